Background: an optimization exercise with open tools, aiming at small area and a short achievable clock period. Do not read the settings as production practice. RTL that was checked went through simulation tests only; none was proved equivalent to the original. Runs are listed by start time; runs that overlapped did not see each other's results, and the first one shown may already differ from the original design. Not every run is shown, and edits may drop behaviour that the tests do not exercise. Function not checked in run 4: the RTL went through the layout flow alone. Power is estimated from default activity; no workload was simulated.

[design/flow/run.sh]
#!/bin/bash
# synth_recipe.tcl (not shown) runs the flow's synth.tcl, then flattens the netlist and writes it again
# the make line also repeats each setting of config.mk as NAME=value (left out here)
make -C /OpenROAD-flow-scripts/flow DESIGN_CONFIG=/design/flow/config.mk WORK_HOME=/design/flow/orfs CLKGATE_MAP_FILE= SYNTH_SCRIPT=/design/flow/synth_recipe.tcl finish
[design/flow/config.mk]
export PLATFORM = sky130hd
export DESIGN_NAME = gemini
export DESIGN_NICKNAME = gemini
export VERILOG_FILES = /design/flow/design.v
export SDC_FILE = /design/flow/constraint.sdc
export NUM_CORES = 4
export LEC_CHECK = 0
export CAP_MARGIN = 20
export CORE_MARGIN = 2
export CORE_UTILIZATION = 40
export SLEW_MARGIN = 20
[design/flow/constraint.sdc]
create_clock -name core_clock -period 15.0 [get_ports {clk}]
set_input_delay 3.0000 -clock core_clock [delete_from_list [all_inputs] [get_ports {clk}]]
set_output_delay 3.0000 -clock core_clock [all_outputs]
set_load 0.01 [all_outputs]
[design/flow/design.v]
module gemini #(
    parameter [31:0] WRITE_PULSE    = 32'd2,
    parameter [31:0] READ_DELAY     = 32'd3,
    parameter [31:0] WRITE_DELAY    = 32'd1,
    parameter [31:0] HS_TIMEOUT     = 32'd100,
    parameter        HS_ENFORCE     = 1'b0,
    parameter        CAN_INIT_RESET = 1'b1,
    parameter [31:0] IDLE_TO_RESET  = 32'd12
) (
    input  wire        clk,
    input  wire        rst,
    input  wire        rx,
    input  wire        cmd_valid,
    input  wire [39:0] cmd,
    output wire        tx,
    output reg  [2:0]  resp_code,
    output reg  [31:0] resp_data
);
    localparam [1:0] CH_IDLE = 2'd0, CH_ASD = 2'd1, CH_APA = 2'd2, CH_AHT = 2'd3;
    localparam [1:0] FC_WFS = 2'd0, FC_WFD = 2'd1, FC_FE = 2'd2;
    localparam [2:0] R_OK = 3'd0, R_FULL = 3'd1, R_EMPTY = 3'd2, R_BUSY = 3'd3,
                     R_BADARG = 3'd4, R_ILLEGAL = 3'd5;
    localparam [7:0] OP_NOP = 8'h00, OP_SENDBIT = 8'h10, OP_SENDBYTE = 8'h11,
                     OP_HASDATA = 8'h12, OP_RECVBIT = 8'h13, OP_RECVBYTE = 8'h14,
                     OP_PULSE = 8'h15, OP_SETINIT = 8'h16, OP_SETIDLE = 8'h17,
                     OP_HSCLR = 8'h18, OP_BEGIN = 8'h20, OP_SENDSF = 8'h21,
                     OP_FCOMPLETE = 8'h22, OP_GETFRAME = 8'h23, OP_RESETFRAME = 8'h24,
                     OP_FBREAD = 8'h25, OP_FTODET = 8'h26, OP_FTOCNT = 8'h27,
                     OP_FTORESET = 8'h28, OP_STATUS = 8'h30, OP_FSTATUS = 8'h31;
    localparam [6:0] FIFO_CAP = 7'd64;
    localparam [8:0] FB_MAX   = 9'd256;
    reg [63:0] ib_mem, ob_mem;
    reg [5:0]  ib_rd,  ob_rd;
    reg [6:0]  ib_cnt, ob_cnt;
    reg [1:0]  ch_state;
    reg        self_init, frame_end, edge_flag, hs_err;
    reg [31:0] t_last;
    reg        rx_q;
    reg        tx_r;
    reg [31:0] pulse_cnt;
    reg        pulse_final;
    reg        can_init;
    reg [31:0] idle_to;
    reg        fc_en;
    reg [1:0]  fc_state;
    reg [8:0]  fb_len, fb_idx;
    reg        in_sub;
    reg [7:0]  acc;
    reg [3:0]  bitcnt;
    reg [31:0] fto_cnt;
    reg [7:0]  fb [0:255];
    reg [31:0] now;
    assign tx = tx_r;
    reg [63:0] n_ib_mem, n_ob_mem;
    reg [5:0]  n_ib_rd,  n_ob_rd;
    reg [6:0]  n_ib_cnt, n_ob_cnt;
    reg [1:0]  n_ch_state;
    reg        n_self_init, n_frame_end, n_edge_flag, n_hs_err;
    reg [31:0] n_t_last;
    reg        n_rx_q, n_tx;
    reg [31:0] n_pulse_cnt;
    reg        n_pulse_final;
    reg        n_can_init;
    reg [31:0] n_idle_to;
    reg        n_fc_en;
    reg [1:0]  n_fc_state;
    reg [8:0]  n_fb_len, n_fb_idx;
    reg        n_in_sub;
    reg [7:0]  n_acc;
    reg [3:0]  n_bitcnt;
    reg [31:0] n_fto_cnt;
    reg        fb_we;
    reg [7:0]  fb_waddr;
    reg [7:0]  fb_wdata;
    reg        pulse_busy;
    reg [7:0]  op;
    reg [31:0] arg;
    reg [31:0] argmask;
    reg        known;
    reg        ok;
    reg        b;
    reg [8:0]  word9;
    reg [3:0]  nbits;
    reg [7:0]  v;
    reg [31:0] elapsed;
    reg        complete;
    integer    i;
    always @* begin
        n_ib_mem = ib_mem;  n_ib_rd = ib_rd;  n_ib_cnt = ib_cnt;
        n_ob_mem = ob_mem;  n_ob_rd = ob_rd;  n_ob_cnt = ob_cnt;
        n_ch_state = ch_state;
        n_self_init = self_init; n_frame_end = frame_end;
        n_edge_flag = edge_flag; n_hs_err = hs_err;
        n_t_last = t_last;
        n_rx_q = rx_q; n_tx = tx_r;
        n_pulse_cnt = pulse_cnt; n_pulse_final = pulse_final;
        n_can_init = can_init; n_idle_to = idle_to;
        n_fc_en = fc_en; n_fc_state = fc_state;
        n_fb_len = fb_len; n_fb_idx = fb_idx;
        n_in_sub = in_sub; n_acc = acc; n_bitcnt = bitcnt;
        n_fto_cnt = fto_cnt;
        fb_we = 1'b0; fb_waddr = 8'd0; fb_wdata = 8'd0;
        resp_code = R_OK; resp_data = 32'd0;
        op = cmd[39:32]; arg = cmd[31:0];
        argmask = 32'd0; known = 1'b0; ok = 1'b1; b = 1'b0;
        word9 = 9'd0; nbits = 4'd0; v = 8'd0; complete = 1'b0;
        elapsed = now - t_last;
        if (rx && !rx_q) n_edge_flag = 1'b1;
        n_rx_q = rx;
        pulse_busy = (pulse_cnt != 32'd0);
        if (pulse_busy) begin
            n_pulse_cnt = pulse_cnt - 32'd1;
            if (n_pulse_cnt == 32'd0) n_tx = pulse_final;
        end
        if (cmd_valid) begin
            case (op)
                OP_NOP, OP_RECVBIT, OP_RECVBYTE, OP_HSCLR, OP_FCOMPLETE,
                OP_GETFRAME, OP_RESETFRAME, OP_FTODET, OP_FTOCNT,
                OP_FTORESET, OP_STATUS, OP_FSTATUS:
                    begin known = 1'b1; argmask = 32'h0000_0000; end
                OP_SENDBIT, OP_SETINIT:
                    begin known = 1'b1; argmask = 32'h0000_0001; end
                OP_SENDBYTE, OP_SENDSF, OP_HASDATA:
                    begin known = 1'b1; argmask = 32'h0000_00FF; end
                OP_PULSE, OP_SETIDLE:
                    begin known = 1'b1; argmask = 32'hFFFF_FFFF; end
                OP_BEGIN, OP_FBREAD:
                    begin known = 1'b1; argmask = 32'h0000_FFFF; end
                default:
                    begin known = 1'b0; argmask = 32'h0000_0000; end
            endcase
            if (!known || ((arg & ~argmask) != 32'd0)) begin
                resp_code = R_ILLEGAL;
            end else begin
                case (op)
                    OP_SENDBIT: begin
                        if (n_ob_cnt != FIFO_CAP) begin
                            n_ob_mem[n_ob_rd + n_ob_cnt[5:0]] = arg[0];
                            n_ob_cnt = n_ob_cnt + 7'd1;
                        end else begin
                            resp_code = R_FULL;
                        end
                    end
                    OP_SENDBYTE, OP_SENDSF: begin
                        word9 = {1'b1, arg[7:0]};
                        nbits = (op == OP_SENDSF) ? 4'd9 : 4'd8;
                        for (i = 0; i < 9; i = i + 1) begin
                            if (i < nbits) begin
                                b = word9[nbits - 1 - i];
                                if (n_ob_cnt != FIFO_CAP) begin
                                    n_ob_mem[n_ob_rd + n_ob_cnt[5:0]] = b;
                                    n_ob_cnt = n_ob_cnt + 7'd1;
                                end else begin
                                    ok = 1'b0;
                                end
                            end
                        end
                        if (!ok) resp_code = R_FULL;
                    end
                    OP_HASDATA: begin
                        resp_data = ({1'b0, n_ib_cnt} >= arg[7:0]) ? 32'd1 : 32'd0;
                    end
                    OP_RECVBIT: begin
                        if (n_ib_cnt == 7'd0) begin
                            resp_code = R_EMPTY;
                        end else begin
                            resp_data = {31'd0, n_ib_mem[n_ib_rd]};
                            n_ib_rd = n_ib_rd + 6'd1;
                            n_ib_cnt = n_ib_cnt - 7'd1;
                        end
                    end
                    OP_RECVBYTE: begin
                        if (n_ib_cnt < 7'd8) begin
                            resp_code = R_EMPTY;
                        end else begin
                            for (i = 0; i < 8; i = i + 1) begin
                                v = {v[6:0], n_ib_mem[n_ib_rd]};
                                n_ib_rd = n_ib_rd + 6'd1;
                                n_ib_cnt = n_ib_cnt - 7'd1;
                            end
                            resp_data = {24'd0, v};
                        end
                    end
                    OP_PULSE: begin
                        if (pulse_busy) begin
                            resp_code = R_BUSY;
                        end else if (arg[30:0] == 31'd0) begin
                            n_tx = arg[31];
                        end else begin
                            n_tx = 1'b1;
                            n_pulse_cnt = {1'b0, arg[30:0]};
                            n_pulse_final = arg[31];
                        end
                    end
                    OP_SETINIT:  n_can_init = arg[0];
                    OP_SETIDLE:  n_idle_to = arg;
                    OP_HSCLR:    n_hs_err = 1'b0;
                    OP_BEGIN: begin
                        if (arg[15:0] == 16'd0 || arg[15:0] > {7'd0, FB_MAX}) begin
                            resp_code = R_BADARG;
                        end else begin
                            n_fc_en = 1'b1;
                            n_fb_len = arg[8:0];
                            n_fb_idx = 9'd0;
                            n_in_sub = 1'b0; n_bitcnt = 4'd0; n_acc = 8'd0;
                            n_fc_state = FC_WFS;
                        end
                    end
                    OP_FCOMPLETE: begin
                        resp_data = (n_fc_en && n_fb_idx == n_fb_len) ? 32'd1 : 32'd0;
                    end
                    OP_GETFRAME: begin
                        resp_data = {23'd0, n_fb_idx};
                        n_fb_idx = 9'd0;
                    end
                    OP_RESETFRAME: n_fb_idx = 9'd0;
                    OP_FBREAD: begin
                        if (arg[15:0] >= {7'd0, n_fb_len})
                            resp_code = R_BADARG;
                        else
                            resp_data = {24'd0, fb[arg[7:0]]};
                    end
                    OP_FTODET:   resp_data = (n_fto_cnt != 32'd0) ? 32'd1 : 32'd0;
                    OP_FTOCNT:   resp_data = n_fto_cnt;
                    OP_FTORESET: n_fto_cnt = 32'd0;
                    OP_STATUS: begin
                        complete = n_fc_en && (n_fb_idx == n_fb_len);
                        resp_data = {2'b00, n_ob_cnt, n_ib_cnt,
                                     (n_fto_cnt != 32'd0), complete, n_in_sub,
                                     n_fc_state, n_fc_en, n_hs_err, n_can_init,
                                     (n_pulse_cnt != 32'd0), n_rx_q, n_tx,
                                     n_edge_flag, n_frame_end, n_self_init,
                                     n_ch_state};
                    end
                    OP_FSTATUS: begin
                        resp_data = {2'b00, n_acc, n_bitcnt, n_fb_len, n_fb_idx};
                    end
                    default: ;  
                endcase
            end
        end
        if (!pulse_busy && n_pulse_cnt == 32'd0) begin
            case (n_ch_state)
                CH_IDLE: begin
                    if (n_edge_flag) begin
                        n_edge_flag = 1'b0;
                        n_self_init = 1'b0;
                        n_frame_end = 1'b0;
                        n_t_last = now;
                        n_ch_state = CH_ASD;
                    end else if (n_can_init && n_ob_cnt != 7'd0 && n_frame_end) begin
                        b = n_ob_mem[n_ob_rd];
                        n_ob_rd = n_ob_rd + 6'd1;
                        n_ob_cnt = n_ob_cnt - 7'd1;
                        n_tx = 1'b1;
                        n_pulse_cnt = WRITE_PULSE;
                        n_pulse_final = b;
                        n_self_init = 1'b1;
                        n_frame_end = 1'b0;
                        n_t_last = now;
                        n_ch_state = CH_APA;
                    end else if (elapsed >= n_idle_to) begin
                        n_frame_end = 1'b1;
                    end
                end
                CH_ASD: begin
                    if (elapsed >= READ_DELAY) begin
                        if (n_ib_cnt != FIFO_CAP) begin
                            n_ib_mem[n_ib_rd + n_ib_cnt[5:0]] = n_rx_q;
                            n_ib_cnt = n_ib_cnt + 7'd1;
                        end
                        n_t_last = now;
                        if (n_ob_cnt == 7'd0) begin
                            if (!n_self_init) begin
                                n_tx = 1'b1;
                                n_pulse_cnt = WRITE_PULSE;
                                n_pulse_final = 1'b0;
                            end
                            n_ch_state = CH_IDLE;
                        end else begin
                            b = n_ob_mem[n_ob_rd];
                            n_ob_rd = n_ob_rd + 6'd1;
                            n_ob_cnt = n_ob_cnt - 7'd1;
                            n_tx = 1'b1;
                            n_pulse_cnt = WRITE_PULSE;
                            n_pulse_final = b;
                            n_ch_state = CH_APA;
                        end
                    end
                end
                CH_APA: begin
                    if (n_edge_flag) begin
                        n_edge_flag = 1'b0;
                        n_t_last = now;
                        n_ch_state = CH_AHT;
                    end else if (HS_ENFORCE && elapsed >= HS_TIMEOUT) begin
                        n_tx = 1'b0;
                        n_hs_err = 1'b1;
                        n_t_last = now;
                        n_ch_state = CH_IDLE;
                    end
                end
                default: begin  
                    if (elapsed >= WRITE_DELAY) begin
                        n_tx = 1'b0;
                        n_ch_state = CH_ASD;
                    end
                end
            endcase
        end
        if (n_fc_en) begin
            case (n_fc_state)
                FC_WFS: begin
                    if (n_frame_end) begin
                        if (n_ib_cnt != 7'd0) begin
                            n_ib_rd = n_ib_rd + 6'd1;
                            n_ib_cnt = n_ib_cnt - 7'd1;
                        end
                    end else begin
                        n_fb_idx = 9'd0;
                        n_in_sub = 1'b0; n_bitcnt = 4'd0; n_acc = 8'd0;
                        n_fc_state = FC_WFD;
                    end
                end
                FC_WFD: begin
                    if (n_ib_cnt != 7'd0) begin
                        b = n_ib_mem[n_ib_rd];
                        n_ib_rd = n_ib_rd + 6'd1;
                        n_ib_cnt = n_ib_cnt - 7'd1;
                        if (n_fb_idx == n_fb_len) begin
                        end else if (!n_in_sub) begin
                            if (b) begin
                                n_in_sub = 1'b1; n_bitcnt = 4'd0; n_acc = 8'd0;
                            end
                        end else begin
                            n_acc = {n_acc[6:0], b};
                            n_bitcnt = n_bitcnt + 4'd1;
                            if (n_bitcnt == 4'd8) begin
                                fb_we = 1'b1;
                                fb_waddr = n_fb_idx[7:0];
                                fb_wdata = n_acc;
                                n_fb_idx = n_fb_idx + 9'd1;
                                n_in_sub = 1'b0;
                                n_bitcnt = 4'd0;
                            end
                        end
                    end else if (n_frame_end) begin
                        if ((n_in_sub || n_fb_idx != 9'd0) && n_fb_idx < n_fb_len) begin
                            if (n_fto_cnt != 32'hFFFF_FFFF) n_fto_cnt = n_fto_cnt + 32'd1;
                            n_fb_idx = 9'd0;
                            n_in_sub = 1'b0; n_bitcnt = 4'd0; n_acc = 8'd0;
                        end
                        n_fc_state = FC_FE;
                    end
                end
                default: begin  
                    if (n_frame_end) begin
                        if (n_ib_cnt != 7'd0) begin
                            n_ib_rd = n_ib_rd + 6'd1;
                            n_ib_cnt = n_ib_cnt - 7'd1;
                        end
                    end else begin
                        n_fc_state = FC_WFS;
                    end
                end
            endcase
        end
        if (rst) begin
            resp_code = R_OK;
            resp_data = 32'd0;
        end
    end
    always @(posedge clk) begin
        if (rst) begin
            ib_rd <= 6'd0;  ib_cnt <= 7'd0;
            ob_rd <= 6'd0;  ob_cnt <= 7'd0;
            ch_state <= CH_IDLE;
            self_init <= 1'b0; frame_end <= 1'b0;
            edge_flag <= 1'b0; hs_err <= 1'b0;
            t_last <= 32'd0;
            rx_q <= 1'b1;
            tx_r <= 1'b0;
            pulse_cnt <= 32'd0; pulse_final <= 1'b0;
            can_init <= CAN_INIT_RESET;
            idle_to <= IDLE_TO_RESET;
            fc_en <= 1'b0; fc_state <= FC_WFS;
            fb_len <= 9'd0; fb_idx <= 9'd0;
            in_sub <= 1'b0; acc <= 8'd0; bitcnt <= 4'd0;
            fto_cnt <= 32'd0;
            now <= 32'd0;
        end else begin
            ib_rd <= n_ib_rd;  ib_cnt <= n_ib_cnt;
            ob_rd <= n_ob_rd;  ob_cnt <= n_ob_cnt;
            ch_state <= n_ch_state;
            self_init <= n_self_init; frame_end <= n_frame_end;
            edge_flag <= n_edge_flag; hs_err <= n_hs_err;
            t_last <= n_t_last;
            rx_q <= n_rx_q;
            tx_r <= n_tx;
            pulse_cnt <= n_pulse_cnt; pulse_final <= n_pulse_final;
            can_init <= n_can_init;
            idle_to <= n_idle_to;
            fc_en <= n_fc_en; fc_state <= n_fc_state;
            fb_len <= n_fb_len; fb_idx <= n_fb_idx;
            in_sub <= n_in_sub; acc <= n_acc; bitcnt <= n_bitcnt;
            fto_cnt <= n_fto_cnt;
            now <= now + 32'd1;
        end
    end
    always @(posedge clk) begin
        if (!rst) begin
            ib_mem <= n_ib_mem;
            ob_mem <= n_ob_mem;
        end
    end
    always @(posedge clk) begin
        if (!rst && fb_we) fb[fb_waddr] <= fb_wdata;
    end
endmodule
==> results of run 1 <==
-- state kept, by name, indices dropped and copies added (netlist names), 8 cells and up --
name / count
idle_to: 32
ob_mem: 64
fb: 2048
fto_cnt: 32
acc: 8
t_last: 32
fb_len: 9
fb_idx: 9
ib_mem: 64
pulse_cnt: 32
now: 32
-- final timing paths --
kind | from | endpoint | slack [ns] | cells past startpoint
max | ob_cnt[0] | resp_code[0] | 0.84 | 47
min | t_last[9] | t_last[9] | 0.45 | 2
min reg2reg | t_last[9] | t_last[9] | 0.45 | 2
max reg2reg | ob_cnt[0] | pulse_final | 1.64 | 56
-- cells by family (layout without fill, tap and decap cells) --
| group | count (synthesis) | count (layout) | synth area share |
|---|---|---|---|
| other cells | 0 | 13 | 0 |
| xor+xnor | 317 | 317 | 0.0250 |
| mux | 1305 | 1305 | 0.162 |
| buf+inv | 782 | 967 | 0.0243 |
| fa+ha+maj | 202 | 202 | 0.0211 |
| simple gates | 2918 | 2918 | 0.108 |
| compound gates | 1724 | 1724 | 0.0942 |
| flops | 2405 | 2405 | 0.565 |
-- per-layer routing --
metal  vias to the layer above  global-route usage
met5                         -                   0
met4                        10               0.133
met3                       783              0.0394
met2                      4143               0.435
met1                     44200               0.362
li1                      37500                   -
-- synthesized netlist by cell type, types with 77 or more instances --
cell / n / area, um2
a22oi_1: 114 / 856
clkbuf_1: 478 / 1790
o21ai_0: 396 / 1980
and3_1: 81 / 507
xor2_1: 131 / 1150
nor3_1: 160 / 801
nand3_1: 258 / 1290
dfxtp_1: 229 / 4580
xnor2_1: 161 / 1410
mux2i_1: 710 / 7110
a21oi_1: 357 / 1790
nor2_1: 1057 / 3970
a31oi_1: 91 / 569
edfxtp_1: 2176 / 65300
mux4_2: 558 / 12600
inv_1: 190 / 713
nand4_1: 80 / 500
nand2_1: 825 / 3100
buf_1: 77 / 289
a221oi_1: 143 / 1250
ha_1: 191 / 2390
-- per-stage QoR --
stage | area [um2] | hold slack, ns
finish | 138000 | 0.446
global route | 138000 | 0.473
CTS | 138000 | 0.451
detailed placement | 130000 | 0.443
floorplan | 124000 | 0.432
global placement | 130000 | 0.437
-- power breakdown --
group	internal [mW]	switching, mW
logic	0.374	0.761
clock network	3.75	2.75
registers	7.25	0.0706
-- timing repair --
action,4_1_cts,5_1_grt
endpoints found under the setup margin,1,3
pin swaps,0,1
resized for setup,3,11
setup buffers,0,1
-- cell type report --
cell class                 instances  share of cell area
antenna                           13            0.000235
clock buffer                     331              0.0522
clock inverter                   145              0.0101
inverter                         202             0.00558
multi-input combinational       6466               0.370
sequential                      2405               0.506
tap                             4120              0.0373
timing repair buffer             289              0.0187
-- worst max-delay path: cells and delay by family, from the launching register on --
kind                     cells  cell delay [ns]
buffers and inverters       10             1.78
XOR/XNOR                     6             1.62
AND/OR/NAND/NOR             17             3.58
adder cells (fa/ha/maj)      9             1.86
AO/OA/AOI/OAI                5             1.15
flip-flops                   1             0.31
==> impl_metrics.tcl, run 1 <==
set metrics [dict create \
    status "finished clean" \
    cts_tree "built" \
    ys_types 119 \
    yosys_warnings 2 \
    netlist_area_um2 124000 \
    fin_skew_ns 0.123 \
    ys_ff_latch 2405 \
    worstPathArrival_ns 11.16 \
    fin_crit_sh 0.944 \
    syn_area_per_cell_um2 12.8 \
    p_total_mw 15.0 \
    synth_ff_type "edfxtp_1" \
    irDropWorstVdd_uv 94.3 \
    cts_root_buf "clkbuf_16" \
    grt_overflow 0 \
    die_h_um 560 \
    crit_fanout 10 \
    seq_area_frac_synth 0.565 \
    cts_max_level 5 \
    maxSlewViolCount 0 \
    max_freq_mhz 70.6 \
    final_antenna_net_count 0 \
    grt_max_degree 217 \
    start_kind "flop" \
    final_common_cell "edfxtp_1" \
    syn_to_final_growth_pct 11.8 \
    cap_violations 0 \
    tightest_slew_ns 1.23 \
    die_width_um 560 \
    multi_input_area_um2 51200 \
    synth_edf_count 2176 \
    cp_slowest_cell "clkdlybuf4s50_1" \
    routedWlPerCell_um 31.4 \
    finalNetCount 9876 \
    setup_viol 0 \
    wl_met1_mm 177 \
    grt.total_usage 0.271 \
    drc 0 \
    regArea_um2 69900 \
    grt_pass1_wl_mm 621 \
    hp-class "flop to flop" \
    period_minus_slack_ns 14.16 \
    drtPass1Iterations 7 \
    maxUsedRoutingLayer "met5" \
    antenna_found_initial 22 \
    cts_hold_buf 0 \
    cts_made_buffers 266 \
    critical_path_class "flop to output pin" \
    stdcell_count 14000 \
    netlist_instances 9653 \
    rsz0062_at_grt "no" \
    route.met2.wl_mm 205 \
    fp.dieArea_um2 314000 \
    leakagePower_nw 41.2 \
    crit_required_ns 12.00 \
    cts_sinks 2405 \
    setup_slack_ns 0.835 \
    postSynth.asyncResetShare 0 \
    hold_viol 0 \
    clock_latency_ns 0.92 \
    wl_met3_mm 32.4 \
    n_fill_cell 27700 \
    cpPeakStageDelay_ns 0.60 \
    drtIter0Drc 11000 \
    start_util 0.401 \
    fp.coreArea_um2 308000 \
    setup_tns_ns 0 \
    clk_path_buf_depth 4 \
    drive_gt1_frac 0.137 \
    fin_util 0.449 \
    grt_pass1_vias 83300 \
    post-place-ws_ns 0.626 \
    portBuffers 79 \
    post-dp-hpwl_mm 306 \
    row_count 204 \
    relSlewSlack 0.173 \
    io_pins 80 \
    totalWireLength_mm 439 \
    p_per_area_nw_per_um2 108 \
    vias_per_cell 6.20 \
    cpMostUsedCell "ha_1" \
    cp-end-kind "output pin" \
    clk_pin_slew_ns 0.07 \
    placedCellCount 13500 \
    final_cell_mix "2,176 x edfxtp_1, 1,048 x nor2_1, 824 x nand2_1" \
    gp_congestion 1.00 \
    vias 86600 \
]
==> run 2, diff against run 1 <==
==> design/flow/design.v (replaced) <==
module gemini #(
    parameter [31:0] WRITE_PULSE    = 32'd2,
    parameter [31:0] READ_DELAY     = 32'd3,
    parameter [31:0] WRITE_DELAY    = 32'd1,
    parameter [31:0] HS_TIMEOUT     = 32'd100,
    parameter        HS_ENFORCE     = 1'b0,
    parameter        CAN_INIT_RESET = 1'b1,
    parameter [31:0] IDLE_TO_RESET  = 32'd12
) (
    input  wire        clk,
    input  wire        rst,
    input  wire        rx,
    input  wire        cmd_valid,
    input  wire [39:0] cmd,
    output wire        tx,
    output reg  [2:0]  resp_code,
    output reg  [31:0] resp_data
);
    localparam [1:0] CH_IDLE = 2'd0, CH_ASD = 2'd1, CH_APA = 2'd2, CH_AHT = 2'd3;
    localparam [1:0] FC_WFS = 2'd0, FC_WFD = 2'd1, FC_FE = 2'd2;
    localparam [2:0] R_OK = 3'd0, R_FULL = 3'd1, R_EMPTY = 3'd2, R_BUSY = 3'd3,
                     R_BADARG = 3'd4, R_ILLEGAL = 3'd5;
    localparam [7:0] OP_NOP = 8'h00, OP_SENDBIT = 8'h10, OP_SENDBYTE = 8'h11,
                     OP_HASDATA = 8'h12, OP_RECVBIT = 8'h13, OP_RECVBYTE = 8'h14,
                     OP_PULSE = 8'h15, OP_SETINIT = 8'h16, OP_SETIDLE = 8'h17,
                     OP_HSCLR = 8'h18, OP_BEGIN = 8'h20, OP_SENDSF = 8'h21,
                     OP_FCOMPLETE = 8'h22, OP_GETFRAME = 8'h23, OP_RESETFRAME = 8'h24,
                     OP_FBREAD = 8'h25, OP_FTODET = 8'h26, OP_FTOCNT = 8'h27,
                     OP_FTORESET = 8'h28, OP_STATUS = 8'h30, OP_FSTATUS = 8'h31;
    reg [63:0] ibq, obq;           
    reg [6:0]  ib_cnt, ob_cnt;
    reg [1:0]  ch_state;
    reg        self_init, frame_end, edge_flag, hs_err;
    reg [31:0] elapsed;            
    reg        rx_q;
    reg        tx_r;
    reg [30:0] pulse_cnt;
    reg        pulse_final;
    reg        can_init;
    reg [31:0] idle_to;
    reg        fc_en;
    reg [1:0]  fc_state;
    reg [8:0]  fb_len, fb_idx;
    reg        in_sub;
    reg [7:0]  acc;
    reg [3:0]  bitcnt;
    reg [31:0] fto_cnt;
    reg [7:0]  fb [0:255];
    assign tx = tx_r;
    wire [7:0]  op  = cmd[39:32];
    wire [31:0] arg = cmd[31:0];
    wire z_31_16 = (arg[31:16] == 16'd0);
    wire z_15_8  = (arg[15:8]  == 8'd0);
    wire z_7_1   = (arg[7:1]   == 7'd0);
    wire z_none  = z_31_16 & z_15_8 & z_7_1 & ~arg[0];
    wire z_b0    = z_31_16 & z_15_8 & z_7_1;
    wire z_b8    = z_31_16 & z_15_8;
    wire z_b16   = z_31_16;
    reg legal;
    always @* begin
        case (op)
            OP_NOP, OP_RECVBIT, OP_RECVBYTE, OP_HSCLR, OP_FCOMPLETE,
            OP_GETFRAME, OP_RESETFRAME, OP_FTODET, OP_FTOCNT,
            OP_FTORESET, OP_STATUS, OP_FSTATUS:    legal = z_none;
            OP_SENDBIT, OP_SETINIT:                legal = z_b0;
            OP_SENDBYTE, OP_SENDSF, OP_HASDATA:    legal = z_b8;
            OP_PULSE, OP_SETIDLE:                  legal = 1'b1;
            OP_BEGIN, OP_FBREAD:                   legal = z_b16;
            default:                               legal = 1'b0;
        endcase
    end
    wire go = cmd_valid & legal;
    wire c_sendbit   = go & (op == OP_SENDBIT);
    wire c_sendbyte  = go & (op == OP_SENDBYTE);
    wire c_sendsf    = go & (op == OP_SENDSF);
    wire c_hasdata   = go & (op == OP_HASDATA);
    wire c_recvbit   = go & (op == OP_RECVBIT);
    wire c_recvbyte  = go & (op == OP_RECVBYTE);
    wire c_pulse     = go & (op == OP_PULSE);
    wire c_setinit   = go & (op == OP_SETINIT);
    wire c_setidle   = go & (op == OP_SETIDLE);
    wire c_hsclr     = go & (op == OP_HSCLR);
    wire c_begin     = go & (op == OP_BEGIN);
    wire c_fcomplete = go & (op == OP_FCOMPLETE);
    wire c_getframe  = go & (op == OP_GETFRAME);
    wire c_resetframe= go & (op == OP_RESETFRAME);
    wire c_fbread    = go & (op == OP_FBREAD);
    wire c_ftodet    = go & (op == OP_FTODET);
    wire c_ftocnt    = go & (op == OP_FTOCNT);
    wire c_ftoreset  = go & (op == OP_FTORESET);
    wire c_status    = go & (op == OP_STATUS);
    wire c_fstatus   = go & (op == OP_FSTATUS);
    wire e1         = edge_flag | (rx & ~rx_q);
    wire pulse_busy = (pulse_cnt != 31'd0);
    wire pulse_last = (pulse_cnt == 31'd1);
    wire tx1        = pulse_last ? pulse_final : tx_r;
    wire       ob_push = c_sendbit | c_sendbyte | c_sendsf;
    wire [3:0] ob_k    = c_sendsf ? 4'd9 : (c_sendbyte ? 4'd8 : 4'd1);
    wire [8:0] ob_s    = c_sendsf ? {1'b1, arg[7:0]} :
                         c_sendbyte ? {arg[7:0], 1'b0} : {arg[0], 8'd0};   
    wire [6:0] ob_free = 7'd64 - ob_cnt;
    wire       ob_fits = ({3'd0, ob_k} <= ob_free);
    wire [6:0] ob_m    = ob_push ? (ob_fits ? {3'd0, ob_k} : ob_free) : 7'd0;
    wire [6:0] ob_c1   = ob_cnt + ob_m;
    wire ib_rbit_ok  = c_recvbit  & (ib_cnt != 7'd0);
    wire ib_rbyte_ok = c_recvbyte & (ib_cnt >= 7'd8);
    wire [6:0] ib_c1 = ib_cnt - (ib_rbyte_ok ? 7'd8 : (ib_rbit_ok ? 7'd1 : 7'd0));
    wire pulse_ok   = c_pulse & ~pulse_busy;
    wire pulse_zero = (arg[30:0] == 31'd0);
    wire pulse_load = pulse_ok & ~pulse_zero;
    wire can_init2 = c_setinit ? arg[0] : can_init;
    wire [31:0] idle_to2 = c_setidle ? arg : idle_to;
    wire begin_bad = (arg[15:0] == 16'd0) | (arg[15:0] > 16'd256);
    wire begin_ok  = c_begin & ~begin_bad;
    wire fc_en3    = fc_en | begin_ok;
    wire [8:0] fb_len3 = begin_ok ? arg[8:0] : fb_len;
    wire [8:0] fb_idx3 = (begin_ok | c_getframe | c_resetframe) ? 9'd0 : fb_idx;
    wire       in_sub3 = begin_ok ? 1'b0 : in_sub;
    wire [3:0] bitcnt3 = begin_ok ? 4'd0 : bitcnt;
    wire [7:0] acc3    = begin_ok ? 8'd0 : acc;
    wire [1:0] fc_state3 = begin_ok ? FC_WFS : fc_state;
    wire [31:0] fto3   = c_ftoreset ? 32'd0 : fto_cnt;
    wire hs_err3       = c_hsclr ? 1'b0 : hs_err;
    wire fb_rd_bad = (arg[15:0] >= {7'd0, fb_len});
    wire [7:0] fb_rdata = fb[arg[7:0]];
    wire complete = fc_en & (fb_idx == fb_len);
    wire fto_nz   = (fto_cnt != 32'd0);
    always @* begin
        resp_code = R_OK;
        resp_data = 32'd0;
        if (cmd_valid & ~legal)
            resp_code = R_ILLEGAL;
        if (ob_push & ~ob_fits)
            resp_code = R_FULL;
        if ((c_recvbit & ~ib_rbit_ok) | (c_recvbyte & ~ib_rbyte_ok))
            resp_code = R_EMPTY;
        if (c_pulse & pulse_busy)
            resp_code = R_BUSY;
        if ((c_begin & begin_bad) | (c_fbread & fb_rd_bad))
            resp_code = R_BADARG;
        if (c_hasdata & ({1'b0, ib_cnt} >= arg[7:0])) resp_data[0] = 1'b1;
        if (ib_rbit_ok)  resp_data[0] = ibq[0];
        if (ib_rbyte_ok) resp_data[7:0] = {ibq[0], ibq[1], ibq[2], ibq[3],
                                           ibq[4], ibq[5], ibq[6], ibq[7]};
        if (c_fcomplete) resp_data[0] = complete;
        if (c_getframe)  resp_data[8:0] = fb_idx;
        if (c_fbread & ~fb_rd_bad) resp_data[7:0] = fb_rdata;
        if (c_ftodet)    resp_data[0] = fto_nz;
        if (c_ftocnt)    resp_data = fto_cnt;
        if (c_status)
            resp_data = {2'b00, ob_cnt, ib_cnt, fto_nz, complete, in_sub,
                         fc_state, fc_en, hs_err, can_init,
                         (pulse_busy & ~pulse_last), rx, tx1,
                         e1, frame_end, self_init, ch_state};
        if (c_fstatus)
            resp_data = {2'b00, acc, bitcnt, fb_len, fb_idx};
        if (rst) begin
            resp_code = R_OK;
            resp_data = 32'd0;
        end
    end
    wire run4 = ~pulse_busy & ~pulse_load;
    wire ob_head = (ob_cnt == 7'd0) ? ob_s[8] : obq[0];
    wire ob_nz1  = (ob_c1 != 7'd0);
    reg  [1:0] ch4;
    reg        si4, fe4, e4, set4;
    reg        ob_pop, ib_push;
    reg        tx4;
    reg        ld4;        
    reg        pf4;        
    always @* begin
        ch4 = ch_state; si4 = self_init; fe4 = frame_end; e4 = e1; set4 = 1'b0;
        ob_pop = 1'b0; ib_push = 1'b0; ld4 = 1'b0; pf4 = 1'b0;
        tx4 = 1'b0;  
        if (run4) begin
            case (ch_state)
                CH_IDLE: begin
                    if (e1) begin
                        e4 = 1'b0; si4 = 1'b0; fe4 = 1'b0; set4 = 1'b1; ch4 = CH_ASD;
                    end else if (can_init2 & ob_nz1 & frame_end) begin
                        ob_pop = 1'b1; ld4 = 1'b1; pf4 = ob_head;
                        si4 = 1'b1; fe4 = 1'b0; set4 = 1'b1; ch4 = CH_APA;
                    end else if (elapsed >= idle_to2) begin
                        fe4 = 1'b1;
                    end
                end
                CH_ASD: begin
                    if (elapsed >= READ_DELAY) begin
                        ib_push = (ib_c1 != 7'd64);
                        set4 = 1'b1;
                        if (!ob_nz1) begin
                            if (!self_init) begin ld4 = 1'b1; pf4 = 1'b0; end
                            ch4 = CH_IDLE;
                        end else begin
                            ob_pop = 1'b1; ld4 = 1'b1; pf4 = ob_head; ch4 = CH_APA;
                        end
                    end
                end
                CH_APA: begin
                    if (e1) begin
                        e4 = 1'b0; set4 = 1'b1; ch4 = CH_AHT;
                    end
                end
                default: begin
                    if (elapsed >= WRITE_DELAY) begin
                        tx4 = 1'b1; ch4 = CH_ASD;
                    end
                end
            endcase
        end
    end
    wire hs_err4 = hs_err3;
    wire [6:0] ob_c2 = ob_c1 - {6'd0, ob_pop};
    wire [6:0] ib_c2 = ib_c1 + {6'd0, ib_push};
    reg ib_head;
    always @* begin
        if (ib_c1 == 7'd0)   ib_head = rx;
        else if (ib_rbyte_ok) ib_head = ibq[8];
        else if (ib_rbit_ok)  ib_head = ibq[1];
        else                  ib_head = ibq[0];
    end
    wire ib_nz2 = (ib_c2 != 7'd0);
    reg  [1:0] fc5;
    reg  [8:0] idx5;
    reg        sub5, ib_pop5, fb_we;
    reg  [3:0] bc5;
    reg  [7:0] acc5;
    reg  [31:0] fto5;
    always @* begin
        fc5 = fc_state3; idx5 = fb_idx3; sub5 = in_sub3; bc5 = bitcnt3; acc5 = acc3;
        fto5 = fto3; ib_pop5 = 1'b0; fb_we = 1'b0;
        if (fc_en3) begin
            case (fc_state3)
                FC_WFS: begin
                    if (fe4) begin
                        ib_pop5 = ib_nz2;
                    end else begin
                        idx5 = 9'd0; sub5 = 1'b0; bc5 = 4'd0; acc5 = 8'd0; fc5 = FC_WFD;
                    end
                end
                FC_WFD: begin
                    if (ib_nz2) begin
                        ib_pop5 = 1'b1;
                        if (fb_idx3 == fb_len3) begin
                        end else if (!in_sub3) begin
                            if (ib_head) begin sub5 = 1'b1; bc5 = 4'd0; acc5 = 8'd0; end
                        end else begin
                            acc5 = {acc3[6:0], ib_head};
                            bc5 = bitcnt3 + 4'd1;
                            if (bitcnt3 == 4'd7) begin
                                fb_we = 1'b1;
                                idx5 = fb_idx3 + 9'd1;
                                sub5 = 1'b0; bc5 = 4'd0;
                            end
                        end
                    end else if (fe4) begin
                        if ((in_sub3 | (fb_idx3 != 9'd0)) & (fb_idx3 < fb_len3)) begin
                            if (fto3 != 32'hFFFF_FFFF) fto5 = fto3 + 32'd1;
                            idx5 = 9'd0; sub5 = 1'b0; bc5 = 4'd0; acc5 = 8'd0;
                        end
                        fc5 = FC_FE;
                    end
                end
                default: begin
                    if (fe4) ib_pop5 = ib_nz2;
                    else     fc5 = FC_WFS;
                end
            endcase
        end
    end
    wire [71:0] ob_wv  = {63'd0, ob_s[0], ob_s[1], ob_s[2], ob_s[3], ob_s[4],
                          ob_s[5], ob_s[6], ob_s[7], ob_s[8]} << ob_cnt;
    reg  [64:0] ob_x;
    integer i;
    always @* begin
        for (i = 0; i < 64; i = i + 1)
            ob_x[i] = (ob_push && (i >= ob_cnt)) ? ob_wv[i] : obq[i];
        ob_x[64] = 1'b0;
    end
    wire [63:0] obq_n = ob_pop ? ob_x[64:1] : ob_x[63:0];
    wire [1:0] ib_p2 = ib_pop5 ? 2'd1 : 2'd0;
    wire [3:0] ib_sh = (ib_rbyte_ok ? 4'd8 : (ib_rbit_ok ? 4'd1 : 4'd0)) + {2'd0, ib_p2};
    wire [6:0] ib_wi = ib_c1 - {5'd0, ib_p2};
    wire [72:0] ibq_ext = {9'd0, ibq};
    reg  [63:0] ibq_n;
    always @* begin
        for (i = 0; i < 64; i = i + 1)
            ibq_n[i] = (ib_push && ib_wi == i) ? rx : ibq_ext[i + ib_sh];
    end
    wire [6:0] ib_c5 = ib_c2 - {6'd0, ib_pop5};
    always @(posedge clk) begin
        if (rst) begin
            ib_cnt <= 7'd0; ob_cnt <= 7'd0;
            ch_state <= CH_IDLE;
            self_init <= 1'b0; frame_end <= 1'b0;
            edge_flag <= 1'b0; hs_err <= 1'b0;
            elapsed <= 32'd0;
            rx_q <= 1'b1;
            tx_r <= 1'b0;
            pulse_cnt <= 31'd0; pulse_final <= 1'b0;
            can_init <= CAN_INIT_RESET;
            idle_to <= IDLE_TO_RESET;
            fc_en <= 1'b0; fc_state <= FC_WFS;
            fb_len <= 9'd0; fb_idx <= 9'd0;
            in_sub <= 1'b0; acc <= 8'd0; bitcnt <= 4'd0;
            fto_cnt <= 32'd0;
        end else begin
            ib_cnt <= ib_c5; ob_cnt <= ob_c2;
            ch_state <= ch4;
            self_init <= si4; frame_end <= fe4;
            edge_flag <= e4; hs_err <= hs_err4;
            elapsed <= set4 ? 32'd1 : elapsed + 32'd1;
            rx_q <= rx;
            if (ld4) begin
                tx_r <= 1'b1; pulse_cnt <= WRITE_PULSE[30:0]; pulse_final <= pf4;
            end else if (tx4) begin
                tx_r <= 1'b0;
            end else if (pulse_ok) begin
                tx_r <= pulse_zero ? arg[31] : 1'b1;
                if (!pulse_zero) begin
                    pulse_cnt <= arg[30:0]; pulse_final <= arg[31];
                end
            end else begin
                tx_r <= tx1;
                if (pulse_busy) pulse_cnt <= pulse_cnt - 31'd1;
            end
            can_init <= can_init2;
            idle_to <= idle_to2;
            fc_en <= fc_en3; fc_state <= fc5;
            fb_len <= fb_len3; fb_idx <= idx5;
            in_sub <= sub5; acc <= acc5; bitcnt <= bc5;
            fto_cnt <= fto5;
        end
    end
    always @(posedge clk) begin
        obq <= obq_n;
        ibq <= ibq_n;
    end
    always @(posedge clk) begin
        if (!rst && fb_we) fb[fb_idx3[7:0]] <= acc5;
    end
endmodule
==> run 2 against run 1 <==
Effect of this change: register-to-register slack improved by 4.6 ns; synthesized area fell by 18%; final area fell by 18%; non-clock buffer count fell by 92; clock skew fell by 0.029 ns; synthesized cell count fell by 37%; largest power group unchanged; critical path depth fell by 16; routed wire length fell by 38%; core utilization rose by 0.38 points; flip-flop and latch count fell by 45; largest cell class unchanged; die area fell by 18%.
==> impl_metrics.tcl, run 2 <==
set metrics [dict create \
    relSlewSlack 0.163 \
    r2r_start "ob_cnt[1]" \
    netlist_instances 6119 \
    routedWlPerCell_um 28.0 \
    netlist_area_um2 101000 \
    cts_tree "built" \
    final_common_cell "edfxtp_1" \
    fin_skew_ns 0.0940 \
    syn_area_per_cell_um2 16.5 \
    synthTopCellsByCount "2,051 x edfxtp_1, 651 x mux4_2, 651 x nor2_1" \
    cts_hold_buf 0 \
    finalNetCount 6322 \
    ctsResizeCount 0 \
    synth_ff_type "edfxtp_1" \
    die_width_um 506 \
    synth_edf_count 2051 \
    final_antenna_net_count 0 \
    final_cell_mix "2,051 x edfxtp_1, 651 x mux4_2, 650 x nor2_1" \
    hold_viol 0 \
    grt_pass1_wl_mm 398 \
    maxSlewViolCount 0 \
    seq_area_frac_synth 0.672 \
    start_kind "input pin" \
    critical_path_class "input pin to flop" \
    cp_slowest_cell "nor2b_1" \
    grt_pass1_vias 56700 \
    clk_pin_slew_ns 0.06 \
    cp-end-kind "flop" \
    yosysTopAreaCell "edfxtp_1" \
    max_freq_mhz 79.8 \
    worstPathArrival_ns 13.26 \
    fp.coreArea_um2 251000 \
    leakagePower_nw 31.8 \
    p_per_area_nw_per_um2 120 \
    ys_types 93 \
    start_util 0.402 \
    row_count 184 \
    fp.dieArea_um2 256000 \
    synth.most_common_cell "edfxtp_1" \
    tightest_slew_ns 1.25 \
    clk_path_buf_depth 3 \
    cts_made_buffers 235 \
    drtPass1Iterations 10 \
    synth_top_cell_area_share 0.610 \
    gp_congestion 0.930 \
    stdcell_count 9739 \
    grt_max_degree 257 \
    drc 0 \
    portBuffers 79 \
    die_h_um 506 \
    placedCellCount 9293 \
    irDropWorstVdd_uv 137 \
    clock_latency_ns 0.92 \
    synthTopCellsByArea "edfxtp_1 61%, mux4_2 15%, dfxtp_1 6.1%" \
    vias 57300 \
    cpMostUsedCell "ha_1" \
    status "finished clean" \
    cap_violations 0 \
    drtIter0Drc 7121 \
    crit_fanout 17 \
    setup_tns_ns 0 \
    min_from "obq[7]" \
    setup_viol 0 \
    io_pins 80 \
    post-cts-setup-buffers 0 \
    largest_reg_flops 2048 \
    period_minus_slack_ns 12.54 \
    yosys_warnings 1 \
    cts_root_buf "clkbuf_16" \
    crit_required_ns 15.72 \
    fin_crit_sh 0.836 \
    drive_gt1_frac 0.209 \
    antenna_found_initial 9 \
    grt.total_usage 0.210 \
    rsz0062_at_grt "no" \
    postSynth.asyncResetShare 0 \
    ys_ff_latch 2360 \
    cpPeakStageDelay_ns 0.63 \
    startpoint "cmd[37]" \
    grt_overflow 0 \
    cpLargestDelayFamily "simple AND/OR/NAND/NOR gates" \
    totalWireLength_mm 273 \
    r2r_setup_slack_ns 6.25 \
    crit_buf_inv 2 \
    syn_to_final_growth_pct 12.6 \
    cts_sinks 2360 \
    post-dp-hpwl_mm 168 \
    vias_per_cell 5.88 \
    cts_max_level 4 \
    hp-class "flop to flop" \
]
run 2: cell types whose count changed after synthesis, moves of 182 or more:
cell	delta
clkbuf_1	-228
mux2i_1	-506
nand2_1	-488
nand3_1	-182
nor2_1	-406
o21ai_0	-278
run 2: final timing paths:
path / depth (start not counted) / endpoint
max: 31 / ibq[48]
min: 2 / obq[6]
max reg2reg: 29 / ibq[48]
min reg2reg: 2 / obq[6]
run 2: worst reg2reg max path: cells and delay by family (launching register included):
family	cells	cell delay, ns
AO/OA/AOI/OAI	9	2.43
XOR/XNOR	1	0.21
adder cells (fa/ha/maj)	5	1.45
buffers and inverters	3	0.87
flip-flops	1	0.31
multiplexers	1	0.30
AND/OR/NAND/NOR	10	3.01
run 2: power by group:
part	internal (mW)	switching [mW]
combinational	0.227	0.406
clock	3.38	2.57
sequential	7.07	0.0402
run 2: layer usage:
metal / global-route usage / wire length [um] / part of all wire / vias up
met1: 0.293 / 114000 / 0.42 / 29900
met2: 0.336 / 130000 / 0.48 / 2362
met3: 0.0404 / 21400 / 0.078 / 426
met5: 0 / 36 / 0.00013 / -
met4: 0.0575 / 7670 / 0.028 / 6
li1: - / - / - / 24600
run 2: cell type report:
type / instances / area (um2)
antenna: 1 / 2.50
clock buffer: 288 / 6160
clock inverter: 153 / 1680
fill: 21500 / 138000
inverter: 75 / 289
multi-input combinational: 3317 / 31600
sequential: 2360 / 67800
tap: 3348 / 4190
timing repair buffer: 197 / 1910
run 2: kinds of logic after synthesis:
kind of cell,count (synthesis),synth area share
xor gates and xnor gates,98,0.00851
AOI/OAI and AO/OA,677,0.0452
muxes,973,0.179
adders and majority gates,92,0.0115
DFF,2360,0.672
and+or+nand+nor,1475,0.0668
buffers and inverters,443,0.0174
other,1,0.0000372
run 2: metrics by stage:
stage	utilization	cell area (um2)	hold WS (ns)	total power [mW]	setup slack (ns)
after global routing	0.452	114000	0.518	14.1	1.95
final	0.452	114000	0.493	13.7	2.46
after floorplan	-	101000	0.444	7.69	0.529
after CTS	0.452	114000	0.493	13.8	2.68
after global placement	0.421	106000	0.471	7.87	1.87
after detailed placement	0.421	106000	0.483	7.87	1.78
==> run 3, diff against run 2 <==
==> design/flow/design.v (replaced) <==
module gemini #(
    parameter [31:0] WRITE_PULSE    = 32'd2,
    parameter [31:0] READ_DELAY     = 32'd3,
    parameter [31:0] WRITE_DELAY    = 32'd1,
    parameter [31:0] HS_TIMEOUT     = 32'd100,
    parameter        HS_ENFORCE     = 1'b0,
    parameter        CAN_INIT_RESET = 1'b1,
    parameter [31:0] IDLE_TO_RESET  = 32'd12
) (
    input  wire        clk,
    input  wire        rst,
    input  wire        rx,
    input  wire        cmd_valid,
    input  wire [39:0] cmd,
    output wire        tx,
    output reg  [2:0]  resp_code,
    output reg  [31:0] resp_data
);
    localparam [1:0] CH_IDLE = 2'd0, CH_ASD = 2'd1, CH_APA = 2'd2, CH_AHT = 2'd3;
    localparam [1:0] FC_WFS = 2'd0, FC_WFD = 2'd1, FC_FE = 2'd2;
    localparam [2:0] R_OK = 3'd0, R_FULL = 3'd1, R_EMPTY = 3'd2, R_BUSY = 3'd3,
                     R_BADARG = 3'd4, R_ILLEGAL = 3'd5;
    localparam [7:0] OP_NOP = 8'h00, OP_SENDBIT = 8'h10, OP_SENDBYTE = 8'h11,
                     OP_HASDATA = 8'h12, OP_RECVBIT = 8'h13, OP_RECVBYTE = 8'h14,
                     OP_PULSE = 8'h15, OP_SETINIT = 8'h16, OP_SETIDLE = 8'h17,
                     OP_HSCLR = 8'h18, OP_BEGIN = 8'h20, OP_SENDSF = 8'h21,
                     OP_FCOMPLETE = 8'h22, OP_GETFRAME = 8'h23, OP_RESETFRAME = 8'h24,
                     OP_FBREAD = 8'h25, OP_FTODET = 8'h26, OP_FTOCNT = 8'h27,
                     OP_FTORESET = 8'h28, OP_STATUS = 8'h30, OP_FSTATUS = 8'h31;
    integer i;
    reg [63:0] obq;                
    reg [63:0] ibm;                
    reg [5:0]  ib_rd;
    reg [6:0]  ib_cnt, ob_cnt;
    reg [1:0]  ch_state;
    reg        self_init, frame_end, edge_flag, hs_err;
    reg [31:0] elapsed;            
    reg        rx_q;
    reg        tx_r;
    reg [30:0] pulse_cnt;
    reg        pulse_final;
    reg        can_init;
    reg [31:0] idle_to;
    reg        fc_en;
    reg [1:0]  fc_state;
    reg [8:0]  fb_len, fb_idx;
    reg        in_sub;
    reg [7:0]  acc;
    reg [3:0]  bitcnt;
    reg [31:0] fto_cnt;
    reg [7:0]  fb [0:255];
    reg        wb_valid;           
    assign tx = tx_r;
    wire ib_z   = (ib_cnt == 7'd0);
    wire ib_1   = (ib_cnt == 7'd1);
    wire ib_8   = (ib_cnt == 7'd8);
    wire ib_ge8 = (ib_cnt >= 7'd8);
    wire ib_64  = ib_cnt[6];
    wire ob_z   = (ob_cnt == 7'd0);
    wire ob_fit1 = ~ob_cnt[6];
    wire ob_fit8 = (ob_cnt <= 7'd56);
    wire ob_fit9 = (ob_cnt <= 7'd55);
    wire el_ge_rd   = (elapsed >= READ_DELAY);
    wire el_ge_wd   = (elapsed >= WRITE_DELAY);
    wire el_ge_idle = (elapsed >= idle_to);
    wire pulse_busy = (pulse_cnt != 31'd0);
    wire pulse_last = (pulse_cnt == 31'd1);
    wire tx1        = pulse_last ? pulse_final : tx_r;
    wire fc_eq   = (fb_idx == fb_len);
    wire fc_lt   = (fb_idx <  fb_len);
    wire len_z   = (fb_len == 9'd0);
    wire idx_z   = (fb_idx == 9'd0);
    wire complete = fc_en & fc_eq;
    wire fto_nz  = (fto_cnt != 32'd0);
    wire fto_max = (fto_cnt == 32'hFFFF_FFFF);
    reg [63:0] ob_oh, ob_th;
    always @* begin
        for (i = 0; i < 64; i = i + 1) begin
            ob_oh[i] = (ob_cnt == i);
            ob_th[i] = (ob_cnt <= i);
        end
    end
    reg [7:0] ib_lane, ib_o;
    reg [2:0] ib_row;
    always @* begin
        for (i = 0; i < 8; i = i + 1) begin
            ib_row = ib_rd[5:3] + ((i < ib_rd[2:0]) ? 3'd1 : 3'd0);
            ib_lane[i] = ibm[{ib_row, i[2:0]}];
        end
        for (i = 0; i < 8; i = i + 1)
            ib_o[i] = ib_lane[(ib_rd[2:0] + i) & 7];
    end
    wire [5:0] ib_rd8 = ib_rd + 6'd8;
    wire       ib_o8  = ibm[ib_rd8];
    wire [5:0] ib_wp  = ib_rd + ib_cnt[5:0];
    wire [7:0]  op  = cmd[39:32];
    wire [31:0] arg = cmd[31:0];
    wire z_31_16 = (arg[31:16] == 16'd0);
    wire z_15_8  = (arg[15:8]  == 8'd0);
    wire z_7_1   = (arg[7:1]   == 7'd0);
    wire z_none  = z_31_16 & z_15_8 & z_7_1 & ~arg[0];
    wire z_b0    = z_31_16 & z_15_8 & z_7_1;
    wire z_b8    = z_31_16 & z_15_8;
    wire z_b16   = z_31_16;
    reg legal;
    always @* begin
        case (op)
            OP_NOP, OP_RECVBIT, OP_RECVBYTE, OP_HSCLR, OP_FCOMPLETE,
            OP_GETFRAME, OP_RESETFRAME, OP_FTODET, OP_FTOCNT,
            OP_FTORESET, OP_STATUS, OP_FSTATUS:    legal = z_none;
            OP_SENDBIT, OP_SETINIT:                legal = z_b0;
            OP_SENDBYTE, OP_SENDSF, OP_HASDATA:    legal = z_b8;
            OP_PULSE, OP_SETIDLE:                  legal = 1'b1;
            OP_BEGIN, OP_FBREAD:                   legal = z_b16;
            default:                               legal = 1'b0;
        endcase
    end
    wire go = cmd_valid & legal;
    wire c_sendbit   = go & (op == OP_SENDBIT);
    wire c_sendbyte  = go & (op == OP_SENDBYTE);
    wire c_sendsf    = go & (op == OP_SENDSF);
    wire c_hasdata   = go & (op == OP_HASDATA);
    wire c_recvbit   = go & (op == OP_RECVBIT);
    wire c_recvbyte  = go & (op == OP_RECVBYTE);
    wire c_pulse     = go & (op == OP_PULSE);
    wire c_setinit   = go & (op == OP_SETINIT);
    wire c_setidle   = go & (op == OP_SETIDLE);
    wire c_hsclr     = go & (op == OP_HSCLR);
    wire c_begin     = go & (op == OP_BEGIN);
    wire c_fcomplete = go & (op == OP_FCOMPLETE);
    wire c_getframe  = go & (op == OP_GETFRAME);
    wire c_resetframe= go & (op == OP_RESETFRAME);
    wire c_fbread    = go & (op == OP_FBREAD);
    wire c_ftodet    = go & (op == OP_FTODET);
    wire c_ftocnt    = go & (op == OP_FTOCNT);
    wire c_ftoreset  = go & (op == OP_FTORESET);
    wire c_status    = go & (op == OP_STATUS);
    wire c_fstatus   = go & (op == OP_FSTATUS);
    wire e1 = edge_flag | (rx & ~rx_q);
    wire ob_push = c_sendbit | c_sendbyte | c_sendsf;
    wire ob_fits = c_sendbit ? ob_fit1 : (c_sendbyte ? ob_fit8 : ob_fit9);
    wire ob_full_resp = ob_push & ~ob_fits;
    wire ob_nz1  = ~ob_z | ob_push;
    wire [8:0] ob_s = c_sendsf   ? {arg[0], arg[1], arg[2], arg[3], arg[4], arg[5], arg[6], arg[7], 1'b1} :
                      c_sendbyte ? {1'b0,   arg[0], arg[1], arg[2], arg[3], arg[4], arg[5], arg[6], arg[7]} :
                                   {8'd0, arg[0]};
    wire ob_head = ob_z ? ob_s[0] : obq[0];
    wire p1_1 = c_recvbit  & ~ib_z;
    wire p1_8 = c_recvbyte & ib_ge8;
    wire ib_c1_z    = ib_z | (ib_1 & p1_1) | (ib_8 & p1_8);
    wire ib_c1_full = ib_64 & ~p1_1 & ~p1_8;
    wire pulse_ok   = c_pulse & ~pulse_busy;
    wire pulse_zero = (arg[30:0] == 31'd0);
    wire pulse_load = pulse_ok & ~pulse_zero;
    wire can_init2 = c_setinit ? arg[0] : can_init;
    wire timeout2  = c_setidle ? (elapsed >= arg) : el_ge_idle;
    wire begin_bad = (arg[15:0] == 16'd0) | (arg[15:0] > 16'd256);
    wire begin_ok  = c_begin & ~begin_bad;
    wire idx_clr   = begin_ok | c_getframe | c_resetframe;
    wire fb_rd_bad = (arg[15:0] >= {7'd0, fb_len});
    wire [7:0] wb_idx   = fb_idx[7:0] - 8'd1;
    wire       wb_hit   = wb_valid & (arg[7:0] == wb_idx);
    wire [7:0] fb_rdata = wb_hit ? acc : fb[arg[7:0]];
    always @* begin
        resp_code = R_OK;
        if (cmd_valid & ~legal)
            resp_code = R_ILLEGAL;
        if (ob_full_resp)
            resp_code = R_FULL;
        if ((c_recvbit & ib_z) | (c_recvbyte & ~ib_ge8))
            resp_code = R_EMPTY;
        if (c_pulse & pulse_busy)
            resp_code = R_BUSY;
        if ((c_begin & begin_bad) | (c_fbread & fb_rd_bad))
            resp_code = R_BADARG;
        if (rst)
            resp_code = R_OK;
        resp_data =
            ({32{c_hasdata & ({1'b0, ib_cnt} >= arg[7:0])}} & 32'd1) |
            ({32{p1_1}} & {31'd0, ib_o[0]}) |
            ({32{p1_8}} & {24'd0, ib_o[0], ib_o[1], ib_o[2], ib_o[3],
                                  ib_o[4], ib_o[5], ib_o[6], ib_o[7]}) |
            ({32{c_fcomplete}} & {31'd0, complete}) |
            ({32{c_getframe}} & {23'd0, fb_idx}) |
            ({32{c_fbread & ~fb_rd_bad}} & {24'd0, fb_rdata}) |
            ({32{c_ftodet}} & {31'd0, fto_nz}) |
            ({32{c_ftocnt}} & fto_cnt) |
            ({32{c_status}} & {2'b00, ob_cnt, ib_cnt, fto_nz, complete, in_sub,
                               fc_state, fc_en, hs_err, can_init,
                               (pulse_busy & ~pulse_last), rx, tx1,
                               e1, frame_end, self_init, ch_state}) |
            ({32{c_fstatus}} & {2'b00, acc, bitcnt, fb_len, fb_idx});
        if (rst)
            resp_data = 32'd0;
    end
    wire run4 = ~pulse_busy & ~pulse_load;
    reg  [1:0] ch4;
    reg        si4, fe4, e4, set4;
    reg        ob_pop, ib_push;
    reg        tx_lo4;     
    reg        ld4;        
    reg        pf4;        
    always @* begin
        ch4 = ch_state; si4 = self_init; fe4 = frame_end; e4 = e1; set4 = 1'b0;
        ob_pop = 1'b0; ib_push = 1'b0; ld4 = 1'b0; pf4 = 1'b0; tx_lo4 = 1'b0;
        if (run4) begin
            case (ch_state)
                CH_IDLE: begin
                    if (e1) begin
                        e4 = 1'b0; si4 = 1'b0; fe4 = 1'b0; set4 = 1'b1; ch4 = CH_ASD;
                    end else if (can_init2 & ob_nz1 & frame_end) begin
                        ob_pop = 1'b1; ld4 = 1'b1; pf4 = ob_head;
                        si4 = 1'b1; fe4 = 1'b0; set4 = 1'b1; ch4 = CH_APA;
                    end else if (timeout2) begin
                        fe4 = 1'b1;
                    end
                end
                CH_ASD: begin
                    if (el_ge_rd) begin
                        ib_push = ~ib_c1_full;
                        set4 = 1'b1;
                        if (!ob_nz1) begin
                            if (!self_init) ld4 = 1'b1;
                            ch4 = CH_IDLE;
                        end else begin
                            ob_pop = 1'b1; ld4 = 1'b1; pf4 = ob_head; ch4 = CH_APA;
                        end
                    end
                end
                CH_APA: begin
                    if (e1) begin
                        e4 = 1'b0; set4 = 1'b1; ch4 = CH_AHT;
                    end
                end
                default: begin
                    if (el_ge_wd) begin
                        tx_lo4 = 1'b1; ch4 = CH_ASD;
                    end
                end
            endcase
        end
    end
    wire ib_nz2  = ~ib_c1_z | ib_push;
    wire ib_head = ib_c1_z ? rx : (p1_8 ? ib_o8 : (p1_1 ? ib_o[1] : ib_o[0]));
    wire fc_en3  = fc_en | begin_ok;
    wire [1:0] fc_state3 = begin_ok ? FC_WFS : fc_state;
    wire in_sub3 = ~begin_ok & in_sub;
    wire eq3     = ~begin_ok & (c_getframe | c_resetframe ? len_z : fc_eq);
    wire lt3     = begin_ok | (c_getframe | c_resetframe ? ~len_z : fc_lt);
    wire idx_nz3 = ~idx_clr & ~idx_z;
    wire bc7     = ~begin_ok & (bitcnt == 4'd7);
    reg  [1:0] fc5;
    reg        ib_pop5, fb_we;
    reg        f_clr;      
    reg        f_start;    
    reg        f_shift;    
    reg        f_inc;      
    always @* begin
        fc5 = fc_state3; ib_pop5 = 1'b0; fb_we = 1'b0;
        f_clr = 1'b0; f_start = 1'b0; f_shift = 1'b0; f_inc = 1'b0;
        if (fc_en3) begin
            case (fc_state3)
                FC_WFS: begin
                    if (fe4) ib_pop5 = ib_nz2;
                    else begin f_clr = 1'b1; fc5 = FC_WFD; end
                end
                FC_WFD: begin
                    if (ib_nz2) begin
                        ib_pop5 = 1'b1;
                        if (eq3) begin
                        end else if (!in_sub3) begin
                            f_start = ib_head;
                        end else begin
                            f_shift = 1'b1;
                            fb_we = bc7;
                        end
                    end else if (fe4) begin
                        if ((in_sub3 | idx_nz3) & lt3) begin
                            f_inc = ~fto_max | c_ftoreset;
                            f_clr = 1'b1;
                        end
                        fc5 = FC_FE;
                    end
                end
                default: begin
                    if (fe4) ib_pop5 = ib_nz2;
                    else     fc5 = FC_WFS;
                end
            endcase
        end
    end
    wire       ob_sf = c_sendsf;
    wire [7:0] ob_b  = c_sendbit ? {8{arg[0]}} :
                       {arg[0], arg[1], arg[2], arg[3], arg[4], arg[5], arg[6], arg[7]};
    wire [2:0] ob_r  = ob_cnt[2:0] + {2'd0, ob_sf};
    reg  [7:0] ob_l;       
    reg  [64:0] ob_x;
    always @* begin
        for (i = 0; i < 8; i = i + 1)
            ob_l[i] = ob_b[(i - ob_r) & 7];
        for (i = 0; i < 64; i = i + 1)
            ob_x[i] = ob_th[i] ? (ob_l[i % 8] | (ob_sf & ob_oh[i])) : obq[i];
        ob_x[64] = 1'b0;
    end
    wire [63:0] obq_n = ob_pop ? ob_x[64:1] : ob_x[63:0];
    wire [6:0] ob_cnt_n =
        ob_full_resp ? (ob_pop ? 7'd63 : 7'd64) :
        c_sendsf     ? (ob_pop ? ob_cnt + 7'd8 : ob_cnt + 7'd9) :
        c_sendbyte   ? (ob_pop ? ob_cnt + 7'd7 : ob_cnt + 7'd8) :
        c_sendbit    ? (ob_pop ? ob_cnt        : ob_cnt + 7'd1) :
                       (ob_pop ? ob_cnt - 7'd1 : ob_cnt);
    wire [5:0] ib_rd_n = ib_rd + (p1_8 ? 6'd8 : {5'd0, p1_1}) + {5'd0, ib_pop5};
    wire [6:0] ib_cnt_n =
        p1_8 ? (ib_push ? (ib_pop5 ? ib_cnt - 7'd8 : ib_cnt - 7'd7)
                        : (ib_pop5 ? ib_cnt - 7'd9 : ib_cnt - 7'd8)) :
        p1_1 ? (ib_push ? (ib_pop5 ? ib_cnt - 7'd1 : ib_cnt)
                        : (ib_pop5 ? ib_cnt - 7'd2 : ib_cnt - 7'd1)) :
               (ib_push ? (ib_pop5 ? ib_cnt : ib_cnt + 7'd1)
                        : (ib_pop5 ? ib_cnt - 7'd1 : ib_cnt));
    wire [8:0] fb_idx_n = f_clr ? 9'd0 :
                          fb_we ? (idx_clr ? 9'd1 : fb_idx + 9'd1) :
                          idx_clr ? 9'd0 : fb_idx;
    wire [7:0] acc_n    = (f_clr | f_start | begin_ok) ? 8'd0 :
                          f_shift ? {acc[6:0], ib_head} : acc;
    wire [3:0] bitcnt_n = (f_clr | f_start | begin_ok | fb_we) ? 4'd0 :
                          f_shift ? bitcnt + 4'd1 : bitcnt;
    wire in_sub_n = f_start | (~f_clr & ~fb_we & in_sub3);
    wire [31:0] fto_n = f_inc ? (c_ftoreset ? 32'd1 : fto_cnt + 32'd1) :
                        c_ftoreset ? 32'd0 : fto_cnt;
    always @(posedge clk) begin
        if (rst) begin
            ib_cnt <= 7'd0; ob_cnt <= 7'd0; ib_rd <= 6'd0;
            ch_state <= CH_IDLE;
            self_init <= 1'b0; frame_end <= 1'b0;
            edge_flag <= 1'b0; hs_err <= 1'b0;
            elapsed <= 32'd0;
            rx_q <= 1'b1;
            tx_r <= 1'b0;
            pulse_cnt <= 31'd0; pulse_final <= 1'b0;
            can_init <= CAN_INIT_RESET;
            idle_to <= IDLE_TO_RESET;
            fc_en <= 1'b0; fc_state <= FC_WFS;
            fb_len <= 9'd0; fb_idx <= 9'd0;
            in_sub <= 1'b0; acc <= 8'd0; bitcnt <= 4'd0;
            fto_cnt <= 32'd0;
        end else begin
            ib_cnt <= ib_cnt_n; ob_cnt <= ob_cnt_n; ib_rd <= ib_rd_n;
            ch_state <= ch4;
            self_init <= si4; frame_end <= fe4;
            edge_flag <= e4;
            if (c_hsclr) hs_err <= 1'b0;
            elapsed <= set4 ? 32'd1 : elapsed + 32'd1;
            rx_q <= rx;
            if (ld4) begin
                tx_r <= 1'b1; pulse_cnt <= WRITE_PULSE[30:0]; pulse_final <= pf4;
            end else if (tx_lo4) begin
                tx_r <= 1'b0;
            end else if (pulse_ok) begin
                tx_r <= pulse_zero ? arg[31] : 1'b1;
                if (!pulse_zero) begin
                    pulse_cnt <= arg[30:0]; pulse_final <= arg[31];
                end
            end else begin
                tx_r <= tx1;
                if (pulse_busy) pulse_cnt <= pulse_cnt - 31'd1;
            end
            if (c_setinit) can_init <= arg[0];
            if (c_setidle) idle_to <= arg;
            fc_en <= fc_en3; fc_state <= fc5;
            if (begin_ok) fb_len <= arg[8:0];
            fb_idx <= fb_idx_n;
            in_sub <= in_sub_n; acc <= acc_n; bitcnt <= bitcnt_n;
            fto_cnt <= fto_n;
        end
    end
    always @(posedge clk) begin
        obq <= obq_n;
        wb_valid <= fb_we & ~rst;
        for (i = 0; i < 64; i = i + 1)
            if (ib_push && ib_wp == i) ibm[i] <= rx;
    end
    always @(posedge clk)
        if (wb_valid) fb[wb_idx] <= acc;
endmodule
==> design/flow/flow/run.sh (new file) <==
#!/bin/bash
# Own layout flow: the standard ORFS flow (standard synthesis unchanged)
# with these changes to how the layout is optimised:
#  - sizing may swap a cell for one of another footprint,
#  - the port buffers are buf_4 cells,
#  - the timing repair aims for extra setup slack on the worst endpoints,
#  - clock tree: small clock buffers and no dummy loads.
# Each ORFS step writes its own log under orfs/logs; make's output goes to
# flow_make.log.
set -uo pipefail
bash standard.sh \
  MATCH_CELL_FOOTPRINT=0 \
  "BUFFER_PORTS_ARGS=-buffer_cell sky130_fd_sc_hd__buf_4" \
  SETUP_SLACK_MARGIN=6.5 \
  TNS_END_PERCENT=10 \
  "CTS_ARGS=-sink_clustering_enable -repair_clock_nets -dont_use_dummy_load -buf_list {sky130_fd_sc_hd__clkbuf_4 sky130_fd_sc_hd__clkbuf_8}" \
  finish > flow_make.log 2>&1
==> design/flow/standard.sh (new file) <==
#!/bin/bash
# synth_recipe.tcl (not shown) runs the flow's synth.tcl, then flattens the netlist and writes it again
# the make line also repeats each setting of config.mk as NAME=value (left out here)
make -C /OpenROAD-flow-scripts/flow DESIGN_CONFIG=/design/flow/config.mk WORK_HOME=/design/flow/orfs CLKGATE_MAP_FILE= SYNTH_SCRIPT=/design/flow/synth_recipe.tcl "${@:-finish}"
--- a/design/flow/config.mk
+++ b/design/flow/config.mk
@@ -9,3 +9,3 @@
 export CORE_MARGIN = 2
-export CORE_UTILIZATION = 40
+export CORE_UTILIZATION = 55
 export SLEW_MARGIN = 20
removed: design/flow/run.sh
==> run 3 against run 2 <==
Effect of this change: setup slack better by 2.9 ns; maximum frequency is 31% higher; synthesized cell count is 1.5% lower; first-iteration DRC count is 3.6% lower; register-to-register slack better by 3.7 ns; cell count is 9.4% lower; critical endpoint is now resp_data[3]; largest cell class unchanged; largest power group unchanged.
==> impl_metrics.tcl, run 3 <==
set metrics [dict create \
    ys_ff_latch 2367 \
    synthTopCellsByArea "edfxtp_1 62%, mux4_2 16%, dfxtp_1 5.0%" \
    portBuffers 79 \
    drc 0 \
    post-dp-hpwl_mm 164 \
    ys_types 111 \
    grt_pass1_wl_mm 409 \
    grt_overflow 0 \
    stdcell_count 8825 \
    relSlewSlack 0.210 \
    setup_viol 0 \
    gp_congestion 0.915 \
    crit_required_ns 12.00 \
    synth_edf_count 2113 \
    yosysTopAreaCell "edfxtp_1" \
    maxSlewViolCount 0 \
    hold_viol 0 \
    io_pins 80 \
    die_h_um 434 \
    grt.total_usage 0.303 \
    hp-class "flop to flop" \
    power_switching_mw 2.74 \
    cpPeakStageDelay_ns 0.60 \
    yosys_warnings 1 \
    cts_root_buf "clkbuf_8" \
    synth.most_common_cell "edfxtp_1" \
    syn_to_final_growth_pct 10.9 \
    placedCellCount 8348 \
    irDropWorstVdd_uv 91.4 \
    fin_skew_ns 0.0889 \
    regArea_um2 68600 \
    row_count 157 \
    final_cell_mix "2,113 x edfxtp_1, 725 x mux4_2, 584 x nor2_1" \
    synth_ff_type "edfxtp_1" \
    netlist_instances 6027 \
    crit_buf_inv 4 \
    path_cells "buf_16 -> buf_16 -> buf_12 -> mux4_2 -> mux4_2 -> mux4_2 -> mux4_2 -> mux2_4 -> nand2_4 -> a31oi_4 -> buf_6" \
    status "finished clean" \
    grt_max_degree 194 \
    grt_pass1_vias 57700 \
    switching_share 0.220 \
    start_util 0.555 \
    cp-end-kind "output pin" \
    drive_gt1_frac 0.249 \
    combinationalPowerShare 0.053 \
    cpLargestDelayFamily "multiplexers" \
    max_freq_mhz 104 \
    postSynth.asyncResetShare 0 \
    largest_reg_flops 2048 \
    vias_per_cell 6.62 \
    clkPwrFrac 0.372 \
    worst_hold_slack_ns 0.452 \
    fin_util 0.615 \
    p_seq_frac 0.575 \
    drtPass1Iterations 6 \
    cts_max_level 5 \
    final_antenna_net_count 0 \
    antenna_found_initial 5 \
    clk_pin_slew_ns 0.05 \
    clock_latency_ns 1.07 \
    fp.dieArea_um2 189000 \
    drtIter0Drc 6865 \
    finalNetCount 6560 \
    syn_area_per_cell_um2 16.9 \
    final_common_cell "edfxtp_1" \
    period_minus_slack_ns 9.59 \
    die_width_um 434 \
    clk_path_buf_depth 4 \
    critical_path_class "input pin to output pin" \
    fin_crit_sh 0.639 \
    p_per_area_nw_per_um2 110 \
    cp_slowest_cell "mux4_2" \
    start_kind "input pin" \
    vias 58400 \
    seq_area_frac_synth 0.673 \
    cts_hold_buf 0 \
    totalWireLength_mm 283 \
    fp.coreArea_um2 183000 \
    n_fill_cell 13500 \
    setup_tns_ns 0 \
    routedWlPerCell_um 32.0 \
    synth_top_cell_area_share 0.623 \
    rsz0062_at_grt "yes" \
    leakagePower_nw 30.7 \
    cpMostUsedCell "mux4_2" \
    cap_violations 0 \
    worstPathArrival_ns 6.59 \
    netlist_area_um2 102000 \
    synthTopCellsByCount "2,113 x edfxtp_1, 725 x mux4_2, 609 x nor2_1" \
    power.internal_mw 9.74 \
    tightest_slew_ns 1.18 \
    cts_made_buffers 399 \
    cts_tree "built" \
    crit_fanout 7 \
    cts_sinks 2367 \
    multi_input_area_um2 31900 \
]
[run 3: cell count changes after synthesis, sizes merged, moves of 25 or more]
cell,change
nor2,-41
nand3,+26
dfxtp,-55
mux4,+74
buf,-25
mux2,-91
ha,+64
mux2i,-112
inv,+51
edfxtp,+62
[run 3: worst paths after layout]
check                                   from            to  slack, ns  cells after the start
worst min-delay path             idle_to[30]   idle_to[30]       0.45                      2
worst min register to register   idle_to[30]   idle_to[30]       0.45                      2
worst max-delay path                  cmd[0]  resp_data[3]       5.41                     11
worst max register to register  pulse_cnt[2]      ib_rd[4]       9.99                     13
[run 3: power by group through the flow]
stage / Combinational, mW / Clock [mW] / Sequential (mW)
floorplan: 0.449 / 0 / 7.30
global placement: 0.587 / 0 / 7.31
detailed placement: 0.593 / 0 / 7.31
CTS: 0.659 / 4.73 / 7.18
global route: 0.714 / 4.98 / 7.18
finish: 0.657 / 4.64 / 7.18
[run 3: tightest hold or removal path, cell delays in order, from the launching register on]
cell and delay (ns):
dfxtp_1 0.30, nand2_1 0.05, a21oi_1 0.05
[run 3: logic make-up after synthesis]
family,after synthesis,share of synthesized area
flip-flops,2367,0.673
AND/OR/NAND/NOR,1419,0.0643
multiplexers,844,0.172
AO/OA/AOI/OAI,645,0.0421
buffers and inverters,470,0.0179
adder cells (fa/ha/maj),158,0.0195
XOR/XNOR,124,0.0107
[run 3: repair_timing]
item	CTS	global route
setup endpoints to repair	35	35
setup buffers	22	1
resized for setup	129	18
pin swaps	0	2
gates cloned	47	0
[run 3: final cells by class]
type / count / share of cell area
diodes: 4 / 0.0000887
clock buffers: 399 / 0.0486
inverters: 127 / 0.00459
multi-input cells: 3190 / 0.283
flip-flops and latches: 2367 / 0.607
well taps: 2464 / 0.0273
repair buffers: 274 / 0.0292
[run 3: routing by layer]
metal  wire, um  up-vias  track usage  share of wire
met5         13        -            0       0.000046
met1     116000    30500        0.435           0.41
li1           -    24600            -              -
met3      23700      512       0.0581          0.084
met2     134000     2799        0.472           0.47
met4       9440        2        0.103          0.033
[run 3: per-stage QoR]
stage	area [um2]	total power [mW]	setup slack, ns
floorplan	102000	7.75	6.14
global placement	105000	7.89	3.77
detailed placement	105000	7.90	3.77
CTS	113000	12.6	5.44
global route	113000	12.9	5.42
finish	113000	12.5	5.41
==> run 4, diff against run 3 <==
--- a/design/flow/design.v
+++ b/design/flow/design.v
@@ -35,3 +35,3 @@
     reg [1:0]  ch_state;
-    reg        self_init, frame_end, edge_flag, hs_err;
+    reg        self_init, frame_end, edge_flag;
     reg [31:0] elapsed;            
@@ -138,2 +138,18 @@
     wire c_fstatus   = go & (op == OP_FSTATUS);
+    wire o_sendbit   = (op == OP_SENDBIT);
+    wire o_sendbyte  = (op == OP_SENDBYTE);
+    wire o_sendsf    = (op == OP_SENDSF);
+    wire o_hasdata   = (op == OP_HASDATA);
+    wire o_recvbit   = (op == OP_RECVBIT);
+    wire o_recvbyte  = (op == OP_RECVBYTE);
+    wire o_pulse     = (op == OP_PULSE);
+    wire o_begin     = (op == OP_BEGIN);
+    wire o_fcomplete = (op == OP_FCOMPLETE);
+    wire o_getframe  = (op == OP_GETFRAME);
+    wire o_fbread    = (op == OP_FBREAD);
+    wire o_ftodet    = (op == OP_FTODET);
+    wire o_ftocnt    = (op == OP_FTOCNT);
+    wire o_status    = (op == OP_STATUS);
+    wire o_fstatus   = (op == OP_FSTATUS);
+    wire o_push      = o_sendbit | o_sendbyte | o_sendsf;
     wire e1 = edge_flag | (rx & ~rx_q);
@@ -143,6 +159,4 @@
     wire ob_nz1  = ~ob_z | ob_push;
-    wire [8:0] ob_s = c_sendsf   ? {arg[0], arg[1], arg[2], arg[3], arg[4], arg[5], arg[6], arg[7], 1'b1} :
-                      c_sendbyte ? {1'b0,   arg[0], arg[1], arg[2], arg[3], arg[4], arg[5], arg[6], arg[7]} :
-                                   {8'd0, arg[0]};
-    wire ob_head = ob_z ? ob_s[0] : obq[0];
+    wire ob_s0   = o_sendsf | (o_sendbyte & arg[7]) | (o_sendbit & arg[0]);
+    wire ob_head = ob_z ? ob_s0 : obq[0];
     wire p1_1 = c_recvbit  & ~ib_z;
@@ -162,34 +176,52 @@
     wire       wb_hit   = wb_valid & (arg[7:0] == wb_idx);
-    wire [7:0] fb_rdata = wb_hit ? acc : fb[arg[7:0]];
+    wire [7:0] fb_tree;
+    genvar gb, gq, gk;
+    generate
+        for (gb = 0; gb < 8; gb = gb + 1) begin : g_rd
+            wire [255:0] col;
+            for (gk = 0; gk < 256; gk = gk + 1) begin : g_col
+                assign col[gk] = fb[gk][gb];
+            end
+            gemini_rdbit u (.d(col), .a(arg[7:0]), .y(fb_tree[gb]));
+        end
+    endgenerate
+    wire v_ok  = cmd_valid & ~rst;
+    wire vl    = v_ok & legal;
+    wire ob_fits_raw = o_sendbit ? ob_fit1 : (o_sendbyte ? ob_fit8 : ob_fit9);
+    wire full_raw  = o_push & ~ob_fits_raw;
+    wire empty_raw = (o_recvbit & ib_z) | (o_recvbyte & ~ib_ge8);
+    wire busy_raw  = o_pulse & pulse_busy;
+    wire bad_raw   = (o_begin & begin_bad) | (o_fbread & fb_rd_bad);
     always @* begin
-        resp_code = R_OK;
-        if (cmd_valid & ~legal)
-            resp_code = R_ILLEGAL;
-        if (ob_full_resp)
-            resp_code = R_FULL;
-        if ((c_recvbit & ib_z) | (c_recvbyte & ~ib_ge8))
-            resp_code = R_EMPTY;
-        if (c_pulse & pulse_busy)
-            resp_code = R_BUSY;
-        if ((c_begin & begin_bad) | (c_fbread & fb_rd_bad))
-            resp_code = R_BADARG;
-        if (rst)
-            resp_code = R_OK;
-        resp_data =
-            ({32{c_hasdata & ({1'b0, ib_cnt} >= arg[7:0])}} & 32'd1) |
-            ({32{p1_1}} & {31'd0, ib_o[0]}) |
-            ({32{p1_8}} & {24'd0, ib_o[0], ib_o[1], ib_o[2], ib_o[3],
-                                  ib_o[4], ib_o[5], ib_o[6], ib_o[7]}) |
-            ({32{c_fcomplete}} & {31'd0, complete}) |
-            ({32{c_getframe}} & {23'd0, fb_idx}) |
-            ({32{c_fbread & ~fb_rd_bad}} & {24'd0, fb_rdata}) |
-            ({32{c_ftodet}} & {31'd0, fto_nz}) |
-            ({32{c_ftocnt}} & fto_cnt) |
-            ({32{c_status}} & {2'b00, ob_cnt, ib_cnt, fto_nz, complete, in_sub,
-                               fc_state, fc_en, hs_err, can_init,
+        resp_code[0] = v_ok & (~legal | full_raw | busy_raw);
+        resp_code[1] = vl & (empty_raw | busy_raw);
+        resp_code[2] = v_ok & (~legal | bad_raw);
+    end
+    wire fb_ok   = o_fbread & ~fb_rd_bad;
+    wire fb_gate = vl & fb_ok & ~wb_hit;
+    wire [31:0] other_raw =
+            ({32{o_hasdata & ({1'b0, ib_cnt} >= arg[7:0])}} & 32'd1) |
+            ({32{o_recvbit & ~ib_z}} & {31'd0, ib_o[0]}) |
+            ({32{o_recvbyte & ib_ge8}} & {24'd0, ib_o[0], ib_o[1], ib_o[2], ib_o[3],
+                                          ib_o[4], ib_o[5], ib_o[6], ib_o[7]}) |
+            ({32{o_fcomplete}} & {31'd0, complete}) |
+            ({32{o_getframe}} & {23'd0, fb_idx}) |
+            ({32{fb_ok & wb_hit}} & {24'd0, acc}) |
+            ({32{o_ftodet}} & {31'd0, fto_nz}) |
+            ({32{o_ftocnt}} & fto_cnt) |
+            ({32{o_status}} & {2'b00, ob_cnt, ib_cnt, fto_nz, complete, in_sub,
+                               fc_state, fc_en, 1'b0, can_init,
                                (pulse_busy & ~pulse_last), rx, tx1,
                                e1, frame_end, self_init, ch_state}) |
-            ({32{c_fstatus}} & {2'b00, acc, bitcnt, fb_len, fb_idx});
-        if (rst)
-            resp_data = 32'd0;
+            ({32{o_fstatus}} & {2'b00, acc, bitcnt, fb_len, fb_idx});
+    wire [7:0] fb_out;
+    genvar go_;
+    generate
+        for (go_ = 0; go_ < 8; go_ = go_ + 1) begin : g_out
+            gemini_ao u (.t(fb_tree[go_]), .g(fb_gate), .o(vl & other_raw[go_]), .y(fb_out[go_]));
+        end
+    endgenerate
+    always @* begin
+        resp_data = ({32{vl}} & other_raw);
+        resp_data[7:0] = fb_out;
     end
@@ -291,7 +323,4 @@
     end
-    wire       ob_sf = c_sendsf;
-    wire [7:0] ob_b  = c_sendbit ? {8{arg[0]}} :
-                       {arg[0], arg[1], arg[2], arg[3], arg[4], arg[5], arg[6], arg[7]};
-    wire [2:0] ob_r  = ob_cnt[2:0] + {2'd0, ob_sf};
-    reg  [7:0] ob_l;       
+    reg  [7:0] ob_lb;
+    wire [7:0] ob_ls = {ob_lb[6:0], ob_lb[7]};
     reg  [64:0] ob_x;
@@ -299,5 +328,7 @@
         for (i = 0; i < 8; i = i + 1)
-            ob_l[i] = ob_b[(i - ob_r) & 7];
+            ob_lb[i] = arg[7 - ((i - ob_cnt[2:0]) & 7)];
         for (i = 0; i < 64; i = i + 1)
-            ob_x[i] = ob_th[i] ? (ob_l[i % 8] | (ob_sf & ob_oh[i])) : obq[i];
+            ob_x[i] = ~ob_th[i] ? obq[i] :
+                      o_sendbit ? arg[0] :
+                      o_sendsf  ? (ob_ls[i % 8] | ob_oh[i]) : ob_lb[i % 8];
         ob_x[64] = 1'b0;
@@ -311,3 +342,5 @@
                        (ob_pop ? ob_cnt - 7'd1 : ob_cnt);
-    wire [5:0] ib_rd_n = ib_rd + (p1_8 ? 6'd8 : {5'd0, p1_1}) + {5'd0, ib_pop5};
+    wire [5:0] ib_rd_n = p1_8 ? (ib_pop5 ? ib_rd + 6'd9 : ib_rd + 6'd8) :
+                         p1_1 ? (ib_pop5 ? ib_rd + 6'd2 : ib_rd + 6'd1) :
+                                (ib_pop5 ? ib_rd + 6'd1 : ib_rd);
     wire [6:0] ib_cnt_n =
@@ -329,2 +362,3 @@
                         c_ftoreset ? 32'd0 : fto_cnt;
+    wire [255:0] fb_wsel = 256'd1 << wb_idx;
     always @(posedge clk) begin
@@ -334,3 +368,3 @@
             self_init <= 1'b0; frame_end <= 1'b0;
-            edge_flag <= 1'b0; hs_err <= 1'b0;
+            edge_flag <= 1'b0;
             elapsed <= 32'd0;
@@ -350,3 +384,2 @@
             edge_flag <= e4;
-            if (c_hsclr) hs_err <= 1'b0;
             elapsed <= set4 ? 32'd1 : elapsed + 32'd1;
@@ -381,4 +414,60 @@
     end
-    always @(posedge clk)
-        if (wb_valid) fb[wb_idx] <= acc;
+    genvar g;
+    generate
+        for (g = 0; g < 256; g = g + 1) begin : g_fb
+            always @(posedge clk)
+                if (wb_valid && fb_wsel[g]) fb[g] <= acc;
+        end
+    endgenerate
+endmodule
+module gemini_sel4 (
+    input  wire [3:0] d,
+    input  wire [3:0] s,
+    output wire       y
+);
+    assign y = (d[0] & s[0]) | (d[1] & s[1]) | (d[2] & s[2]) | (d[3] & s[3]);
+endmodule
+module gemini_rdq (
+    input  wire [63:0] d,
+    input  wire [5:0]  a,
+    output wire        y
+);
+    wire [3:0] s1 = 4'd1 << a[1:0];
+    wire [3:0] s2 = 4'd1 << a[3:2];
+    wire [3:0] s3 = 4'd1 << a[5:4];
+    wire [15:0] l1;
+    wire [3:0]  l2;
+    genvar g;
+    generate
+        for (g = 0; g < 16; g = g + 1) begin : g_l1
+            gemini_sel4 u (.d(d[4*g+3:4*g]), .s(s1), .y(l1[g]));
+        end
+        for (g = 0; g < 4; g = g + 1) begin : g_l2
+            gemini_sel4 u (.d(l1[4*g+3:4*g]), .s(s2), .y(l2[g]));
+        end
+    endgenerate
+    gemini_sel4 u3 (.d(l2), .s(s3), .y(y));
+endmodule
+module gemini_rdbit (
+    input  wire [255:0] d,
+    input  wire [7:0]   a,
+    output wire         y
+);
+    wire [3:0] q;
+    wire [3:0] s4 = 4'd1 << a[7:6];
+    genvar g;
+    generate
+        for (g = 0; g < 4; g = g + 1) begin : g_q
+            gemini_rdq u (.d(d[64*g+63:64*g]), .a(a[5:0]), .y(q[g]));
+        end
+    endgenerate
+    gemini_sel4 u4 (.d(q), .s(s4), .y(y));
+endmodule
+module gemini_ao (
+    input  wire t,
+    input  wire g,
+    input  wire o,
+    output wire y
+);
+    assign y = (t & g) | o;
 endmodule
==> design/flow/flow/run.sh (replaced) <==
#!/bin/bash
# Own layout flow: the standard ORFS flow (standard synthesis unchanged)
# with these changes to how the layout is optimised:
#  - sizing may swap a cell for one of another footprint,
#  - the port buffers are buf_4 cells,
#  - the timing repair aims for extra setup slack on the worst endpoints,
#  - clock tree: larger sink clusters, no dummy loads.
# Each ORFS step writes its own log under orfs/logs; make's output goes to
# flow_make.log.
set -uo pipefail
bash standard.sh \
  MATCH_CELL_FOOTPRINT=0 \
  "BUFFER_PORTS_ARGS=-buffer_cell sky130_fd_sc_hd__buf_4" \
  SETUP_SLACK_MARGIN=7 \
  TNS_END_PERCENT=10 \
  "CTS_ARGS=-sink_clustering_enable -repair_clock_nets -dont_use_dummy_load -sink_clustering_size 20 -sink_clustering_max_diameter 100 -buf_list {sky130_fd_sc_hd__clkbuf_8 sky130_fd_sc_hd__clkbuf_16}" \
  finish > flow_make.log 2>&1
--- a/design/flow/config.mk
+++ b/design/flow/config.mk
@@ -9,3 +9,5 @@
 export CORE_MARGIN = 2
-export CORE_UTILIZATION = 55
+export CORE_UTILIZATION = 50
 export SLEW_MARGIN = 20
+export SYNTH_HIERARCHICAL = 1
+export SYNTH_MINIMUM_KEEP_SIZE = 0
==> run 4 against run 3 <==
Effect of this change: highest routed layer unchanged; power shrank 3.9%; sequential power fell by 0.8%; synthesized cell count increased by 29%; still clean on timing, DRC and antenna; final area fell by 1.9%.
==> impl_metrics.tcl, run 4 <==
set metrics [dict create \
    cap_violations 0 \
    fp.dieArea_um2 208000 \
    combinationalPowerShare 0.094 \
    p_per_area_nw_per_um2 108 \
    maxSlewViolCount 0 \
    seq_area_frac_synth 0.672 \
    row_count 165 \
    whs_path_depth 2 \
    switching_share 0.241 \
    start_util 0.503 \
    syn_area_per_cell_um2 13.1 \
    leakagePower_nw 33.5 \
    netlist_instances 7783 \
    routedWlPerCell_um 34.2 \
    vias_per_cell 6.79 \
    clk_pin_slew_ns 0.08 \
    die_width_um 456 \
    r2r_setup_slack_ns 9.33 \
    cts_made_buffers 138 \
    cts_tree "built" \
    period_minus_slack_ns 9.24 \
    portBuffers 79 \
    hp-class "flop to flop" \
    power.internal_mw 9.10 \
    clkPwrFrac 0.312 \
    postPlaceCellArea_um2 106000 \
    status "finished clean" \
    final_common_cell "edfxtp_1" \
    setup_tns_ns 0 \
    io_pins 80 \
    r2r_start "ib_cnt[0]" \
    fp.coreArea_um2 203000 \
    stdcell_count 10600 \
    final_antenna_net_count 0 \
    yosys_warnings 8 \
    cts_root_buf "clkbuf_16" \
    placedCellCount 10400 \
    power_switching_mw 2.90 \
    largest_reg_flops 2048 \
    fin_skew_ns 0.0632 \
    setup_slack_ns 5.76 \
    yosysTopAreaCell "edfxtp_1" \
    p_seq_frac 0.594 \
    clk_path_buf_depth 3 \
    design_area_um2 111000 \
    rsz0062_at_grt "yes" \
    setup_viol 0 \
    p_total_mw 12.0 \
    fin_crit_sh 0.616 \
    crit_required_ns 12.00 \
    drc 0 \
    critical_path_class "input pin to output pin" \
    synth.most_common_cell "edfxtp_1" \
    synth_ff_type "edfxtp_1" \
    cts_max_level 4 \
    gp_congestion 0.983 \
    drtPass1Iterations 8 \
    finalNetCount 8139 \
    worstPathArrival_ns 6.24 \
    hold_viol 0 \
    synthTopCellsByArea "edfxtp_1 62%, a22oi_1 10%, dfxtp_1 5.0%" \
    final_cell_mix "2,113 x edfxtp_1, 1,345 x a22oi_1, 1,021 x nand2_1" \
    relSlewSlack 0.194 \
    start_kind "input pin" \
    cts_sinks 2367 \
    synth_edf_count 2113 \
    cp-end-kind "output pin" \
    crit_fanout 52 \
    ys_types 93 \
    grt_pass1_vias 68500 \
    netlist_area_um2 102000 \
    die_h_um 456 \
    vias 72100 \
    post-place-ws_ns 4.13 \
    synth_top_cell_area_share 0.622 \
    antenna_found_initial 8 \
    post-dp-hpwl_mm 227 \
    endpoint "resp_data[5]" \
    ys_ff_latch 2367 \
    irDropWorstVdd_uv 129 \
    syn_to_final_growth_pct 8.60 \
    clock_latency_ns 0.84 \
    tightest_slew_ns 1.20 \
    startpoint "cmd[0]" \
    r2r-end "ib_cnt[2]" \
    rr_worst_depth 15 \
    drtIter0Drc 10900 \
    drive_gt1_frac 0.110 \
    synthTopCellsByCount "2,113 x edfxtp_1, 1,375 x a22oi_1, 1,032 x nand2_1" \
    max_freq_mhz 108 \
    grt.total_usage 0.342 \
    grt_pass1_wl_mm 509 \
    grt_max_degree 194 \
    postSynth.asyncResetShare 0 \
    grt_overflow 0 \
    totalWireLength_mm 363 \
]
## run 4: Yosys stat by module (local to each module, per instance)
module	times used	cells	flip-flops and latches	area (um2)
gemini_rdbit	8	4	0	26.3
gemini_sel4	680	3	0	18.8
gemini_ao	8	1	0	7.51
gemini_rdq	32	12	0	86.3
gemini	1	5319	2367	86200
## run 4: routing by layer
| metal | up-vias | track usage | part of all wire |
|---|---|---|---|
| met4 | 4 | 0.170 | 0.060 |
| met5 | - | 0 | 0.000077 |
| li1 | 30400 | - | - |
| met1 | 36100 | 0.447 | 0.38 |
| met3 | 972 | 0.0656 | 0.10 |
| met2 | 4584 | 0.548 | 0.46 |
## run 4: logic make-up (layout without fill, tap and decap cells)
family | count (synthesis) | count (layout) | synth area share
other cells | 0 | 2 | 0
buf+inv | 326 | 479 | 0.0123
compound gates | 2104 | 2104 | 0.145
fa+ha+maj | 157 | 157 | 0.0193
mux | 161 | 161 | 0.0222
flops | 2367 | 2367 | 0.672
xor+xnor | 125 | 125 | 0.0107
simple gates | 2543 | 2543 | 0.118
## run 4: power groups by stage
stage | clock, mW | sequential, mW | combinational (mW)
2_1_floorplan | 0 | 7.27 | 0.612
3_3_place_gp | 0 | 7.27 | 1.03
3_5_place_dp | 0 | 7.27 | 1.04
4_1_cts | 3.75 | 7.12 | 1.09
5_1_grt | 3.97 | 7.13 | 1.18
6_report | 3.74 | 7.12 | 1.13
## run 4: how the worst min path moves through the flow
| stage | startpoint | end | slack, ns |
|---|---|---|---|
| 2_1_floorplan | idle_to[10] | idle_to[10] | 0.43 |
| 3_3_place_gp | idle_to[4] | idle_to[4] | 0.44 |
| 3_5_place_dp | idle_to[12] | idle_to[12] | 0.45 |
| 4_1_cts | idle_to[6] | idle_to[6] | 0.46 |
| 5_1_grt | idle_to[9] | idle_to[9] | 0.48 |
| 6_report | idle_to[6] | idle_to[6] | 0.46 |
## run 4: timing repair
item | CTS | global route
hold buffers | 0 | 0
gates cloned | 14 | 0
setup endpoints to repair | 38 | 35
pin swaps | 19 | 2
hold endpoints to repair | 0 | 0
setup buffers | 17 | 1
gates resized for setup | 156 | 14
## run 4: stage by stage
step	hold slack (ns)	utilization
CTS	0.458	0.546
global placement	0.441	0.524
detailed placement	0.446	0.524
floorplan	0.432	-
finish	0.458	0.547
global route	0.477	0.547
## run 4: critical path, cell delays in order
cell and delay [ns]:
buf_16 0.14, clkbuf_16 0.27, and2b_4 0.37, a22oi_1 0.27
nand2_1 0.17, a22oi_1 0.39, nand2_1 0.10, a22oi_1 0.20
nand2_1 0.10, a22oi_2 0.52, nand2_2 0.27, a21o_1 0.24
buf_4 0.14
## run 4: layout make-up
class,count,area (um2)
flip-flops and latches,2367,68600
inverters,124,482
repair buffers,217,2120
well taps,2672,3340
fillers,16800,91800
diodes,2,5.00
clock buffers,138,3450
multi-input cells,5090,32800
==> run 5, diff against run 4 <==
--- a/design/flow/design.v
+++ b/design/flow/design.v
@@ -33,2 +33,3 @@
     reg [5:0]  ib_rd;
+    reg [5:0]  ib_rd8;             
     reg [6:0]  ib_cnt, ob_cnt;
@@ -86,3 +87,3 @@
         for (i = 0; i < 8; i = i + 1) begin
-            ib_row = ib_rd[5:3] + ((i < ib_rd[2:0]) ? 3'd1 : 3'd0);
+            ib_row = (i < ib_rd[2:0]) ? ib_rd8[5:3] : ib_rd[5:3];
             ib_lane[i] = ibm[{ib_row, i[2:0]}];
@@ -92,3 +93,2 @@
     end
-    wire [5:0] ib_rd8 = ib_rd + 6'd8;
     wire       ib_o8  = ibm[ib_rd8];
@@ -173,5 +173,9 @@
     wire idx_clr   = begin_ok | c_getframe | c_resetframe;
-    wire fb_rd_bad = (arg[15:0] >= {7'd0, fb_len});
+    wire fb_lt8;
+    gemini_lt8 u_lt (.a(arg[7:0]), .b(fb_len[7:0]), .lt(fb_lt8));
+    wire fb_rd_bad = ~(z_15_8 & (fb_len[8] | fb_lt8));
     wire [7:0] wb_idx   = fb_idx[7:0] - 8'd1;
-    wire       wb_hit   = wb_valid & (arg[7:0] == wb_idx);
+    wire       wb_eq;
+    gemini_eq8 u_eq (.a(arg[7:0]), .b(wb_idx), .eq(wb_eq));
+    wire       wb_hit   = wb_valid & wb_eq;
     wire [7:0] fb_tree;
@@ -342,2 +346,5 @@
                        (ob_pop ? ob_cnt - 7'd1 : ob_cnt);
+    wire [5:0] ib_rd8_n = p1_8 ? (ib_pop5 ? ib_rd + 6'd17 : ib_rd + 6'd16) :
+                          p1_1 ? (ib_pop5 ? ib_rd + 6'd10 : ib_rd + 6'd9) :
+                                 (ib_pop5 ? ib_rd + 6'd9 : ib_rd8);
     wire [5:0] ib_rd_n = p1_8 ? (ib_pop5 ? ib_rd + 6'd9 : ib_rd + 6'd8) :
@@ -365,3 +372,3 @@
         if (rst) begin
-            ib_cnt <= 7'd0; ob_cnt <= 7'd0; ib_rd <= 6'd0;
+            ib_cnt <= 7'd0; ob_cnt <= 7'd0; ib_rd <= 6'd0; ib_rd8 <= 6'd8;
             ch_state <= CH_IDLE;
@@ -380,3 +387,3 @@
         end else begin
-            ib_cnt <= ib_cnt_n; ob_cnt <= ob_cnt_n; ib_rd <= ib_rd_n;
+            ib_cnt <= ib_cnt_n; ob_cnt <= ob_cnt_n; ib_rd <= ib_rd_n; ib_rd8 <= ib_rd8_n;
             ch_state <= ch4;
@@ -431,8 +438,7 @@
     input  wire [63:0] d,
-    input  wire [5:0]  a,
+    input  wire [3:0]  s1,
+    input  wire [3:0]  s2,
+    input  wire [3:0]  s3,
     output wire        y
 );
-    wire [3:0] s1 = 4'd1 << a[1:0];
-    wire [3:0] s2 = 4'd1 << a[3:2];
-    wire [3:0] s3 = 4'd1 << a[5:4];
     wire [15:0] l1;
@@ -456,2 +462,5 @@
     wire [3:0] q;
+    wire [3:0] s1 = 4'd1 << a[1:0];
+    wire [3:0] s2 = 4'd1 << a[3:2];
+    wire [3:0] s3 = 4'd1 << a[5:4];
     wire [3:0] s4 = 4'd1 << a[7:6];
@@ -460,3 +469,3 @@
         for (g = 0; g < 4; g = g + 1) begin : g_q
-            gemini_rdq u (.d(d[64*g+63:64*g]), .a(a[5:0]), .y(q[g]));
+            gemini_rdq u (.d(d[64*g+63:64*g]), .s1(s1), .s2(s2), .s3(s3), .y(q[g]));
         end
@@ -473 +482,25 @@
 endmodule
+module gemini_eq8 (
+    input  wire [7:0] a,
+    input  wire [7:0] b,
+    output wire       eq
+);
+    assign eq = (a == b);
+endmodule
+module gemini_lt8 (
+    input  wire [7:0] a,
+    input  wire [7:0] b,
+    output reg        lt
+);
+    integer i, j;
+    reg t;
+    always @* begin
+        lt = 1'b0;
+        for (i = 0; i < 8; i = i + 1) begin
+            t = ~a[i] & b[i];
+            for (j = i + 1; j < 8; j = j + 1)
+                t = t & ~(a[j] ^ b[j]);
+            lt = lt | t;
+        end
+    end
+endmodule
==> run 5 against run 4 <==
Effect of this change: setup slack better by 0.15 ns; power rose by 3.6%; still clean; clock power is 1% higher; critical path type unchanged; flip-flop and latch count up 6; cell count hardly changed; highest routed layer unchanged; routed wire length up 14%; clock-buffer cell count rose by 1; global-route usage up 5.3 points.
==> impl_metrics.tcl, run 5 <==
set metrics [dict create \
    setup_viol 0 \
    p_per_area_nw_per_um2 110 \
    netlist_instances 7596 \
    maxUsedRoutingLayer "met5" \
    critical_path_class "input pin to output pin" \
    ys_types 96 \
    worst_hold_slack_ns 0.459 \
    design_area_um2 113000 \
    ys_ff_latch 2373 \
    portBuffers 79 \
    fin_crit_sh 0.605 \
    cp-end-kind "output pin" \
    setup_slack_ns 5.92 \
    multi_input_area_um2 32400 \
    io_pins 80 \
    die_width_um 452 \
    rsz0062_at_grt "yes" \
    period_minus_slack_ns 9.08 \
    antenna_found_initial 31 \
    power_switching_mw 3.19 \
    status "finished clean" \
    irDropWorstVdd_uv 110 \
    cts_root_buf "clkbuf_16" \
    placedCellCount 10300 \
    tightest_slew_ns 1.27 \
    crit_required_ns 12.00 \
    synth_edf_count 2113 \
    stdcell_count 10600 \
    gp_congestion 0.985 \
    row_count 164 \
    cap_violations 0 \
    cp_slowest_cell "a22oi_2" \
    cts_hold_buf 0 \
    grt_max_degree 244 \
    n_fill_cell 16200 \
    start_kind "input pin" \
    final_antenna_net_count 0 \
    crit_fanout 43 \
    synth_ff_type "edfxtp_1" \
    vias 75500 \
    postPlaceCellArea_um2 105000 \
    hold_viol 0 \
    cpPeakStageDelay_ns 0.82 \
    regArea_um2 68700 \
    fin_skew_ns 0.0723 \
    combinationalPowerShare 0.118 \
    synth.most_common_cell "edfxtp_1" \
    cts_tree "built" \
    clk_pin_slew_ns 0.09 \
    clock_latency_ns 0.87 \
    wl_met3_mm 60.3 \
    syn_to_final_growth_pct 12.5 \
    vias_per_cell 7.12 \
    final_common_cell "edfxtp_1" \
    totalWireLength_mm 414 \
    grt_pass1_wl_mm 559 \
    grt.total_usage 0.395 \
    synthTopCellsByCount "2,113 x edfxtp_1, 1,370 x a22oi_1, 1,074 x nand2_1" \
    postSynth.asyncResetShare 0 \
    path_cells "buf_12 -> and2b_2 -> buf_4 -> a22oi_2 -> nand2_1 -> a22oi_1 -> nand2_1 -> a22oi_2 -> nand2_4 -> a21o_4 -> buf_6" \
    power.internal_mw 9.24 \
    drive_gt1_frac 0.135 \
    drtIter0Drc 13100 \
    post-dp-hpwl_mm 234 \
    fp.coreArea_um2 200000 \
    post-place-ws_ns 4.37 \
    drtPass1Iterations 9 \
    cts_made_buffers 139 \
    largest_reg_flops 2048 \
    cts_sinks 2373 \
    routedWlPerCell_um 39.0 \
    route.met2.wl_mm 175 \
    yosys_warnings 9 \
    clkPwrFrac 0.304 \
    clk_path_buf_depth 3 \
    relSlewSlack 0.151 \
    synthTopCellsByArea "edfxtp_1 63%, a22oi_1 10%, dfxtp_1 5.2%" \
    p_seq_frac 0.577 \
    final_cell_mix "2,113 x edfxtp_1, 1,152 x a22oi_1, 1,014 x nand2_1" \
    start_util 0.503 \
    netlist_area_um2 101000 \
    grt_pass1_vias 68800 \
    cts_max_level 4 \
    die_h_um 452 \
    max_freq_mhz 110 \
    syn_area_per_cell_um2 13.2 \
    yosysTopAreaCell "edfxtp_1" \
    setup_tns_ns 0 \
    fp.dieArea_um2 205000 \
    wl_met1_mm 143 \
    leakagePower_nw 33.4 \
    drc 0 \
    finalNetCount 8130 \
    synth_top_cell_area_share 0.631 \
    seq_area_frac_synth 0.683 \
    worstPathArrival_ns 6.08 \
    maxSlewViolCount 0 \
    grt_overflow 0 \
    switching_share 0.256 \
    hp-class "flop to flop" \
]
[run 5: changes by cell type after synthesis, sizes merged, moves of 12 or more]
cell	before	now
a31oi	29	42
and2b	201	64
and2	132	55
nor2	752	671
inv	120	141
ha	156	143
mux2i	98	123
or3	22	35
nand2	1033	1074
nor4	47	35
xor2	66	54
[run 5: worst paths after layout]
kind / start / to / slack (ns) / cells past startpoint
min reg2reg: idle_to[12] / idle_to[12] / 0.46 / 2
max reg2reg: pulse_cnt[16] / fto_cnt[25] / 8.61 / 11
min: idle_to[12] / idle_to[12] / 0.46 / 2
max: cmd[3] / resp_data[7] / 5.92 / 11
[run 5: power groups by stage]
| stage | Combinational (mW) | Clock, mW | Sequential (mW) |
|---|---|---|---|
| after floorplan | 0.676 | 0 | 7.31 |
| after global placement | 1.17 | 0 | 7.32 |
| after detailed placement | 1.19 | 0 | 7.32 |
| after CTS | 1.36 | 3.77 | 7.17 |
| after global routing | 1.49 | 3.97 | 7.18 |
| final | 1.47 | 3.78 | 7.17 |
[run 5: kinds of logic (layout without fill, tap and decap cells)]
logic type	Yosys count	count (layout)	synth area share
other	0	19	0
AO/OA/AOI/OAI	2169	2169	0.153
multiplexers	177	177	0.0233
AND/OR/NAND/NOR	2279	2302	0.100
flip-flops	2373	2373	0.683
adder cells (fa/ha/maj)	144	144	0.0180
buffers and inverters	345	666	0.0132
XOR/XNOR	109	109	0.00950
[run 5: cell type report]
class                   count  share of cell area
flip-flops and latches   2373               0.607
clock buffers             139              0.0308
diodes                     19            0.000420
inverters                 146             0.00484
multi-input cells        4901               0.287
repair buffers            381              0.0408
well taps                2656              0.0294
[run 5: metrics by stage]
stage | power [mW] | util
floorplan | 7.99 | -
global placement | 8.49 | 0.526
detailed placement | 8.51 | 0.526
CTS | 12.3 | 0.563
global route | 12.6 | 0.566
finish | 12.4 | 0.566
[run 5: repair_timing]
| action | in CTS | in global routing |
|---|---|---|
| gates resized for setup | 509 | 52 |
| cloned | 67 | 6 |
| pin swaps | 128 | 52 |
| setup endpoints to repair | 50 | 47 |
| setup buffers | 79 | 21 |
[run 5: critical path, delay by kind of cell]
kind | cells | cell delay (ns)
AOI/OAI and AO/OA | 4 | 1.53
buffers and inverters | 3 | 0.67
and+or+nand+nor | 4 | 0.73
[run 5: routing by layer]
metal | GRT usage | vias to the layer above
met3 | 0.132 | 1482
met4 | 0.259 | 22
met5 | 0 | -
met2 | 0.575 | 6133
met1 | 0.504 | 37500
li1 | - | 30400
[run 5: per-module statistics from Yosys, one instance, submodules excluded, a selection]
module / flip-flops and latches / times used / cells / cell area (um2)
gemini_sel4: 0 / 680 / 3 / 18.8
gemini_rdbit: 0 / 8 / 16 / 115
gemini_lt8: 0 / 1 / 23 / 178
gemini_eq8: 0 / 1 / 11 / 86.3
gemini: 2373 / 1 / 5386 / 86500
gemini_ao: 0 / 8 / 1 / 7.51
==> run 6, diff against run 5 <==
--- a/design/flow/design.v
+++ b/design/flow/design.v
@@ -90,4 +90,3 @@
         end
-        for (i = 0; i < 8; i = i + 1)
-            ib_o[i] = ib_lane[(ib_rd[2:0] + i) & 7];
+        ib_o = {ib_lane, ib_lane} >> ib_rd[2:0];
     end
@@ -180,13 +179,2 @@
     wire       wb_hit   = wb_valid & wb_eq;
-    wire [7:0] fb_tree;
-    genvar gb, gq, gk;
-    generate
-        for (gb = 0; gb < 8; gb = gb + 1) begin : g_rd
-            wire [255:0] col;
-            for (gk = 0; gk < 256; gk = gk + 1) begin : g_col
-                assign col[gk] = fb[gk][gb];
-            end
-            gemini_rdbit u (.d(col), .a(arg[7:0]), .y(fb_tree[gb]));
-        end
-    endgenerate
     wire v_ok  = cmd_valid & ~rst;
@@ -220,9 +208,15 @@
             ({32{o_fstatus}} & {2'b00, acc, bitcnt, fb_len, fb_idx});
-    wire [7:0] fb_out;
-    genvar go_;
+    wire [7:0] fb_tree;
+    genvar gb, gq, gk;
     generate
-        for (go_ = 0; go_ < 8; go_ = go_ + 1) begin : g_out
-            gemini_ao u (.t(fb_tree[go_]), .g(fb_gate), .o(vl & other_raw[go_]), .y(fb_out[go_]));
+        for (gb = 0; gb < 8; gb = gb + 1) begin : g_rd
+            wire [255:0] col;
+            for (gk = 0; gk < 256; gk = gk + 1) begin : g_col
+                assign col[gk] = fb[gk][gb];
+            end
+            gemini_rdbit u (.d(col), .a(arg[7:0]), .g(fb_gate), .on(~(vl & other_raw[gb])),
+                            .y(fb_tree[gb]));
         end
     endgenerate
+    wire [7:0] fb_out = fb_tree;     
     always @* begin
@@ -459,2 +453,4 @@
     input  wire [7:0]   a,
+    input  wire         g,       
+    input  wire         on,      
     output wire         y
@@ -465,18 +461,33 @@
     wire [3:0] s3 = 4'd1 << a[5:4];
-    wire [3:0] s4 = 4'd1 << a[7:6];
-    genvar g;
+    wire [3:0] s4 = (4'd1 << a[7:6]) & {4{g}};
+    genvar gi;
     generate
-        for (g = 0; g < 4; g = g + 1) begin : g_q
-            gemini_rdq u (.d(d[64*g+63:64*g]), .s1(s1), .s2(s2), .s3(s3), .y(q[g]));
+        for (gi = 0; gi < 4; gi = gi + 1) begin : g_q
+            gemini_rdq u (.d(d[64*gi+63:64*gi]), .s1(s1), .s2(s2), .s3(s3), .y(q[gi]));
         end
     endgenerate
-    gemini_sel4 u4 (.d(q), .s(s4), .y(y));
+    gemini_sel4o u4 (.d(q), .s(s4), .on(on), .y(y));
+endmodule
+module gemini_sel4o (
+    input  wire [3:0] d,
+    input  wire [3:0] s,
+    input  wire       on,
+    output wire       y
+);
+    wire n0, n1;
+    gemini_aoi22 u0 (.a(d[0]), .b(s[0]), .c(d[1]), .d(s[1]), .y(n0));
+    gemini_aoi22 u1 (.a(d[2]), .b(s[2]), .c(d[3]), .d(s[3]), .y(n1));
+    gemini_nand3 u2 (.a(n0), .b(n1), .c(on), .y(y));
+endmodule
+module gemini_aoi22 (
+    input  wire a, b, c, d,
+    output wire y
+);
+    assign y = ~((a & b) | (c & d));
 endmodule
-module gemini_ao (
-    input  wire t,
-    input  wire g,
-    input  wire o,
+module gemini_nand3 (
+    input  wire a, b, c,
     output wire y
 );
-    assign y = (t & g) | o;
+    assign y = ~(a & b & c);
 endmodule
==> run 6 against run 5 <==
Effect of this change: largest cell class unchanged; critical path depth rose by 2; largest power group unchanged; setup slack got worse by 0.062 ns; first-iteration DRC count is 6.7% lower; sequential power is essentially flat; non-clock buffer count is 101 lower; clock-buffer cell count down 1; highest routed layer unchanged; core utilization decreased by 1.4 points; combinational power fell by 17%; still clean on timing, DRC and antenna; final area decreased by 2.5%; maximum frequency is 0.68% lower; via count down 2.7%; die area hardly changed.
==> impl_metrics.tcl, run 6 <==
set metrics [dict create \
    worstPathArrival_ns 6.14 \
    multi_input_area_um2 31500 \
    hold_viol 0 \
    fin_util 0.552 \
    top_usage_layer "met2" \
    grt.total_usage 0.374 \
    synth_comb_area_leader "compound AO/OA/AOI/OAI gates" \
    maxSlewViolCount 0 \
    vias 73500 \
    grt_overflow 0 \
    cts_tree "built" \
    period_minus_slack_ns 9.14 \
    crit_fanout 30 \
    cp-end-kind "output pin" \
    synth_ff_type "edfxtp_1" \
    crit_required_ns 12.00 \
    cts_sinks 2373 \
    fin_crit_sh 0.610 \
    postPlaceCellArea_um2 105000 \
    start_kind "input pin" \
    syn_area_per_cell_um2 13.2 \
    synth_top_cell_area_share 0.632 \
    grtUsageMet3 0.119 \
    drive_gt1_frac 0.103 \
    p_total_mw 12.1 \
    drtIter0Drc 12200 \
    hp-class "flop to flop" \
    irDropWorstVdd_uv 108 \
    critical_path_class "input pin to output pin" \
    tightest_slew_ns 1.30 \
    grt_use_met1 0.495 \
    antenna_found_initial 14 \
    status "finished clean" \
    syn_to_final_growth_pct 9.73 \
    muxShareOfSynthArea 0.0206 \
    fp.coreArea_um2 200000 \
    cts_root_buf "clkbuf_16" \
    regArea_um2 68700 \
    row_count 164 \
    p_per_area_nw_per_um2 110 \
    cts_max_level 4 \
    leakagePower_nw 32.9 \
    netlist_instances 7608 \
    synthAdderAreaFrac 0.0179 \
    n_fill_cell 16200 \
    gp_congestion 0.961 \
    routedWlPerCell_um 37.3 \
    clk_path_buf_depth 3 \
    synthTopCellsByCount "2,113 x edfxtp_1, 1,359 x a22oi_1, 1,162 x nand2_1" \
    portBuffers 79 \
    rsz0062_at_grt "yes" \
    clk_pin_slew_ns 0.08 \
    worst_hold_slack_ns 0.457 \
    io_pins 80 \
    grt_util_met2 0.546 \
    grt_pass1_wl_mm 535 \
    grt_pass1_vias 68000 \
    synth.most_common_cell "edfxtp_1" \
    final_antenna_net_count 0 \
    finalNetCount 8016 \
    synth_edf_count 2113 \
    seq_area_frac_synth 0.683 \
    vias_per_cell 7.00 \
    largest_reg_flops 2048 \
    yosys_warnings 9 \
    final_cell_mix "2,113 x edfxtp_1, 1,287 x a22oi_1, 1,131 x nand2_1" \
    start_util 0.503 \
    fin_skew_ns 0.0782 \
    final_common_cell "edfxtp_1" \
    design_area_um2 110000 \
    netlist_area_um2 100000 \
    synth_xor_area_frac 0.00863 \
    drtPass1Iterations 13 \
    cts_made_buffers 138 \
    synthSimpleGateAreaFrac 0.103 \
    synthTopCellsByArea "edfxtp_1 63%, a22oi_1 10%, dfxtp_1 5.2%" \
    fp.dieArea_um2 205000 \
    cap_violations 0 \
    grt_max_degree 238 \
    setup_viol 0 \
    drc 0 \
    setup_tns_ns 0 \
    synth_compound_area_frac 0.153 \
    totalWireLength_mm 391 \
    relSlewSlack 0.136 \
    post-dp-hpwl_mm 228 \
    ys_types 112 \
    die_h_um 452 \
    max_freq_mhz 109 \
    ys_ff_latch 2373 \
    die_width_um 452 \
    clock_latency_ns 0.84 \
    yosysTopAreaCell "edfxtp_1" \
    postSynth.asyncResetShare 0 \
]
[run 6: cell types whose count changed in the layout (fill, tap and decap cells not counted), moves of 24 or more]
cell,delta
a22oi_1,+135
a22oi_2,-130
nand2_1,+117
mux2i_1,-47
clkbuf_16,-33
buf_4,-28
nand2_2,-28
or3_1,-24
[run 6: worst paths after layout]
kind                            slack, ns           end           from  depth (start not counted)
worst min-delay path                 0.46    idle_to[7]     idle_to[7]                          2
worst min register to register       0.46    idle_to[7]     idle_to[7]                          2
worst max-delay path                 5.86  resp_data[4]         cmd[0]                         13
worst max register to register       9.25     ib_rd8[4]  pulse_cnt[16]                         15
[run 6: power by group]
| group | internal, mW | leakage, nW | switching (mW) |
|---|---|---|---|
| registers | 7.12 | 16.8 | 0.0389 |
| clock network | 1.64 | 1.70 | 2.11 |
| logic | 0.358 | 14.4 | 0.862 |
[run 6: cell families after synthesis]
kind of cell	after synthesis
buffers and inverters	357
muxes	139
DFF	2373
xor gates and xnor gates	99
AOI/OAI and AO/OA	2132
and+or+nand+nor	2365
adders and majority gates	143
[run 6: metrics by stage]
step           worst slack [ns]  cells
2_1_floorplan              5.90   7608
3_3_place_gp               4.95  10300
3_5_place_dp               4.96  10300
4_1_cts                    6.00  10500
5_1_grt                    5.91  10500
6_report                   5.86  10500
[run 6: critical path, cell delays in order]
cell and delay (ns):
buf_8 0.20, buf_16 0.22, and2b_4 0.32, buf_6 0.29
a22oi_1 0.24, nand2_1 0.08, a22oi_1 0.22, nand2_1 0.27
a22oi_2 0.37, nand2_1 0.19, a22oi_2 0.23, nand3_2 0.19
buf_4 0.21
[run 6: final cells by class]
class	instances	area share
clock buffer	138	0.0313
timing repair buffer	280	0.0248
antenna	13	0.000295
sequential	2373	0.623
inverter	142	0.00483
tap	2656	0.0301
multi-input combinational	4894	0.286
[run 6: modules after synthesis, one instance, submodules excluded, a selection]
module,cells,times used,flops+latches
gemini,5406,1,2373
gemini_lt8,23,1,0
gemini_rdbit,16,8,0
gemini_eq8,11,1,0
gemini_sel4,3,672,0
gemini_aoi22,1,16,0
gemini_nand3,1,8,0
[run 6: timing repair]
action / in CTS / in global routing
cloned: 21 / 3
hold buffers: 0 / 0
resized for setup: 234 / 22
pin swaps: 19 / 12
endpoints found under the setup margin: 36 / 35
setup buffers: 31 / 6
[run 6: metal layers]
layer / up-vias / share of wire
li1: 30100 / -
met1: 36700 / 0.37
met2: 5479 / 0.43
met3: 1214 / 0.14
met4: 16 / 0.068
met5: - / 0.00056

-- static timing again, ports no longer ideal --
How much do the figures lean on ideal ports? The routed layouts below were timed once more, with nothing changed but the port constraints. Step 1: set_driving_cell puts a clkbuf_16 on clk and a buf_2 on each other input, an assumption about the parent block. Step 2, shift: input delay + t, output delay - t, t = (earliest + latest rising clock arrival at the registers) / 2. This alone moves slack from input paths to output paths. Three values: no drivers, after step 1, after step 2; two values: the first two.
| run | t, ns | slack for setup (ns) | hold WS [ns] | worst register clock-pin slew, ns | cell pins on the clock port's net |
|---|---|---|---|---|---|
| run 1 | 0.954 | 0.835 / 0.744 / 0.508 | 0.446 / 0.446 / 0.446 | 0.07 / 0.07 | 1 |
| run 2 | 0.966 | 2.464 / 2.530 / 1.564 | 0.493 / 0.493 / 0.493 | 0.07 / 0.07 | 1 |
| run 3 | 1.106 | 5.410 / 4.931 / 4.931 | 0.452 / 0.452 / 0.452 | 0.07 / 0.07 | 1 |
| run 4 | 0.899 | 5.765 / 5.546 / 5.546 | 0.458 / 0.458 / 0.458 | 0.10 / 0.10 | 1 |
| run 5 | 0.903 | 5.919 / 5.377 / 5.377 | 0.459 / 0.459 / 0.459 | 0.10 / 0.10 | 1 |
| run 6 | 0.898 | 5.857 / 5.726 / 5.726 | 0.457 / 0.457 / 0.457 | 0.10 / 0.10 | 1 |
After both steps every run listed still meets setup and hold. For run 2, which loses most, drivers alone change the setup slack by +0.066 ns; drivers and shift together by -0.900 ns.
